This design comes from an exercise in tuning for small area on the open sky130 flow, not from production work. RTL that was checked went through simulation tests only; none was proved equivalent to the original. Order is by start time. A run may have started before the one above it ended, and the first run may already hold edits. The series may have gaps, and a smaller design here may also do less where the tests do not look. The RTL of runs 1 to 3 was laid out without a check of its function. Power is estimated from default activity; no workload was simulated.

<file path="flow/run.sh">
#!/bin/bash
# synth_recipe.tcl (not shown) runs the flow's synth.tcl, then flattens the netlist and writes it again
# the make line also repeats each setting of config.mk as NAME=value (left out here)
make -C /OpenROAD-flow-scripts/flow DESIGN_CONFIG=/design/flow/config.mk WORK_HOME=/design/flow/orfs CLKGATE_MAP_FILE= SYNTH_SCRIPT=/design/flow/synth_recipe.tcl finish
</file>
<file path="flow/config.mk">
export PLATFORM = sky130hd
export DESIGN_NAME = iso14443a_ctrl
export DESIGN_NICKNAME = iso14443a_ctrl
export VERILOG_FILES = /design/flow/design.v
export SDC_FILE = /design/flow/constraint.sdc
export NUM_CORES = 4
export LEC_CHECK = 0
export CAP_MARGIN = 20
export CORE_MARGIN = 2
export CORE_UTILIZATION = 40
export SLEW_MARGIN = 20
</file>
<file path="flow/constraint.sdc">
create_clock -name core_clock -period 15.0 [get_ports {clk}]
set_input_delay 3.0000 -clock core_clock [delete_from_list [all_inputs] [get_ports {clk}]]
set_output_delay 3.0000 -clock core_clock [all_outputs]
set_load 0.01 [all_outputs]
</file>
<file path="flow/design.v">
module iso14443a_ctrl #(
    parameter [15:0] TIMEOUT_RESET = 16'h0040,
    parameter [7:0]  STATUS_DATA   = 8'h80,
    parameter [7:0]  TXF_WAKE      = 8'h07,
    parameter [7:0]  TXF_ANTICOLL  = 8'h08,
    parameter [7:0]  TXF_SELECT    = 8'h28
) (
    input  wire         clk,
    input  wire         rst,
    input  wire         host_we,
    input  wire [11:0]  host_addr,
    input  wire [31:0]  host_wdata,
    output reg  [31:0]  host_rdata,
    input  wire         rx_avail,      
    input  wire [7:0]   rx_byte,       
    output wire         rx_pop,        
    output wire         rx_flush,      
    output wire         tx_valid,
    output wire [5:0]   tx_nbytes,     
    output wire [255:0] tx_frame,      
    input  wire         tick
);
    localparam [3:0] OP_NOP = 4'd0, OP_FRESET = 4'd1, OP_FAPPEND = 4'd2,
                     OP_SEND = 4'd3, OP_RECV = 4'd4, OP_DISCOVER = 4'd5;
    localparam [1:0] PH_IDLE = 2'd0, PH_STATUS = 2'd1, PH_LENGTH = 2'd2,
                     PH_PAYLOAD = 2'd3;
    localparam [3:0] ST_IDLE = 4'd0, ST_WAKE = 4'd1, ST_AC1 = 4'd2, ST_SEL1 = 4'd3,
                     ST_AC2 = 4'd4, ST_SEL2 = 4'd5, ST_DONE = 4'd6, ST_FAILED = 4'd7;
    localparam [2:0] STEP_NONE = 3'd0, STEP_FRAME = 3'd1, STEP_RECEIVE = 3'd2,
                     STEP_WAKE = 3'd3, STEP_AC1 = 3'd4, STEP_SEL1 = 3'd5,
                     STEP_AC2 = 3'd6, STEP_SEL2 = 3'd7;
    localparam [2:0] C_NONE = 3'd0, C_TIMEOUT = 3'd1, C_STATUS = 3'd2, C_SHORT = 3'd3,
                     C_CONSTR = 3'd4, C_BCC = 3'd5, C_ILLEGAL = 3'd6;
    localparam [7:0] CMD_SENDRECV = 8'h04;
    reg        busy, done, ok, overrun;
    reg [3:0]  fsm_state;
    reg        wake_try;
    reg [2:0]  err_step, err_cause;
    reg        bcc_check;
    reg [15:0] timeout;
    reg [4:0]  fb_len;
    reg        fb_ovf;
    reg [7:0]  fb_payload [0:29];
    reg [1:0]  rx_phase;
    reg [7:0]  rx_status, rx_len, rx_cnt;
    reg [15:0] elapsed;
    reg [3:0]  op_latch;
    reg [7:0]  arg_latch;
    reg        op_stage;         
    reg [7:0]  cand1 [0:4];
    reg [7:0]  cand2 [0:4];
    reg [7:0]  sak_tmp;
    reg [7:0]  uid [0:6];
    reg [3:0]  uid_len;
    reg [7:0]  sak, atqa0, atqa1;
    reg [3:0]  family;
    wire [2047:0] rx_buf;
    assign rx_buf[2047:2040] = 8'h00;
    integer i;
    function [3:0] sak_family;
        input [7:0] s;
        begin
            case (s)
                8'h00: sak_family = 4'd1;
                8'h08: sak_family = 4'd2;
                8'h09: sak_family = 4'd3;
                8'h18: sak_family = 4'd4;
                8'h10: sak_family = 4'd5;
                8'h11: sak_family = 4'd6;
                8'h20: sak_family = 4'd7;
                8'h28: sak_family = 4'd8;
                8'h38: sak_family = 4'd9;
                8'h88: sak_family = 4'd10;
                8'h98: sak_family = 4'd11;
                default: sak_family = 4'd0;
            endcase
        end
    endfunction
    wire run_step   = busy & op_stage;                  
    wire eng_pop    = run_step & rx_avail;
    wire eng_tmo    = run_step & ~rx_avail & (elapsed > timeout);
    wire pop_status  = eng_pop & (rx_phase == PH_STATUS);
    wire pop_length  = eng_pop & (rx_phase == PH_LENGTH);
    wire pop_payload = eng_pop & (rx_phase == PH_PAYLOAD);
    wire [7:0] rx_cnt_inc = rx_cnt + 8'd1;
    wire eng_ok  = (pop_length & (rx_byte == 8'h00)) |
                   (pop_payload & (rx_cnt_inc == rx_len));
    wire eng_end = eng_ok | eng_tmo;                   
    wire [7:0] resp_len = pop_length ? rx_byte : rx_len;
    wire [7:0] resp_b0  = (pop_payload && rx_cnt == 8'd0) ? rx_byte : rx_buf[7:0];
    wire [7:0] resp_b1  = (pop_payload && rx_cnt == 8'd1) ? rx_byte : rx_buf[15:8];
    wire [7:0] resp_b2  = (pop_payload && rx_cnt == 8'd2) ? rx_byte : rx_buf[23:16];
    wire [7:0] resp_b3  = (pop_payload && rx_cnt == 8'd3) ? rx_byte : rx_buf[31:24];
    wire [7:0] resp_b4  = (pop_payload && rx_cnt == 8'd4) ? rx_byte : rx_buf[39:32];
    wire status_bad = (rx_status != STATUS_DATA);
    function [2:0] check;
        input       tmo;
        input       st_bad;
        input [7:0] len;
        input [7:0] min;
        begin
            if (tmo)             check = C_TIMEOUT;
            else if (st_bad)     check = C_STATUS;
            else if (len < min)  check = C_SHORT;
            else                 check = C_NONE;
        end
    endfunction
    wire [2:0] chk1 = check(eng_tmo, status_bad, resp_len, 8'd1);
    wire [2:0] chk2 = check(eng_tmo, status_bad, resp_len, 8'd2);
    wire [2:0] chk5 = check(eng_tmo, status_bad, resp_len, 8'd5);
    wire bcc_bad = bcc_check & (resp_b4 != (resp_b0 ^ resp_b1 ^ resp_b2 ^ resp_b3));
    wire [2:0] chk_ac = (chk5 != C_NONE) ? chk5 : (bcc_bad ? C_BCC : C_NONE);
    wire issue = busy & ~op_stage;
    wire issue_send     = issue & (op_latch == OP_SEND);
    wire issue_recv     = issue & (op_latch == OP_RECV);
    wire issue_discover = issue & (op_latch == OP_DISCOVER);
    wire disc_resp      = run_step & eng_end & (op_latch == OP_DISCOVER);
    reg        x_go;            
    reg [2:0]  x_kind;          
    always @(*) begin
        x_go   = 1'b0;
        x_kind = 3'd0;
        if (issue_discover) begin
            x_go = 1'b1; x_kind = 3'd0;
        end else if (disc_resp) begin
            case (fsm_state)
                ST_WAKE: begin
                    if (chk2 == C_NONE) begin x_go = 1'b1; x_kind = 3'd2; end
                    else if (!wake_try) begin x_go = 1'b1; x_kind = 3'd1; end
                end
                ST_AC1:  if (chk_ac == C_NONE) begin x_go = 1'b1; x_kind = 3'd3; end
                ST_SEL1: if (chk1 == C_NONE && cand1[0] == 8'h88) begin x_go = 1'b1; x_kind = 3'd4; end
                ST_AC2:  if (chk_ac == C_NONE) begin x_go = 1'b1; x_kind = 3'd5; end
                default: ;
            endcase
        end
    end
    wire send_ok    = issue_send & ~fb_ovf;
    wire start_rx   = issue_recv | x_go;             
    reg [255:0] frame;
    reg [5:0]   frame_n;
    always @(*) begin
        frame   = 256'd0;
        frame_n = 6'd0;
        if (x_go) begin
            frame[7:0] = CMD_SENDRECV;
            case (x_kind)
                3'd0, 3'd1: begin
                    frame[15:8]  = 8'h02;
                    frame[23:16] = (x_kind == 3'd0) ? 8'h52 : 8'h26;
                    frame[31:24] = TXF_WAKE;
                    frame_n      = 6'd4;
                end
                3'd2, 3'd4: begin
                    frame[15:8]  = 8'h03;
                    frame[23:16] = (x_kind == 3'd2) ? 8'h93 : 8'h95;
                    frame[31:24] = 8'h20;
                    frame[39:32] = TXF_ANTICOLL;
                    frame_n      = 6'd5;
                end
                default: begin
                    frame[15:8]  = 8'h08;
                    frame[23:16] = (x_kind == 3'd3) ? 8'h93 : 8'h95;
                    frame[31:24] = 8'h70;
                    frame[39:32] = resp_b0;
                    frame[47:40] = resp_b1;
                    frame[55:48] = resp_b2;
                    frame[63:56] = resp_b3;
                    frame[71:64] = resp_b4;
                    frame[79:72] = TXF_SELECT;
                    frame_n      = 6'd10;
                end
            endcase
        end else begin
            frame[7:0]  = arg_latch;
            frame[15:8] = {3'b000, fb_len};
            for (i = 0; i < 30; i = i + 1)
                frame[8*(i+2) +: 8] = fb_payload[i];
            frame_n = {1'b0, fb_len} + 6'd2;
        end
    end
    assign tx_valid  = send_ok | x_go;
    assign tx_nbytes = frame_n;
    assign tx_frame  = frame;
    assign rx_flush  = tx_valid;
    assign rx_pop    = eng_pop;
    wire ends_now = issue ? ~(issue_recv | issue_discover)
                          : (run_step & eng_end & ~x_go);
    wire busy_b   = busy & ~ends_now;
    wire [9:0] waddr = host_addr[11:2];
    wire wr_cmd  = host_we & (waddr == 10'h000);
    wire wr_cfg  = host_we & (waddr == 10'h002);
    wire wr_tmo  = host_we & (waddr == 10'h003);
    wire wr_ctl  = wr_cmd | wr_cfg | wr_tmo;
    wire accept  = wr_cmd & ~busy_b & (host_wdata[3:0] != OP_NOP);
    wire rx_clear = start_rx | eng_tmo;
    genvar g;
    generate
        for (g = 0; g < 255; g = g + 1) begin : rxb
            reg [7:0] q;
            always @(posedge clk) begin
                if (rst || rx_clear)
                    q <= 8'h00;
                else if (pop_payload && rx_cnt == g)
                    q <= rx_byte;
            end
            assign rx_buf[8*g +: 8] = q;
        end
    endgenerate
    always @(posedge clk) begin
        if (rst) begin
            busy <= 1'b0; done <= 1'b0; ok <= 1'b0; overrun <= 1'b0;
            fsm_state <= ST_IDLE; wake_try <= 1'b0;
            err_step <= STEP_NONE; err_cause <= C_NONE;
            bcc_check <= 1'b0; timeout <= TIMEOUT_RESET;
            fb_len <= 5'd0; fb_ovf <= 1'b0;
            for (i = 0; i < 30; i = i + 1) fb_payload[i] <= 8'h00;
            rx_phase <= PH_IDLE; rx_status <= 8'h00; rx_len <= 8'h00; rx_cnt <= 8'h00;
            elapsed <= 16'h0000;
            op_latch <= 4'd0; arg_latch <= 8'h00; op_stage <= 1'b0;
            for (i = 0; i < 5; i = i + 1) begin cand1[i] <= 8'h00; cand2[i] <= 8'h00; end
            sak_tmp <= 8'h00;
            for (i = 0; i < 7; i = i + 1) uid[i] <= 8'h00;
            uid_len <= 4'd0; sak <= 8'h00; atqa0 <= 8'h00; atqa1 <= 8'h00; family <= 4'd0;
        end else begin
            if (issue) begin
                op_stage <= 1'b1;
                case (op_latch)
                    OP_FRESET: begin
                        fb_len <= 5'd0; fb_ovf <= 1'b0;
                        busy <= 1'b0; done <= 1'b1; ok <= 1'b1;
                    end
                    OP_FAPPEND: begin
                        if (fb_len < 5'd30) begin
                            fb_payload[fb_len] <= arg_latch;
                            fb_len <= fb_len + 5'd1;
                            busy <= 1'b0; done <= 1'b1; ok <= 1'b1;
                        end else begin
                            fb_ovf <= 1'b1;
                            err_step <= STEP_FRAME; err_cause <= C_CONSTR;
                            busy <= 1'b0; done <= 1'b1; ok <= 1'b0;
                        end
                    end
                    OP_SEND: begin
                        fb_len <= 5'd0; fb_ovf <= 1'b0;
                        busy <= 1'b0; done <= 1'b1;
                        if (fb_ovf) begin
                            err_step <= STEP_FRAME; err_cause <= C_CONSTR;
                            ok <= 1'b0;
                        end else begin
                            ok <= 1'b1;
                        end
                    end
                    OP_RECV: ;                       
                    OP_DISCOVER: begin
                        for (i = 0; i < 7; i = i + 1) uid[i] <= 8'h00;
                        uid_len <= 4'd0; sak <= 8'h00; atqa0 <= 8'h00; atqa1 <= 8'h00;
                        family <= 4'd0;
                        for (i = 0; i < 5; i = i + 1) begin cand1[i] <= 8'h00; cand2[i] <= 8'h00; end
                        sak_tmp <= 8'h00;
                        wake_try <= 1'b0;            
                    end
                    default: begin                   
                        err_step <= STEP_NONE; err_cause <= C_ILLEGAL;
                        busy <= 1'b0; done <= 1'b1; ok <= 1'b0;
                    end
                endcase
            end
            if (eng_pop) begin
                case (rx_phase)
                    PH_STATUS: begin
                        rx_status <= rx_byte;
                        rx_phase  <= PH_LENGTH;
                    end
                    PH_LENGTH: begin
                        rx_len   <= rx_byte;
                        rx_phase <= (rx_byte == 8'h00) ? PH_IDLE : PH_PAYLOAD;
                    end
                    PH_PAYLOAD: begin
                        rx_cnt <= rx_cnt_inc;
                        if (rx_cnt_inc == rx_len) rx_phase <= PH_IDLE;
                    end
                    default: ;
                endcase
            end else if (eng_tmo) begin
                rx_status <= 8'h00; rx_len <= 8'h00; rx_cnt <= 8'h00;
                rx_phase  <= PH_IDLE;
            end
            if (run_step && eng_end && op_latch == OP_RECV) begin
                busy <= 1'b0; done <= 1'b1;
                if (eng_ok) ok <= 1'b1;
                else begin
                    ok <= 1'b0; err_step <= STEP_RECEIVE; err_cause <= C_TIMEOUT;
                end
            end
            if (disc_resp) begin
                case (fsm_state)
                    ST_WAKE: begin
                        if (chk2 == C_NONE) begin
                            atqa0 <= resp_b0; atqa1 <= resp_b1;
                        end else if (!wake_try) begin
                            wake_try <= 1'b1;
                        end else begin
                            fsm_state <= ST_FAILED;
                            err_step <= STEP_WAKE; err_cause <= chk2;
                            busy <= 1'b0; done <= 1'b1; ok <= 1'b0;
                        end
                    end
                    ST_AC1: begin
                        if (chk_ac == C_NONE) begin
                            cand1[0] <= resp_b0; cand1[1] <= resp_b1; cand1[2] <= resp_b2;
                            cand1[3] <= resp_b3; cand1[4] <= resp_b4;
                        end else begin
                            fsm_state <= ST_FAILED;
                            err_step <= STEP_AC1; err_cause <= chk_ac;
                            busy <= 1'b0; done <= 1'b1; ok <= 1'b0;
                        end
                    end
                    ST_SEL1: begin
                        if (chk1 != C_NONE) begin
                            fsm_state <= ST_FAILED;
                            err_step <= STEP_SEL1; err_cause <= chk1;
                            busy <= 1'b0; done <= 1'b1; ok <= 1'b0;
                        end else begin
                            sak_tmp <= resp_b0;
                            if (cand1[0] != 8'h88) begin
                                uid[0] <= cand1[0]; uid[1] <= cand1[1];
                                uid[2] <= cand1[2]; uid[3] <= cand1[3];
                                uid[4] <= 8'h00; uid[5] <= 8'h00; uid[6] <= 8'h00;
                                uid_len <= 4'd4;
                                sak <= resp_b0;
                                family <= sak_family(resp_b0);
                                fsm_state <= ST_DONE;
                                busy <= 1'b0; done <= 1'b1; ok <= 1'b1;
                            end
                        end
                    end
                    ST_AC2: begin
                        if (chk_ac == C_NONE) begin
                            cand2[0] <= resp_b0; cand2[1] <= resp_b1; cand2[2] <= resp_b2;
                            cand2[3] <= resp_b3; cand2[4] <= resp_b4;
                        end else begin
                            fsm_state <= ST_FAILED;
                            err_step <= STEP_AC2; err_cause <= chk_ac;
                            busy <= 1'b0; done <= 1'b1; ok <= 1'b0;
                        end
                    end
                    ST_SEL2: begin
                        if (chk1 != C_NONE) begin
                            fsm_state <= ST_FAILED;
                            err_step <= STEP_SEL2; err_cause <= chk1;
                            busy <= 1'b0; done <= 1'b1; ok <= 1'b0;
                        end else begin
                            uid[0] <= cand1[1]; uid[1] <= cand1[2]; uid[2] <= cand1[3];
                            uid[3] <= cand2[0]; uid[4] <= cand2[1]; uid[5] <= cand2[2];
                            uid[6] <= cand2[3];
                            uid_len <= 4'd7;
                            sak <= resp_b0;
                            family <= sak_family(resp_b0);
                            fsm_state <= ST_DONE;
                            busy <= 1'b0; done <= 1'b1; ok <= 1'b1;
                        end
                    end
                    default: ;
                endcase
            end
            if (x_go) begin
                case (x_kind)
                    3'd0, 3'd1: fsm_state <= ST_WAKE;
                    3'd2:       fsm_state <= ST_AC1;
                    3'd3:       fsm_state <= ST_SEL1;
                    3'd4:       fsm_state <= ST_AC2;
                    default:    fsm_state <= ST_SEL2;
                endcase
            end
            if (start_rx) begin
                rx_status <= 8'h00; rx_len <= 8'h00; rx_cnt <= 8'h00;
                rx_phase  <= PH_STATUS;
                elapsed   <= 16'h0000;
            end else if (tick && elapsed != 16'hFFFF && run_step && !eng_end) begin
                elapsed <= elapsed + 16'd1;
            end
            if (wr_ctl && busy_b) begin
                overrun <= 1'b1;
            end else begin
                if (accept) begin
                    op_latch  <= host_wdata[3:0];
                    arg_latch <= host_wdata[15:8];
                    op_stage  <= 1'b0;
                    busy <= 1'b1; done <= 1'b0; ok <= 1'b0;
                    err_step <= STEP_NONE; err_cause <= C_NONE;
                end
                if (wr_cfg) bcc_check <= host_wdata[0];
                if (wr_tmo) timeout   <= host_wdata[15:0];
            end
        end
    end
    wire [31:0] status_word = {9'd0, err_cause, 1'b0, err_step, 3'd0, wake_try, fsm_state,
                               4'd0, overrun, ok, done, busy};
    always @(*) begin
        case (waddr)
            10'h001: host_rdata = status_word;
            10'h002: host_rdata = {31'd0, bcc_check};
            10'h003: host_rdata = {16'd0, timeout};
            10'h004: host_rdata = {26'd0, fb_ovf, fb_len};
            10'h005: host_rdata = {6'd0, rx_phase, rx_cnt, rx_len, rx_status};
            10'h006: host_rdata = {uid[3], uid[2], uid[1], uid[0]};
            10'h007: host_rdata = {8'd0, uid[6], uid[5], uid[4]};
            10'h008: host_rdata = {family, uid_len, atqa1, atqa0, sak};
            10'h009: host_rdata = {16'd0, elapsed};
            default: begin
                if (waddr >= 10'h010 && waddr < 10'h050)
                    host_rdata = rx_buf[32*(waddr - 10'h010) +: 32];
                else
                    host_rdata = 32'd0;
            end
        endcase
    end
endmodule
</file>
==> impl_metrics.csv, run 1 <==
group,metric,value,unit
power,switching_power,3.34,mW
yosys,muxShareOfSynthArea,0.150,
cells_and_area,area_growth,12.2,%
grt,grt_max_degree,222,
grt,grt-ovfl-total,0,
power,p_per_area,112,nW/um^2
min_path,hp-class,"flip-flop to flip-flop",
yosys,synth_cell_types,82,
yosys,async_flop_share,0,
yosys,synth.most_common_cell,"dfxtp_1",
critical_path,end_kind,"output port",
die,initial_core_util,0.402,
yosys,synth_xor_area_frac,0.00556,
timing,fin_setup_tns,0,ps
die,row_count,196,
yosys,synth.yosys.seq_area_share,0.463,
timing,skew,38.8,ps
timing,fmax,0.0799,GHz
drt,wirelength,393000,um
yosys,yosysTopAreaCell,"dfxtp_1",
critical_path,critical_path_class,"primary input to output port",
grt,track_usage,0.258,
timing,min_period_over_period,0.834,
power,p_leak,43.9,nW
clock_network,cts_sinks,2524,
drt,wl_met2,178000,um
cells_and_area,nets,12500,
place,dp_hpwl,238000,um
critical_path,path_common_cell,"clkdlybuf4s50_1",
cells_and_area,final_layout_size_suffix_gt1_frac,0.106,
clock_network,cts_buffer_depth,4,
place,globalplace.congestion,0.969,
critical_path,max_stage_delay,990,ps
clock_network,clk-insertion-delay-late,880,ps
yosys,synthAdderAreaFrac,0.00317,
critical_path,start_kind,"primary input",
timing,grt_setup_unrepaired,"no",
die,fp.coreArea,285000,um^2
timing,finalMaxSlewViolations,0,
clock_network,cts_setup_buffers,0,
yosys,synth_compound_area_frac,0.186,
yosys,synth_warnings,4,
drt,vias,97100,
yosys,synth_ff_type,"dfxtp_1",
timing,relSlewSlack,0.179,
critical_path,crit_buf_inv,3,
power,combPwrFrac,0.045,
clock_network,clockRootBuffer,"clkbuf_16",
power,intPower,11.0,mW
critical_path,worstPathRequired,12000,ps
yosys,synth_common_cells,"2284 x dfxtp_1, 1992 x nand2_1, 1928 x a21oi_1",
yosys,netlist.area_leader.share,0.400,
drt,remaining_drc_errors,0,
drt,wl_per_cell,24.0,um
clock_network,post_cts_resize_count,0,
die,die_h,539,um
timing,hold_viol,0,
power,clkPwrFrac,0.479,
timing,fin_crit,12510,ps
die,ios,354,
cells_and_area,final_cell_count_no_fill,16400,
yosys,syn_inst,12800,
clock_network,cts_hold_buf,0,
place,port_buffers,332,
power,seqPwrFrac,0.475,
yosys,yosys_register_bits,2524,
grt,antenna_found_initial,15,
yosys,avgSynthCellArea,8.93,um^2
yosys,synth_simple_gate_area_share,0.145,
drt,highest_layer,"met5",
grt,grt_pass1_vias,89300,
yosys,synth.area.top_cells,"dfxtp_1 40%, mux4_2 11%, a21oi_1 8.4%, o21ai_0 7.4%, nand2_1 6.5%",
run_status,status,"complete, no violations",
drt,dr.pass1.iters,8,
timing,final.setup.worst_slack,2490,ps
drt,met1_length,167000,um
critical_path,crit_arrival,9510,ps
place,place_area,119000,um^2
die,dieArea,290000,um^2
critical_path,cp_top_family,"simple AND/OR/NAND/NOR gates",
drt,drtAntennaViolNets,0,
critical_path,critPathSlowestCell,"nor4_4",
place,place_inst,15900,
power,switching_share,0.232,
job,maxCapViolations,0,
place,place_ws,2620,ps
yosys,synth-edff-count,240,
cells_and_area,stdcell_area,128000,um^2
critical_path,crit_fanout,48,
drt,dr_wl_met3,34500,um
drt,via_per_inst,5.94,
clock_network,cts-buffers-inserted,275,
clock_network,h-tree-depth,5,
timing,worst_slew_pin_slew,1230,ps
die,fp.dieW,539,um
clock_network,clkTransAtPathRegs,60,ps
drt,drt_iter0_markers,11400,
yosys,synth_comb_area_leader,"compound AO/OA/AOI/OAI gates",
critical_path,crit_chain,"clkdlybuf4s50_1, nand4b_4, nor4_4, mux2i_2, xnor2_1, xnor3_1, nor4_2, a21oi_2, nor2_1, o21a_1, o211ai_4, buf_4, o21ai_0, clkdlybuf4s50_1",
power,peakVddDrop,0.0922,mV
timing,holdWs,452,ps
timing,setup_viol,0,
grt,grt_pass1_wl,588000,um
clock_network,cts_tree,"done",
yosys,netlist_area,114000,um^2
## routing by layer
layer,track usage,vias to the layer above
met2,0.400,4086
met3,0.0478,671
met5,0,-
li1,-,44400
met4,0.0815,14
met1,0.362,48000
## layout make-up
class / instances / area (um^2)
diodes: 10 / 25.0
inverters: 40 / 153
clock inverters: 61 / 723
well taps: 3762 / 4710
flip-flops and latches: 2524 / 52900
multi-input cells: 8985 / 56300
repair buffers: 553 / 5270
clock buffers: 415 / 8260
fillers: 27500 / 156000
## state kept, by name (all words and copies together), names as in the netlist, 4 cells and up
name,flops
cand1,32
rx_cnt,8
sak,8
rxb.q,2040
arg_latch,8
fb_payload,240
family,4
elapsed,16
rx_len,8
rx_status,8
cand2,32
op_latch,4
timeout,16
uid,56
fb_len,5
uid_len,4
atqa1,8
atqa0,8
## kinds of logic after synthesis
| logic type | after synthesis |
|---|---|
| flip-flops | 2524 |
| other | 1 |
| multiplexers | 1033 |
| adder cells (fa/ha/maj) | 29 |
| buffers and inverters | 1306 |
| AO/OA/AOI/OAI | 4036 |
| XOR/XNOR | 60 |
| AND/OR/NAND/NOR | 3824 |
## tightest hold or removal path: stages, from the launching register on
cell	delay (ps)
dfxtp_1	300
nand2_1	50
a21oi_1	50
## path summary, 6_finish.rpt
| check | from | end | cells after the start | slack [ps] |
|---|---|---|---|---|
| max | rx_avail | tx_frame[71] | 14 | 2490 |
| min | rxb[110].q[2] | rxb[110].q[2] | 2 | 450 |
| max reg2reg | rx_cnt[0] | rxb[67].q[1] | 14 | 7050 |
| min reg2reg | rxb[110].q[2] | rxb[110].q[2] | 2 | 450 |
## layout by cell type, fill, tap and decap left out, types with 22 or more instances in the layout
master	count
dfxtp_1	2284
mux2i_1	477
nor2_1	845
nor2b_1	75
edfxtp_1	240
o21ai_0	1694
clkbuf_16	287
clkinv_2	31
clkdlybuf4s50_1	318
nor3_1	35
clkbuf_8	61
a211oi_1	82
and3_1	213
a21oi_1	1928
o21ai_1	22
xnor2_1	37
ha_1	28
and2_1	250
inv_1	38
o22ai_1	32
or2_2	65
mux4_2	541
clkbuf_1	68
buf_4	202
a22oi_1	107
nand3_1	238
a31oi_1	56
nand2_1	1974
## power by group through the flow
stage / clock network (mW) / logic, mW / registers [mW]
finish: 6.89 / 0.649 / 6.84
floorplan: 0 / 0.395 / 6.97
global placement: 0 / 0.641 / 6.99
global route: 7.23 / 0.670 / 6.83
detailed placement: 0 / 0.640 / 6.98
CTS: 6.96 / 0.640 / 6.84
## through the flow
step,power [mW],utilization
after floorplan,7.37,-
after global placement,7.63,0.419
after detailed placement,7.62,0.419
after CTS,14.4,0.451
after global routing,14.7,0.451
final,14.4,0.451
==> run 2: changes to the inputs <==
==> flow/design.v (replaced) <==
module iso14443a_ctrl #(
    parameter [15:0] TIMEOUT_RESET = 16'h0040,
    parameter [7:0]  STATUS_DATA   = 8'h80,
    parameter [7:0]  TXF_WAKE      = 8'h07,
    parameter [7:0]  TXF_ANTICOLL  = 8'h08,
    parameter [7:0]  TXF_SELECT    = 8'h28
) (
    input  wire         clk,
    input  wire         rst,
    input  wire         host_we,
    input  wire [11:0]  host_addr,
    input  wire [31:0]  host_wdata,
    output reg  [31:0]  host_rdata,
    input  wire         rx_avail,      
    input  wire [7:0]   rx_byte,       
    output wire         rx_pop,        
    output wire         rx_flush,      
    output wire         tx_valid,
    output wire [5:0]   tx_nbytes,     
    output wire [255:0] tx_frame,      
    input  wire         tick
);
    localparam [3:0] OP_NOP = 4'd0, OP_FRESET = 4'd1, OP_FAPPEND = 4'd2,
                     OP_SEND = 4'd3, OP_RECV = 4'd4, OP_DISCOVER = 4'd5;
    localparam [1:0] PH_IDLE = 2'd0, PH_STATUS = 2'd1, PH_LENGTH = 2'd2,
                     PH_PAYLOAD = 2'd3;
    localparam [2:0] ST_IDLE = 3'd0, ST_WAKE = 3'd1, ST_AC1 = 3'd2, ST_SEL1 = 3'd3,
                     ST_AC2 = 3'd4, ST_SEL2 = 3'd5, ST_DONE = 3'd6, ST_FAILED = 3'd7;
    localparam [2:0] STEP_NONE = 3'd0, STEP_FRAME = 3'd1, STEP_RECEIVE = 3'd2,
                     STEP_WAKE = 3'd3, STEP_AC1 = 3'd4, STEP_SEL1 = 3'd5,
                     STEP_AC2 = 3'd6, STEP_SEL2 = 3'd7;
    localparam [2:0] C_NONE = 3'd0, C_TIMEOUT = 3'd1, C_STATUS = 3'd2, C_SHORT = 3'd3,
                     C_CONSTR = 3'd4, C_BCC = 3'd5, C_ILLEGAL = 3'd6;
    localparam [7:0] CMD_SENDRECV = 8'h04;
    reg        busy, done, ok, overrun;
    reg [2:0]  fsm_state;
    reg        wake_try;
    reg [2:0]  err_step, err_cause;
    reg        bcc_check;
    reg [15:0] timeout;
    reg [4:0]  fb_len;
    reg        fb_ovf;
    wire [7:0] fb_payload [0:29];
    reg [1:0]  rx_phase;
    reg [7:0]  rx_status, rx_len, rx_cnt;
    reg [15:0] elapsed;
    reg [3:0]  op_latch;
    reg [7:0]  arg_latch;
    reg        op_stage;         
    reg [7:0]  uidr [0:6];
    reg        casc;             
    reg [7:0]  sak;              
    reg [7:0]  atqa0, atqa1;
    wire [2047:0] rx_buf;
    assign rx_buf[2047:2040] = 8'h00;
    integer i;
    function [3:0] sak_family;
        input [7:0] s;
        begin
            case (s)
                8'h00: sak_family = 4'd1;
                8'h08: sak_family = 4'd2;
                8'h09: sak_family = 4'd3;
                8'h18: sak_family = 4'd4;
                8'h10: sak_family = 4'd5;
                8'h11: sak_family = 4'd6;
                8'h20: sak_family = 4'd7;
                8'h28: sak_family = 4'd8;
                8'h38: sak_family = 4'd9;
                8'h88: sak_family = 4'd10;
                8'h98: sak_family = 4'd11;
                default: sak_family = 4'd0;
            endcase
        end
    endfunction
    wire run_step   = busy & op_stage;                  
    wire eng_pop    = run_step & rx_avail;
    wire eng_tmo    = run_step & ~rx_avail & (elapsed > timeout);
    wire pop_status  = eng_pop & (rx_phase == PH_STATUS);
    wire pop_length  = eng_pop & (rx_phase == PH_LENGTH);
    wire pop_payload = eng_pop & (rx_phase == PH_PAYLOAD);
    wire [7:0] rx_cnt_inc = rx_cnt + 8'd1;
    wire eng_ok  = (pop_length & (rx_byte == 8'h00)) |
                   (pop_payload & (rx_cnt_inc == rx_len));
    wire eng_end = eng_ok | eng_tmo;
    wire [7:0] resp_len = pop_length ? rx_byte : rx_len;
    wire [7:0] buf0 = rx_buf[7:0];
    wire [7:0] buf1 = rx_buf[15:8];
    wire [7:0] buf2 = rx_buf[23:16];
    wire [7:0] buf3 = rx_buf[31:24];
    wire [7:0] buf4 = rx_buf[39:32];
    wire [7:0] resp_b0 = (pop_payload && rx_cnt == 8'd0) ? rx_byte : buf0;    
    wire [7:0] resp_b1 = (pop_payload && rx_cnt == 8'd1) ? rx_byte : buf1;    
    wire [7:0] resp_b4 = (pop_payload && rx_cnt == 8'd4) ? rx_byte : buf4;    
    wire status_bad = (rx_status != STATUS_DATA);
    function [2:0] check;
        input       tmo;
        input       st_bad;
        input [7:0] len;
        input [7:0] min;
        begin
            if (tmo)             check = C_TIMEOUT;
            else if (st_bad)     check = C_STATUS;
            else if (len < min)  check = C_SHORT;
            else                 check = C_NONE;
        end
    endfunction
    wire [2:0] chk1 = check(eng_tmo, status_bad, resp_len, 8'd1);
    wire [2:0] chk2 = check(eng_tmo, status_bad, resp_len, 8'd2);
    wire [2:0] chk5 = check(eng_tmo, status_bad, resp_len, 8'd5);
    wire bcc_bad = bcc_check & (resp_b4 != (buf0 ^ buf1 ^ buf2 ^ buf3));
    wire [2:0] chk_ac = (chk5 != C_NONE) ? chk5 : (bcc_bad ? C_BCC : C_NONE);
    wire issue = busy & ~op_stage;
    wire issue_send     = issue & (op_latch == OP_SEND);
    wire issue_recv     = issue & (op_latch == OP_RECV);
    wire issue_discover = issue & (op_latch == OP_DISCOVER);
    wire disc_resp      = run_step & eng_end & (op_latch == OP_DISCOVER);
    wire st_wake = (fsm_state == ST_WAKE);
    wire st_ac1  = (fsm_state == ST_AC1);
    wire st_sel1 = (fsm_state == ST_SEL1);
    wire st_ac2  = (fsm_state == ST_AC2);
    wire st_sel2 = (fsm_state == ST_SEL2);
    wire wake_acc = disc_resp & st_wake & (chk2 == C_NONE);
    wire ac1_acc  = disc_resp & st_ac1  & (chk_ac == C_NONE);
    wire ac2_acc  = disc_resp & st_ac2  & (chk_ac == C_NONE);
    wire sel1_acc = disc_resp & st_sel1 & (chk1 == C_NONE);
    wire sel2_acc = disc_resp & st_sel2 & (chk1 == C_NONE);
    wire x_wall  = issue_discover;                                
    wire x_widle = disc_resp & st_wake & (chk2 != C_NONE) & ~wake_try;
    wire x_ac1   = wake_acc;
    wire x_sel   = ac1_acc | ac2_acc;
    wire x_ac2   = sel1_acc & casc;
    wire x_go    = x_wall | x_widle | x_ac1 | x_sel | x_ac2;
    wire lvl2    = st_ac2;                                        
    wire send_ok  = issue_send & ~fb_ovf;
    wire start_rx = issue_recv | x_go;
    wire x_wake = x_wall | x_widle;
    wire x_ac   = x_ac1 | x_ac2;
    wire [7:0] f1 = x_wake ? 8'h02 : x_ac ? 8'h03 : 8'h08;
    wire [7:0] f2 = x_wake ? (x_wall ? 8'h52 : 8'h26) :
                    ((x_ac ? x_ac2 : lvl2) ? 8'h95 : 8'h93);
    wire [7:0] f3 = x_wake ? TXF_WAKE : x_ac ? 8'h20 : 8'h70;
    wire [7:0] f4 = x_ac ? TXF_ANTICOLL : buf0;
    reg [255:0] frame;
    always @(*) begin
        for (i = 0; i < 30; i = i + 1)
            frame[8*(i+2) +: 8] = fb_payload[i];
        if (x_go) begin
            frame[7:0]   = CMD_SENDRECV;
            frame[15:8]  = f1;
            frame[23:16] = f2;
            frame[31:24] = f3;
            frame[39:32] = f4;
            frame[47:40] = buf1;
            frame[55:48] = buf2;
            frame[63:56] = buf3;
            frame[71:64] = resp_b4;
            frame[79:72] = TXF_SELECT;
        end else begin
            frame[7:0]   = arg_latch;
            frame[15:8]  = {3'b000, fb_len};
        end
    end
    assign tx_valid  = send_ok | x_go;
    assign tx_nbytes = x_go ? (x_wake ? 6'd4 : x_ac ? 6'd5 : 6'd10)
                            : ({1'b0, fb_len} + 6'd2);
    assign tx_frame  = frame;
    assign rx_flush  = tx_valid;
    assign rx_pop    = eng_pop;
    wire ends_now = issue ? ~(issue_recv | issue_discover)
                          : (run_step & eng_end & ~x_go);
    wire busy_b   = busy & ~ends_now;
    wire [9:0] waddr = host_addr[11:2];
    wire wr_cmd  = host_we & (waddr == 10'h000);
    wire wr_cfg  = host_we & (waddr == 10'h002);
    wire wr_tmo  = host_we & (waddr == 10'h003);
    wire wr_ctl  = wr_cmd | wr_cfg | wr_tmo;
    wire accept  = wr_cmd & ~busy_b & (host_wdata[3:0] != OP_NOP);
    wire rx_clear = rst | start_rx | eng_tmo;
    wire rx_hold  = ~rx_clear;
    wire rx_wen   = pop_payload & ~rx_clear;
    genvar g;
    generate
        for (g = 0; g < 255; g = g + 1) begin : rxb
            wire wr = rx_wen & (rx_cnt == g);
            iso14443a_ctrl_hw u (.clk(clk), .hold(rx_hold), .wr(wr), .d(rx_byte),
                                 .q(rx_buf[8*g +: 8]));
        end
    endgenerate
    wire fb_app = issue & (op_latch == OP_FAPPEND) & (fb_len < 5'd30);
    generate
        for (g = 0; g < 30; g = g + 1) begin : fbb
            wire wr = fb_app & (fb_len == g);
            iso14443a_ctrl_hw u (.clk(clk), .hold(~wr), .wr(wr), .d(arg_latch),
                                 .q(fb_payload[g]));
        end
    endgenerate
    wire b0_ct = (buf0 == 8'h88);
    always @(posedge clk) begin
        if (ac1_acc) begin
            casc <= b0_ct;
            if (b0_ct) begin
                uidr[0] <= buf1; uidr[1] <= buf2; uidr[2] <= buf3;
            end else begin
                uidr[0] <= buf0; uidr[1] <= buf1; uidr[2] <= buf2; uidr[3] <= buf3;
            end
        end
        if (ac2_acc) begin
            uidr[3] <= buf0; uidr[4] <= buf1; uidr[5] <= buf2; uidr[6] <= buf3;
        end
        if ((sel1_acc & ~casc) | sel2_acc)
            sak <= resp_b0;
    end
    always @(posedge clk) begin
        if (rst) begin
            busy <= 1'b0; done <= 1'b0; ok <= 1'b0; overrun <= 1'b0;
            fsm_state <= ST_IDLE; wake_try <= 1'b0;
            err_step <= STEP_NONE; err_cause <= C_NONE;
            bcc_check <= 1'b0; timeout <= TIMEOUT_RESET;
            fb_len <= 5'd0; fb_ovf <= 1'b0;
            rx_phase <= PH_IDLE; rx_status <= 8'h00; rx_len <= 8'h00; rx_cnt <= 8'h00;
            elapsed <= 16'h0000;
            op_latch <= 4'd0; arg_latch <= 8'h00; op_stage <= 1'b0;
            atqa0 <= 8'h00; atqa1 <= 8'h00;
        end else begin
            if (issue) begin
                op_stage <= 1'b1;
                case (op_latch)
                    OP_FRESET: begin
                        fb_len <= 5'd0; fb_ovf <= 1'b0;
                        busy <= 1'b0; done <= 1'b1; ok <= 1'b1;
                    end
                    OP_FAPPEND: begin
                        if (fb_len < 5'd30) begin
                            fb_len <= fb_len + 5'd1;
                            busy <= 1'b0; done <= 1'b1; ok <= 1'b1;
                        end else begin
                            fb_ovf <= 1'b1;
                            err_step <= STEP_FRAME; err_cause <= C_CONSTR;
                            busy <= 1'b0; done <= 1'b1; ok <= 1'b0;
                        end
                    end
                    OP_SEND: begin
                        fb_len <= 5'd0; fb_ovf <= 1'b0;
                        busy <= 1'b0; done <= 1'b1;
                        if (fb_ovf) begin
                            err_step <= STEP_FRAME; err_cause <= C_CONSTR;
                            ok <= 1'b0;
                        end else begin
                            ok <= 1'b1;
                        end
                    end
                    OP_RECV: ;
                    OP_DISCOVER: begin
                        atqa0 <= 8'h00; atqa1 <= 8'h00;
                        wake_try <= 1'b0;
                    end
                    default: begin
                        err_step <= STEP_NONE; err_cause <= C_ILLEGAL;
                        busy <= 1'b0; done <= 1'b1; ok <= 1'b0;
                    end
                endcase
            end
            if (eng_pop) begin
                case (rx_phase)
                    PH_STATUS: begin
                        rx_status <= rx_byte;
                        rx_phase  <= PH_LENGTH;
                    end
                    PH_LENGTH: begin
                        rx_len   <= rx_byte;
                        rx_phase <= (rx_byte == 8'h00) ? PH_IDLE : PH_PAYLOAD;
                    end
                    PH_PAYLOAD: begin
                        rx_cnt <= rx_cnt_inc;
                        if (rx_cnt_inc == rx_len) rx_phase <= PH_IDLE;
                    end
                    default: ;
                endcase
            end else if (eng_tmo) begin
                rx_status <= 8'h00; rx_len <= 8'h00; rx_cnt <= 8'h00;
                rx_phase  <= PH_IDLE;
            end
            if (run_step && eng_end && op_latch == OP_RECV) begin
                busy <= 1'b0; done <= 1'b1;
                if (eng_ok) ok <= 1'b1;
                else begin
                    ok <= 1'b0; err_step <= STEP_RECEIVE; err_cause <= C_TIMEOUT;
                end
            end
            if (disc_resp) begin
                case (fsm_state)
                    ST_WAKE: begin
                        if (chk2 == C_NONE) begin
                            atqa0 <= buf0; atqa1 <= resp_b1;
                        end else if (!wake_try) begin
                            wake_try <= 1'b1;
                        end else begin
                            fsm_state <= ST_FAILED;
                            err_step <= STEP_WAKE; err_cause <= chk2;
                            busy <= 1'b0; done <= 1'b1; ok <= 1'b0;
                        end
                    end
                    ST_AC1: begin
                        if (chk_ac != C_NONE) begin
                            fsm_state <= ST_FAILED;
                            err_step <= STEP_AC1; err_cause <= chk_ac;
                            busy <= 1'b0; done <= 1'b1; ok <= 1'b0;
                        end
                    end
                    ST_SEL1: begin
                        if (chk1 != C_NONE) begin
                            fsm_state <= ST_FAILED;
                            err_step <= STEP_SEL1; err_cause <= chk1;
                            busy <= 1'b0; done <= 1'b1; ok <= 1'b0;
                        end else if (!casc) begin
                            fsm_state <= ST_DONE;
                            busy <= 1'b0; done <= 1'b1; ok <= 1'b1;
                        end
                    end
                    ST_AC2: begin
                        if (chk_ac != C_NONE) begin
                            fsm_state <= ST_FAILED;
                            err_step <= STEP_AC2; err_cause <= chk_ac;
                            busy <= 1'b0; done <= 1'b1; ok <= 1'b0;
                        end
                    end
                    ST_SEL2: begin
                        if (chk1 != C_NONE) begin
                            fsm_state <= ST_FAILED;
                            err_step <= STEP_SEL2; err_cause <= chk1;
                            busy <= 1'b0; done <= 1'b1; ok <= 1'b0;
                        end else begin
                            fsm_state <= ST_DONE;
                            busy <= 1'b0; done <= 1'b1; ok <= 1'b1;
                        end
                    end
                    default: ;
                endcase
            end
            if (x_wake)     fsm_state <= ST_WAKE;
            else if (x_ac1) fsm_state <= ST_AC1;
            else if (x_sel) fsm_state <= lvl2 ? ST_SEL2 : ST_SEL1;
            else if (x_ac2) fsm_state <= ST_AC2;
            if (start_rx) begin
                rx_status <= 8'h00; rx_len <= 8'h00; rx_cnt <= 8'h00;
                rx_phase  <= PH_STATUS;
                elapsed   <= 16'h0000;
            end else if (tick && elapsed != 16'hFFFF && run_step && !eng_end) begin
                elapsed <= elapsed + 16'd1;
            end
            if (wr_ctl && busy_b) begin
                overrun <= 1'b1;
            end else begin
                if (accept) begin
                    op_latch  <= host_wdata[3:0];
                    arg_latch <= host_wdata[15:8];
                    op_stage  <= 1'b0;
                    busy <= 1'b1; done <= 1'b0; ok <= 1'b0;
                    err_step <= STEP_NONE; err_cause <= C_NONE;
                end
                if (wr_cfg) bcc_check <= host_wdata[0];
                if (wr_tmo) timeout   <= host_wdata[15:0];
            end
        end
    end
    wire        is_done = (fsm_state == ST_DONE);
    wire        is_uid7 = is_done & casc;
    wire [3:0]  uid_len = {1'b0, is_done, is_uid7, is_uid7};
    wire [3:0]  family  = is_done ? sak_family(sak) : 4'd0;
    wire [7:0]  sak_rd  = is_done ? sak : 8'h00;
    wire [31:0] uid0_rd = is_done ? {uidr[3], uidr[2], uidr[1], uidr[0]} : 32'd0;
    wire [23:0] uid1_rd = is_uid7 ? {uidr[6], uidr[5], uidr[4]} : 24'd0;
    wire [31:0] status_word = {9'd0, err_cause, 1'b0, err_step, 3'd0, wake_try, 1'b0, fsm_state,
                               4'd0, overrun, ok, done, busy};
    reg [31:0] rd_regs;
    always @(*) begin
        case (waddr)
            10'h001: rd_regs = status_word;
            10'h002: rd_regs = {31'd0, bcc_check};
            10'h003: rd_regs = {16'd0, timeout};
            10'h004: rd_regs = {26'd0, fb_ovf, fb_len};
            10'h005: rd_regs = {6'd0, rx_phase, rx_cnt, rx_len, rx_status};
            10'h006: rd_regs = uid0_rd;
            10'h007: rd_regs = {8'd0, uid1_rd};
            10'h008: rd_regs = {family, uid_len, atqa1, atqa0, sak_rd};
            10'h009: rd_regs = {16'd0, elapsed};
            default: rd_regs = 32'd0;
        endcase
    end
    wire [63:0] wsel;
    generate
        for (g = 0; g < 64; g = g + 1) begin : ws
            assign wsel[g] = (waddr == (10'h010 + g));
        end
    endgenerate
    wire [31:0] rd_buf;
    iso14443a_ctrl_rdmux u_rdmux (.sel(wsel), .data(rx_buf), .y(rd_buf));
    always @(*) host_rdata = rd_regs | rd_buf;
endmodule
module iso14443a_ctrl_hw (
    input  wire       clk,
    input  wire       hold,
    input  wire       wr,
    input  wire [7:0] d,
    output reg  [7:0] q
);
    always @(posedge clk)
        q <= (q & {8{hold}}) | (d & {8{wr}});
endmodule
module iso14443a_ctrl_rdmux (
    input  wire [63:0]   sel,
    input  wire [2047:0] data,
    output wire [31:0]   y
);
    wire [31:0] t [0:21];        
    genvar k;
    generate
        for (k = 0; k < 21; k = k + 1) begin : g3
            iso14443a_ctrl_aoi3 u (.s(sel[3*k +: 3]), .d0(data[96*k +: 32]),
                                   .d1(data[96*k+32 +: 32]), .d2(data[96*k+64 +: 32]),
                                   .y(t[k]));
        end
    endgenerate
    iso14443a_ctrl_nand2v u63 (.a({32{sel[63]}}), .b(data[2016 +: 32]), .y(t[21]));
    wire [31:0] o0, o1, o2, o3, o4, o5;    
    iso14443a_ctrl_nand4v n0 (.a(t[0]),  .b(t[1]),  .c(t[2]),  .d(t[3]),  .y(o0));
    iso14443a_ctrl_nand4v n1 (.a(t[4]),  .b(t[5]),  .c(t[6]),  .d(t[7]),  .y(o1));
    iso14443a_ctrl_nand4v n2 (.a(t[8]),  .b(t[9]),  .c(t[10]), .d(t[11]), .y(o2));
    iso14443a_ctrl_nand4v n3 (.a(t[12]), .b(t[13]), .c(t[14]), .d(t[15]), .y(o3));
    iso14443a_ctrl_nand3v n4 (.a(t[16]), .b(t[17]), .c(t[18]), .y(o4));
    iso14443a_ctrl_nand3v n5 (.a(t[19]), .b(t[20]), .c(t[21]), .y(o5));
    wire [31:0] p0, p1;
    iso14443a_ctrl_nor3v r0 (.a(o0), .b(o1), .c(o2), .y(p0));
    iso14443a_ctrl_nor3v r1 (.a(o3), .b(o4), .c(o5), .y(p1));
    iso14443a_ctrl_nand2v f (.a(p0), .b(p1), .y(y));
endmodule
module iso14443a_ctrl_aoi3 (
    input  wire [2:0]  s,
    input  wire [31:0] d0, d1, d2,
    output wire [31:0] y
);
    assign y = ~(({32{s[0]}} & d0) | ({32{s[1]}} & d1) | ({32{s[2]}} & d2));
endmodule
module iso14443a_ctrl_nand2v (input wire [31:0] a, b, output wire [31:0] y);
    assign y = ~(a & b);
endmodule
module iso14443a_ctrl_nand3v (input wire [31:0] a, b, c, output wire [31:0] y);
    assign y = ~(a & b & c);
endmodule
module iso14443a_ctrl_nand4v (input wire [31:0] a, b, c, d, output wire [31:0] y);
    assign y = ~(a & b & c & d);
endmodule
module iso14443a_ctrl_nor3v (input wire [31:0] a, b, c, output wire [31:0] y);
    assign y = ~(a | b | c);
endmodule
--- a/flow/config.mk
+++ b/flow/config.mk
@@ -9,3 +9,4 @@
 export CORE_MARGIN = 2
 export CORE_UTILIZATION = 40
 export SLEW_MARGIN = 20
+export SYNTH_HIERARCHICAL = 1
==> impl_metrics.csv, run 2 <==
group,metric,value,unit
run_status,status,"complete, no violations",
clock_network,cts_buffer_depth,3,
timing,min_period_over_period,0.812,
grt,antenna_found_initial,15,
timing,fin_setup_tns,0,ps
power,peakVddDrop,0.101,mV
place,dp_hpwl,212000,um
die,fp.dieW,489,um
min_path,holdPathStages,2,
grt,grt_max_degree,257,
cells_and_area,area_growth,11.4,%
place,place_ws,3000,ps
timing,finalMaxSlewViolations,0,
yosys,yosys_register_bits,2453,
drt,via_per_inst,6.64,
job,maxCapViolations,0,
drt,vias,75600,
critical_path,critical_path_class,"primary input to output port",
clock_network,clk-insertion-delay-late,910,ps
clock_network,cts_tree,"done",
grt,grt_pass1_vias,69900,
critical_path,crit_fanout,74,
grt,busiest_layer,"met2",
cells_and_area,largest-register,"rxb.u.q",
clock_network,cts-buffers-inserted,235,
clock_network,cts_hold_buf,0,
grt,grt_pass1_wl,484000,um
yosys,synth-edff-count,65,
cells_and_area,largest_reg_flops,2040,
drt,drtAntennaViolNets,0,
power,p_per_area,124,nW/um^2
yosys,avgSynthCellArea,11.6,um^2
timing,relSlewSlack,0.198,
grt,track_usage,0.265,
timing,setup_viol,0,
yosys,synth_common_cells,"2388 x dfxtp_1, 2287 x a22o_1, 686 x a222oi_1",
drt,wl_per_cell,29.5,um
clock_network,cts_setup_buffers,0,
cells_and_area,final_layout_size_suffix_gt1_frac,0.111,
timing,fin_crit,12180,ps
timing,hold_viol,0,
die,row_count,178,
grt,grtUsageMet2,0.388,
yosys,yosysTopAreaCell,"dfxtp_1",
drt,drt_iter0_markers,12200,
cells_and_area,final_cell_mix,"2388 x dfxtp_1, 2287 x a22o_1, 686 x a222oi_1",
die,die_h,489,um
timing,fmax,0.0821,GHz
critical_path,startpoint,"rx_avail",
grt,grt_use_met3,0.0493,
cells_and_area,top_regs,"rxb.u.q (2040), fbb.u.q (240), uidr (56)",
yosys,synth.area.top_cells,"dfxtp_1 51%, a22o_1 21%, a222oi_1 7.3%, buf_6 4.9%, edfxtp_1 2.1%",
yosys,synth_ff_type,"dfxtp_1",
clock_network,post_cts_resize_count,0,
yosys,synth_cell_types,86,
critical_path,start_kind,"primary input",
critical_path,r2r_cells,15,
die,fp.coreArea,235000,um^2
drt,wirelength,336000,um
clock_network,clkTransAtPathRegs,60,ps
drt,dr.pass1.iters,10,
yosys,syn_inst,8123,
critical_path,endpoint,"tx_frame[38]",
yosys,netlist.area_leader.share,0.507,
place,globalplace.congestion,0.920,
critical_path,r2r-end,"rxb[145].u.q[3]",
die,dieArea,240000,um^2
cells_and_area,final_common_cell,"dfxtp_1",
power,p_leak,38.1,nW
critical_path,r2r_slack,7650,ps
die,ios,354,
grt,met1_usage,0.375,
timing,grt_setup_unrepaired,"no",
critical_path,end_kind,"output port",
yosys,synth.most_common_cell,"dfxtp_1",
critical_path,crit_arrival,9180,ps
timing,worst_slew_pin_slew,1200,ps
clock_network,h-tree-depth,4,
critical_path,worstPathRequired,12000,ps
min_path,hp-class,"flip-flop to flip-flop",
timing,final.setup.worst_slack,2820,ps
yosys,netlist_area,94200,um^2
timing,skew,66.8,ps
cells_and_area,nets,8109,
die,initial_core_util,0.401,
grt,grt-ovfl-total,0,
clock_network,clockRootBuffer,"clkbuf_16",
yosys,async_flop_share,0,
yosys,synth.yosys.seq_area_share,0.528,
place,port_buffers,332,
yosys,synth_warnings,11,
drt,remaining_drc_errors,0,
critical_path,rr_startpoint,"timeout[9]",
clock_network,cts_sinks,2453,
==> run 2: cell types whose count changed in the layout (fill, tap and decap cells not counted), sizes merged, moves of 541 or more <==
cell,change
o21ai,-1668
a222oi,+674
mux4,-541
a22o,+2276
nand2,-1768
nor2,-625
a21oi,-1802
==> run 2: report_power, final <==
part | switching [mW] | internal (mW)
Clock | 2.66 | 3.51
Combinational | 0.237 | 0.0365
Sequential | 0.0000625 | 6.54
Total | 2.89 | 10.1
==> run 2: logic make-up (layout without fill, tap and decap cells) <==
group | count (synthesis) | count (layout) | share of synthesized area
simple gates | 1195 | 1195 | 0.0663
buf+inv | 1009 | 1102 | 0.0788
mux | 88 | 88 | 0.0102
xor+xnor | 55 | 55 | 0.00511
fa+ha+maj | 27 | 27 | 0.00358
flops | 2453 | 2453 | 0.528
other cells | 1 | 21 | 0.0000398
compound gates | 3295 | 3295 | 0.308
==> run 2: area by class of cell <==
type	count	area [um^2]
diodes	10	25.0
clock buffers	350	6980
clock inverters	88	1080
fillers	21600	130000
inverters	85	327
multi-input cells	4671	37600
flip-flops and latches	2453	49800
well taps	3150	3940
repair buffers	579	5320
==> run 2: per-stage QoR <==
step	utilization	power (mW)	hold slack (ps)	area, um^2	cells
floorplan	-	6.89	426	94300	8133
global placement	0.412	6.94	445	96700	10900
detailed placement	0.412	6.95	454	96800	10900
CTS	0.447	13.0	462	105000	11400
global route	0.447	13.3	482	105000	11400
finish	0.447	13.0	463	105000	11400
==> run 2: worst min path at each step <==
| stage | from | end | slack, ps |
|---|---|---|---|
| after CTS | overrun | overrun | 460 |
| after global routing | atqa1[4] | atqa1[4] | 480 |
| final | overrun | overrun | 460 |
| after detailed placement | overrun | overrun | 450 |
| after floorplan | overrun | overrun | 430 |
| after global placement | overrun | overrun | 450 |
==> run 2: critical path: stages <==
cell and delay [ps]:
clkdlybuf4s50_1 660, nand3_2 210, inv_2 420, nand3_4 530
or3_1 620, a2111o_1 460, a31oi_1 840, o21ai_0 400
o21ai_4 210, buf_4 640, nand3_1 140, o21ai_0 260
clkdlybuf4s50_1 700
==> run 2: modules after synthesis (local to each module, per instance), excerpt <==
module                 area (um^2)  flip-flops and latches  copies in the design  cells
iso14443a_ctrl_aoi3            403                       0                    21     41
iso14443a_ctrl_nand4v          200                       0                     4     32
iso14443a_ctrl_nand2v          120                       0                     2     32
iso14443a_ctrl_hw              246                       8                   285     18
iso14443a_ctrl               13500                     173                     1   1812
iso14443a_ctrl_nor3v           320                       0                     2     32
iso14443a_ctrl_nand3v          160                       0                     2     32
==> run 2: metal layers <==
| layer | part of all wire | wire (um) |
|---|---|---|
| met3 | 0.096 | 32200 |
| met2 | 0.43 | 145000 |
| met5 | 0.00023 | 76 |
| met4 | 0.048 | 16000 |
| met1 | 0.42 | 142000 |
==> run 3: changes to the inputs <==
--- a/flow/design.v
+++ b/flow/design.v
@@ -47,10 +47,10 @@
     reg [3:0]  op_latch;
     reg [7:0]  arg_latch;
     reg        op_stage;         
-    reg [7:0]  uidr [0:6];
+    wire [7:0] uidr [0:6];
     reg        casc;             
-    reg [7:0]  sak;              
-    reg [7:0]  atqa0, atqa1;
+    wire [7:0] sak;              
+    wire [7:0] atqa0, atqa1;
     wire [2047:0] rx_buf;
     assign rx_buf[2047:2040] = 8'h00;
     integer i;
@@ -195,22 +195,22 @@
                                  .q(fb_payload[g]));
         end
     endgenerate
-    wire b0_ct = (buf0 == 8'h88);
-    always @(posedge clk) begin
-        if (ac1_acc) begin
-            casc <= b0_ct;
-            if (b0_ct) begin
-                uidr[0] <= buf1; uidr[1] <= buf2; uidr[2] <= buf3;
-            end else begin
-                uidr[0] <= buf0; uidr[1] <= buf1; uidr[2] <= buf2; uidr[3] <= buf3;
-            end
-        end
-        if (ac2_acc) begin
-            uidr[3] <= buf0; uidr[4] <= buf1; uidr[5] <= buf2; uidr[6] <= buf3;
-        end
-        if ((sel1_acc & ~casc) | sel2_acc)
-            sak <= resp_b0;
-    end
+    wire u0_wr  = ac1_acc | ac2_acc;
+    wire sak_wr = (sel1_acc & ~casc) | sel2_acc;
+    iso14443a_ctrl_hw u_uid0 (.clk(clk), .hold(~u0_wr),   .wr(u0_wr),   .d(buf0), .q(uidr[0]));
+    iso14443a_ctrl_hw u_uid1 (.clk(clk), .hold(~ac1_acc), .wr(ac1_acc), .d(buf1), .q(uidr[1]));
+    iso14443a_ctrl_hw u_uid2 (.clk(clk), .hold(~ac1_acc), .wr(ac1_acc), .d(buf2), .q(uidr[2]));
+    iso14443a_ctrl_hw u_uid3 (.clk(clk), .hold(~ac1_acc), .wr(ac1_acc), .d(buf3), .q(uidr[3]));
+    iso14443a_ctrl_hw u_uid4 (.clk(clk), .hold(~ac2_acc), .wr(ac2_acc), .d(buf1), .q(uidr[4]));
+    iso14443a_ctrl_hw u_uid5 (.clk(clk), .hold(~ac2_acc), .wr(ac2_acc), .d(buf2), .q(uidr[5]));
+    iso14443a_ctrl_hw u_uid6 (.clk(clk), .hold(~ac2_acc), .wr(ac2_acc), .d(buf3), .q(uidr[6]));
+    iso14443a_ctrl_hw u_sak  (.clk(clk), .hold(~sak_wr),  .wr(sak_wr),  .d(resp_b0), .q(sak));
+    wire atqa_wr   = wake_acc & ~rst;
+    wire atqa_hold = ~(wake_acc | issue_discover | rst);
+    iso14443a_ctrl_hw u_atqa0 (.clk(clk), .hold(atqa_hold), .wr(atqa_wr), .d(buf0),    .q(atqa0));
+    iso14443a_ctrl_hw u_atqa1 (.clk(clk), .hold(atqa_hold), .wr(atqa_wr), .d(resp_b1), .q(atqa1));
+    always @(posedge clk)
+        if (ac1_acc) casc <= (buf0 == 8'h88);
     always @(posedge clk) begin
         if (rst) begin
             busy <= 1'b0; done <= 1'b0; ok <= 1'b0; overrun <= 1'b0;
@@ -221,7 +221,6 @@
             rx_phase <= PH_IDLE; rx_status <= 8'h00; rx_len <= 8'h00; rx_cnt <= 8'h00;
             elapsed <= 16'h0000;
             op_latch <= 4'd0; arg_latch <= 8'h00; op_stage <= 1'b0;
-            atqa0 <= 8'h00; atqa1 <= 8'h00;
         end else begin
             if (issue) begin
                 op_stage <= 1'b1;
@@ -252,7 +251,6 @@
                     end
                     OP_RECV: ;
                     OP_DISCOVER: begin
-                        atqa0 <= 8'h00; atqa1 <= 8'h00;
                         wake_try <= 1'b0;
                     end
                     default: begin
@@ -292,7 +290,6 @@
                 case (fsm_state)
                     ST_WAKE: begin
                         if (chk2 == C_NONE) begin
-                            atqa0 <= buf0; atqa1 <= resp_b1;
                         end else if (!wake_try) begin
                             wake_try <= 1'b1;
                         end else begin
@@ -369,7 +366,8 @@
     wire [3:0]  uid_len = {1'b0, is_done, is_uid7, is_uid7};
     wire [3:0]  family  = is_done ? sak_family(sak) : 4'd0;
     wire [7:0]  sak_rd  = is_done ? sak : 8'h00;
-    wire [31:0] uid0_rd = is_done ? {uidr[3], uidr[2], uidr[1], uidr[0]} : 32'd0;
+    wire [31:0] uid0_rd = is_uid7 ? {uidr[0], uidr[3], uidr[2], uidr[1]} :
+                          is_done ? {uidr[3], uidr[2], uidr[1], uidr[0]} : 32'd0;
     wire [23:0] uid1_rd = is_uid7 ? {uidr[6], uidr[5], uidr[4]} : 24'd0;
     wire [31:0] status_word = {9'd0, err_cause, 1'b0, err_step, 3'd0, wake_try, 1'b0, fsm_state,
                                4'd0, overrun, ok, done, busy};
--- a/flow/config.mk
+++ b/flow/config.mk
@@ -7,6 +7,9 @@
 export LEC_CHECK = 0
 export CAP_MARGIN = 20
 export CORE_MARGIN = 2
-export CORE_UTILIZATION = 40
+export CORE_UTILIZATION = 65
+export CTS_BUF_LIST = sky130_fd_sc_hd__clkbuf_16
+export CTS_CLUSTER_DIAMETER = 60
+export CTS_CLUSTER_SIZE = 30
 export SLEW_MARGIN = 20
 export SYNTH_HIERARCHICAL = 1
==> impl_metrics.csv, run 3 <==
group,metric,value,unit
cells_and_area,top_regs,"rxb.u.q (2040), fbb.u.q (240)",
min_path,timing.hold.worst.start,"overrun",
clock_network,cts_setup_buffers,0,
timing,final.setup.worst_slack,3820,ps
drt,dr.pass1.iters,14,
min_path,holdPathStages,2,
die,fp.dieW,384,um
clock_network,clockRootBuffer,"clkbuf_16",
yosys,synth_cell_types,78,
cells_and_area,final_common_cell,"dfxtp_1",
critical_path,rr_startpoint,"rx_cnt[0]",
timing,relSlewSlack,0.123,
place,globalplace.congestion,0.986,
clock_network,h-tree-depth,4,
grt,antenna_found_initial,5,
critical_path,r2r_slack,7570,ps
grt,grt-ovfl-total,0,
cells_and_area,largest-register,"rxb.u.q",
drt,drtAntennaViolNets,0,
critical_path,worstPathRequired,12000,ps
timing,finalMaxSlewViolations,0,
grt,track_usage,0.397,
die,initial_core_util,0.653,
yosys,avgSynthCellArea,11.4,um^2
yosys,synth.area.top_cells,"dfxtp_1 52%, a22o_1 22%, a222oi_1 7.2%, buf_6 5.1%, buf_2 2.0%",
power,p_leak,36.7,nW
job,maxCapViolations,0,
clock_network,cts_sinks,2453,
yosys,yosysTopAreaCell,"dfxtp_1",
critical_path,cp_top_family,"simple AND/OR/NAND/NOR gates",
timing,fin_crit,11180,ps
grt,grt_pass1_wl,448000,um
critical_path,crit_chain,"clkdlybuf4s50_1, nor2_1, nand2_1, nor2_2, buf_4, a222oi_1, nand4_1, nor3_2, nand2_1, a21oi_1, nand2_1, a21oi_1, nand2_1, clkdlybuf4s50_1",
critical_path,critPathSlowestCell,"nor3_2",
drt,wl_per_cell,30.8,um
yosys,synth_common_cells,"2452 x dfxtp_1, 2365 x a22o_1, 677 x a222oi_1",
critical_path,r2r_cells,14,
drt,wirelength,307000,um
clock_network,cts-buffers-inserted,143,
critical_path,critical_path_class,"primary input to output port",
clock_network,clk-insertion-delay-late,830,ps
yosys,synth_warnings,9,
place,dp_hpwl,200000,um
critical_path,start_kind,"primary input",
grt,grt_pass1_vias,67000,
yosys,synth.most_common_cell,"dfxtp_1",
yosys,syn_inst,8218,
die,fp.coreArea,143000,um^2
clock_network,cts_buffer_depth,3,
timing,min_period_over_period,0.745,
yosys,synth.yosys.seq_area_share,0.525,
clock_network,post_cts_resize_count,0,
drt,drt_iter0_markers,12800,
min_path,hp-class,"flip-flop to flip-flop",
drt,vias,74600,
yosys,synth-edff-count,1,
yosys,netlist_area,93600,um^2
timing,grt_setup_unrepaired,"no",
die,dieArea,147000,um^2
timing,skew,49.3,ps
power,p_per_area,115,nW/um^2
power,peakVddDrop,0.135,mV
timing,hold_viol,0,
critical_path,r2r-end,"rxb[74].u.q[2]",
yosys,synth_ff_type,"dfxtp_1",
die,die_h,384,um
cells_and_area,largest_reg_flops,2040,
yosys,yosys_register_bits,2453,
critical_path,end_kind,"output port",
clock_network,clkTransAtPathRegs,70,ps
die,row_count,139,
yosys,netlist.area_leader.share,0.524,
place,place_ws,4130,ps
cells_and_area,final_layout_size_suffix_gt1_frac,0.0740,
cells_and_area,final_cell_mix,"2452 x dfxtp_1, 2365 x a22o_1, 677 x a222oi_1",
timing,fin_setup_tns,0,ps
cells_and_area,area_growth,5.86,%
cells_and_area,nets,8044,
clock_network,cts_tree,"done",
critical_path,max_stage_delay,870,ps
critical_path,crit_arrival,8180,ps
clock_network,cts_hold_buf,0,
run_status,status,"complete, no violations",
critical_path,crit_fanout,32,
min_path,min_to,"overrun",
timing,fmax,0.0894,GHz
place,port_buffers,332,
timing,setup_viol,0,
die,ios,354,
critical_path,crit_buf_inv,3,
yosys,async_flop_share,0,
timing,worst_slew_pin_slew,1310,ps
drt,remaining_drc_errors,0,
drt,via_per_inst,7.47,
grt,grt_max_degree,266,
critical_path,path_common_cell,"nand2_1",
## run 3: cell count changes in the layout (fill, tap and decap cells not counted), sizes merged, moves of 42 or more
cell,delta
buf,-87
clkbuf,-199
a22o,+78
nor4,-79
mux2,-42
nor2,+233
nor3,-145
a21oi,-44
dfxtp,+64
edfxtp,-64
nand2,+128
## run 3: per-layer routing
| metal | wire (um) | track usage |
|---|---|---|
| met2 | 131000 | 0.571 |
| met4 | 15900 | 0.186 |
| met1 | 124000 | 0.557 |
| met5 | 13 | 0 |
| met3 | 37400 | 0.101 |
## run 3: where the power goes
part / leakage [nW] / internal (mW) / switching (mW)
Clock: 2.53 / 2.14 / 2.47
Sequential: 19.7 / 6.51 / 0.0000513
Combinational: 14.4 / 0.0360 / 0.222
## run 3: area by class of cell
type | instances | area, um^2
sequential | 2453 | 49100
fill | 10800 | 44200
multi-input combinational | 4805 | 37500
timing repair buffer | 491 | 4680
clock buffer | 153 | 3830
tap | 1903 | 2380
clock inverter | 113 | 1370
inverter | 66 | 248
antenna | 3 | 7.51
## run 3: stage by stage
step	instance area [um^2]	power, mW	hold WS, ps	util	std cells
2_1_floorplan	93700	6.84	425	-	8228
3_3_place_gp	93900	6.90	446	0.655	9715
3_5_place_dp	93900	6.91	453	0.655	9717
4_1_cts	99100	11.4	467	0.691	9983
5_1_grt	99100	11.7	491	0.692	9984
6_report	99100	11.4	472	0.692	9987
## run 3: cells by family (layout without fill, tap and decap cells)
group	Yosys count	in the layout	synth area share
xor+xnor	60	60	0.00561
other cells	1	14	0.0000400
flops	2453	2453	0.525
simple gates	1347	1347	0.0696
buf+inv	970	823	0.0780
fa+ha+maj	27	27	0.00361
compound gates	3299	3299	0.312
mux	61	61	0.00677
## run 3: worst max-delay path by stage
stage	start	end	slack, ps	cells past startpoint
3_3_place_gp	rx_avail	tx_frame[39]	4140	13
2_1_floorplan	rx_avail	rxb[148].u.q[0]	4270	15
5_1_grt	rx_avail	tx_frame[17]	3800	14
3_5_place_dp	rx_avail	tx_frame[39]	4130	13
6_report	host_addr[4]	host_rdata[4]	3820	14
4_1_cts	rx_avail	tx_frame[39]	4100	13
## run 3: per-module statistics from Yosys, one instance, submodules excluded, a selection
module                 flops+latches  area [um^2]
iso14443a_ctrl_aoi3                0          403
iso14443a_ctrl                    93        10500
iso14443a_ctrl_nor3v               0          320
iso14443a_ctrl_hw                  8          246
iso14443a_ctrl_nand2v              0          120
iso14443a_ctrl_nand4v              0          200
iso14443a_ctrl_nand3v              0          160
## run 3: worst reg2reg max path, stage by stage (launching register included)
cell	delay [ps]
dfxtp_1	430
inv_1	130
ha_1	460
and3b_1	470
nand4_4	310
mux2i_1	500
xnor2_1	150
nand4_1	230
o21ai_1	210
o21ai_2	470
and3_4	780
buf_4	850
buf_12	760
buf_4	1260
a22o_1	370
==> run 4: changes to the inputs <==
--- a/flow/design.v
+++ b/flow/design.v
@@ -428,10 +428,11 @@
     iso14443a_ctrl_nand4v n3 (.a(t[12]), .b(t[13]), .c(t[14]), .d(t[15]), .y(o3));
     iso14443a_ctrl_nand3v n4 (.a(t[16]), .b(t[17]), .c(t[18]), .y(o4));
     iso14443a_ctrl_nand3v n5 (.a(t[19]), .b(t[20]), .c(t[21]), .y(o5));
-    wire [31:0] p0, p1;
-    iso14443a_ctrl_nor3v r0 (.a(o0), .b(o1), .c(o2), .y(p0));
-    iso14443a_ctrl_nor3v r1 (.a(o3), .b(o4), .c(o5), .y(p1));
-    iso14443a_ctrl_nand2v f (.a(p0), .b(p1), .y(y));
+    wire [31:0] p0, p1, p2;
+    iso14443a_ctrl_nor2v r0 (.a(o0), .b(o1), .y(p0));
+    iso14443a_ctrl_nor2v r1 (.a(o2), .b(o3), .y(p1));
+    iso14443a_ctrl_nor2v r2 (.a(o4), .b(o5), .y(p2));
+    iso14443a_ctrl_nand3v f (.a(p0), .b(p1), .c(p2), .y(y));
 endmodule
 module iso14443a_ctrl_aoi3 (
     input  wire [2:0]  s,
@@ -449,6 +450,6 @@
 module iso14443a_ctrl_nand4v (input wire [31:0] a, b, c, d, output wire [31:0] y);
     assign y = ~(a & b & c & d);
 endmodule
-module iso14443a_ctrl_nor3v (input wire [31:0] a, b, c, output wire [31:0] y);
-    assign y = ~(a | b | c);
+module iso14443a_ctrl_nor2v (input wire [31:0] a, b, output wire [31:0] y);
+    assign y = ~(a | b);
 endmodule
==> impl_metrics.csv, run 4 <==
group,metric,value,unit
die,fp.coreArea,143000,um^2
clock_network,cts_buffer_depth,3,
grt,grt_pass1_wl,459000,um
timing,fmax,0.0850,GHz
cells_and_area,postLayoutCoreUtil,0.691,
grt,grt_pass1_vias,67700,
grt,grt-ovfl-total,0,
timing,worst_slew_pin_slew,1250,ps
timing,skew,58.4,ps
yosys,synth_warnings,9,
place,globalplace.congestion,1.01,
clock_network,cts_setup_buffers,0,
critical_path,crit_arrival,8770,ps
clock_network,clk-insertion-delay-late,820,ps
timing,fin_setup_tns,0,ps
cells_and_area,final_cell_count_no_fill,10000,
drt,remaining_drc_errors,0,
power,peakVddDrop,0.127,mV
clock_network,cts_sinks,2453,
critical_path,max_stage_delay,810,ps
grt,antenna_found_initial,17,
yosys,netlist_area,93400,um^2
power,p_leak,36.6,nW
die,die_h,383,um
yosys,synth_common_cells,"2452 x dfxtp_1, 2365 x a22o_1, 677 x a222oi_1",
yosys,synth-edff-count,1,
drt,drtAntennaViolNets,0,
place,place_inst,9750,
place,port_buffers,332,
drt,vias,74800,
cells_and_area,area_growth,5.94,%
cells_and_area,largest_reg_flops,2040,
critical_path,crit_chain,"clkdlybuf4s50_1, and4_1, nand4_4, mux2i_1, xnor2_1, nand4_1, o21ai_1, nand3_1, inv_1, o211ai_1, inv_1, clkdlybuf4s50_1",
critical_path,end_kind,"output port",
die,dieArea,147000,um^2
yosys,async_flop_share,0,
die,ios,354,
place,dp_hpwl,203000,um
timing,grt_setup_unrepaired,"no",
clock_network,h-tree-depth,4,
clock_network,cts-buffers-inserted,142,
clock_network,cts_hold_buf,0,
cells_and_area,final_layout_size_suffix_gt1_frac,0.0686,
clock_network,clockRootBuffer,"clkbuf_16",
yosys,synth.most_common_cell,"dfxtp_1",
power,p_per_area,114,nW/um^2
die,initial_core_util,0.653,
yosys,syn_inst,8250,
clock_network,cts_tree,"done",
cells_and_area,final_cell_mix,"2446 x dfxtp_1, 2365 x a22o_1, 677 x a222oi_1",
critical_path,critical_path_class,"primary input to output port",
timing,hold_viol,0,
drt,via_per_inst,7.45,
die,row_count,139,
run_status,status,"complete, no violations",
timing,setup_viol,0,
min_path,hp-class,"flip-flop to flip-flop",
cells_and_area,fillers,10800,
timing,finalMaxSlewViolations,0,
drt,dr.pass1.iters,10,
cells_and_area,top_regs,"rxb.u.q (2040), fbb.u.q (240)",
yosys,yosys_register_bits,2453,
critical_path,start_kind,"primary input",
yosys,synth.area.top_cells,"dfxtp_1 53%, a22o_1 22%, a222oi_1 7.3%, buf_6 5.1%, nor2_1 2.2%",
die,fp.dieW,383,um
yosys,netlist.area_leader.share,0.526,
drt,wl_per_cell,31.5,um
critical_path,worstPathRequired,12000,ps
job,maxCapViolations,0,
grt,grt_max_degree,277,
yosys,yosysTopAreaCell,"dfxtp_1",
timing,relSlewSlack,0.168,
cells_and_area,nets,8080,
timing,fin_crit,11770,ps
cells_and_area,final_common_cell,"dfxtp_1",
timing,min_period_over_period,0.784,
grt,track_usage,0.411,
clock_network,clkTransAtPathRegs,80,ps
drt,drt_iter0_markers,12700,
power,power,11.3,mW
drt,wirelength,316000,um
yosys,avgSynthCellArea,11.3,um^2
clock_network,post_cts_resize_count,0,
cells_and_area,largest-register,"rxb.u.q",
critical_path,crit_fanout,13,
yosys,synth_ff_type,"dfxtp_1",
timing,holdWs,473,ps
yosys,synth_cell_types,77,
yosys,synth.yosys.seq_area_share,0.526,
critical_path,critPathSlowestCell,"inv_1",
run 4: changes by cell type after synthesis:
cell | before | now
nor2_1 | 458 | 554
nor3_2 | 64 | 0
nand2_1 | 352 | 320
nand3_1 | 147 | 179
run 4: cells by family (layout without fill, tap and decap cells):
family | Yosys count | in the layout | share of synthesized area
compound gates | 3299 | 3299 | 0.313
xor+xnor | 60 | 60 | 0.00563
fa+ha+maj | 27 | 27 | 0.00362
buf+inv | 970 | 825 | 0.0782
flops | 2453 | 2453 | 0.526
mux | 61 | 61 | 0.00679
other cells | 1 | 24 | 0.0000402
simple gates | 1379 | 1379 | 0.0672
run 4: per-layer routing:
metal  global-route usage  vias to the layer above  share of wire
li1                     -                    32300              -
met1                0.574                    37400           0.40
met2                0.581                     4393           0.42
met3                0.106                      718           0.12
met4                0.219                        2          0.059
met5                    0                        -       0.000035
run 4: layout make-up:
type,count,area [um^2],area share
timing repair buffer,496,4770,0.0483
multi-input combinational,4837,37300,0.377
clock buffer,151,3780,0.0382
tap,1903,2380,0.0241
inverter,66,248,0.00250
clock inverter,112,1310,0.0133
sequential,2453,49100,0.496
antenna,13,32.5,0.000329
run 4: power by group:
part / switching, mW / total [mW] / internal [mW]
Clock: 2.44 / 4.55 / 2.11
Sequential: 0.0000481 / 6.51 / 6.51
Combinational: 0.226 / 0.263 / 0.0374
run 4: worst max-delay path: cells and delay by family:
family,cells,cell delay (ps)
AOI/OAI and AO/OA,2,820
xor gates and xnor gates,1,190
buffers and inverters,4,2080
muxes,1,610
and+or+nand+nor,4,2040
run 4: final timing paths:
check | start | to | slack (ps) | cells past startpoint
setup / recovery | rx_avail | tx_nbytes[1] | 3230 | 12
hold / removal | rx_status[5] | rx_status[5] | 470 | 2
setup reg to reg | rx_cnt[0] | rxb[37].u.q[5] | 7390 | 14
hold reg to reg | rx_status[5] | rx_status[5] | 470 | 2
run 4: per-module statistics from Yosys, one instance, submodules excluded, excerpt:
| module | cells inside | area [um^2] | copies in the design | flip-flops and latches |
|---|---|---|---|---|
| iso14443a_ctrl | 1727 | 10500 | 1 | 93 |
| iso14443a_ctrl_aoi3 | 41 | 403 | 21 | 0 |
| iso14443a_ctrl_hw | 18 | 246 | 295 | 8 |
| iso14443a_ctrl_nand4v | 32 | 200 | 4 | 0 |
| iso14443a_ctrl_nand3v | 32 | 160 | 3 | 0 |
| iso14443a_ctrl_nand2v | 32 | 120 | 1 | 0 |
| iso14443a_ctrl_nor2v | 32 | 120 | 3 | 0 |
run 4: metrics by stage:
step	cell area [um^2]	setup WS, ps
2_1_floorplan	93400	4270
4_1_cts	98800	3670
3_3_place_gp	93700	3770
6_report	98900	3230
3_5_place_dp	93700	3690
5_1_grt	98900	3280
==> run 5: changes to the inputs <==
--- a/flow/design.v
+++ b/flow/design.v
@@ -401,10 +401,24 @@
     input  wire       hold,
     input  wire       wr,
     input  wire [7:0] d,
-    output reg  [7:0] q
+    output wire [7:0] q
+);
+    genvar b;
+    generate
+        for (b = 0; b < 8; b = b + 1) begin : bt
+            iso14443a_ctrl_hb u (.clk(clk), .hold(hold), .wr(wr), .d(d[b]), .q(q[b]));
+        end
+    endgenerate
+endmodule
+module iso14443a_ctrl_hb (
+    input  wire clk,
+    input  wire hold,
+    input  wire wr,
+    input  wire d,
+    output reg  q
 );
     always @(posedge clk)
-        q <= (q & {8{hold}}) | (d & {8{wr}});
+        q <= (q & hold) | (d & wr);
 endmodule
 module iso14443a_ctrl_rdmux (
     input  wire [63:0]   sel,
==> flow/flow/run.sh (new file) <==
#!/bin/bash
# Layout flow: the standard layout (standard.sh: standard synthesis,
# floorplan, power grid, tap cells, placement, CTS, routing) with two options
# changed:
# - every input and output port still gets its own buffer, but the smallest
#   one (sky130_fd_sc_hd__buf_1);
# - clock tree: clkbuf_8 buffers, sink clusters of at most 16 flip-flops
#   within 60 um, and no dummy loads for balancing.
# Each tool's output is in the ORFS logs under orfs/logs/; the make output
# goes to standard_flow.log in this folder.
set -euo pipefail
export BUFFER_PORTS_ARGS="-buffer_cell sky130_fd_sc_hd__buf_1"
export CTS_ARGS="-sink_clustering_enable -repair_clock_nets -sink_clustering_size 16 -sink_clustering_max_diameter 60 -buf_list sky130_fd_sc_hd__clkbuf_8 -dont_use_dummy_load"
bash standard.sh finish > standard_flow.log 2>&1
==> flow/standard.sh (new file) <==
#!/bin/bash
# synth_recipe.tcl (not shown) runs the flow's synth.tcl, then flattens the netlist and writes it again
# the make line also repeats each setting of config.mk as NAME=value (left out here)
make -C /OpenROAD-flow-scripts/flow DESIGN_CONFIG=/design/flow/config.mk WORK_HOME=/design/flow/orfs CLKGATE_MAP_FILE= SYNTH_SCRIPT=/design/flow/synth_recipe.tcl "${@:-finish}"
--- a/flow/config.mk
+++ b/flow/config.mk
@@ -8,8 +8,5 @@
 export CAP_MARGIN = 20
 export CORE_MARGIN = 2
 export CORE_UTILIZATION = 65
-export CTS_BUF_LIST = sky130_fd_sc_hd__clkbuf_16
-export CTS_CLUSTER_DIAMETER = 60
-export CTS_CLUSTER_SIZE = 30
 export SLEW_MARGIN = 20
 export SYNTH_HIERARCHICAL = 1
removed: flow/run.sh
==> impl_metrics.csv, run 5 <==
group,metric,value,unit
run_status,status,"complete, no violations",
critical_path,crit_buf_inv,3,
job,maxCapViolations,0,
timing,finalMaxSlewViolations,0,
power,switching_share,0.228,
yosys,yosys_register_bits,2453,
yosys,async_flop_share,0,
place,dp_hpwl,195000,um
place,port_buffers,332,
grt,grt-ovfl-total,0,
cells_and_area,top_regs,"rxb.u.bt.u.q (2040), fbb.u.bt.u.q (240)",
clock_network,cts_setup_buffers,0,
critical_path,crit_arrival,7680,ps
timing,fin_setup_tns,0,ps
die,fp.dieW,373,um
yosys,synth.yosys.seq_area_share,0.554,
die,ios,354,
clock_network,post_cts_resize_count,0,
clock_network,clk-insertion-delay-late,970,ps
grt,grt_max_degree,253,
grt,grt_pass1_wl,447000,um
cells_and_area,largest_reg_flops,2040,
yosys,synth_cell_types,77,
cells_and_area,final_layout_size_suffix_gt1_frac,0.0584,
yosys,synth_common_cells,"2452 x dfxtp_1, 2365 x a22o_1, 677 x a222oi_1",
timing,worst_slew_pin_slew,1220,ps
grt,antenna_found_initial,8,
die,row_count,135,
power,p_leak,34.7,nW
clock_network,cts-buffers-inserted,176,
die,initial_core_util,0.655,
cells_and_area,final_cell_mix,"2452 x dfxtp_1, 2365 x a22o_1, 677 x a222oi_1",
power,p_per_area,105,nW/um^2
critical_path,worstPathRequired,12000,ps
yosys,synth.area.top_cells,"dfxtp_1 55%, a22o_1 23%, a222oi_1 7.6%, nor2_1 2.3%, buf_6 1.6%",
cells_and_area,fillers,10300,
power,peakVddDrop,0.0928,mV
critical_path,cp_top_family,"simple AND/OR/NAND/NOR gates",
drt,vias,74500,
critical_path,crit_fanout,32,
critical_path,critPathSlowestCell,"a221oi_1",
clock_network,cts_tree,"done",
yosys,netlist_area,88600,um^2
yosys,synth.most_common_cell,"dfxtp_1",
place,place_inst,9635,
clock_network,cts_sinks,2453,
yosys,avgSynthCellArea,11.6,um^2
drt,wl_per_cell,30.8,um
grt,track_usage,0.415,
critical_path,critical_path_class,"primary input to output port",
cells_and_area,final_common_cell,"dfxtp_1",
clock_network,clockRootBuffer,"clkbuf_8",
yosys,netlist.area_leader.share,0.554,
grt,grt_pass1_vias,68800,
yosys,synth_warnings,9,
power,switching_power,2.24,mW
yosys,yosysTopAreaCell,"dfxtp_1",
yosys,syn_inst,7660,
yosys,synth-edff-count,1,
grt,busiest_layer,"met2",
power,seqPwrFrac,0.662,
yosys,synth_ff_type,"dfxtp_1",
die,dieArea,139000,um^2
power,intPower,7.58,mW
drt,wirelength,303000,um
cells_and_area,area_growth,6.10,%
die,fp.coreArea,135000,um^2
min_path,hp-class,"flip-flop to flip-flop",
grt,grt_use_met3,0.106,
drt,via_per_inst,7.59,
timing,skew,95.9,ps
critical_path,crit_chain,"buf_1, nor2b_1, nand2_1, nor2_2, buf_4, a222oi_1, nand4_1, nor2_1, nand3_1, a221oi_1, nand4_1, buf_1",
power,combPwrFrac,0.025,
die,die_h,373,um
timing,setup_viol,0,
clock_network,cts_hold_buf,0,
critical_path,max_stage_delay,710,ps
cells_and_area,final_cell_count_no_fill,9822,
timing,fmax,0.0936,GHz
critical_path,end_kind,"output port",
grt,met1_usage,0.563,
drt,remaining_drc_errors,0,
cells_and_area,largest-register,"rxb.u.bt.u.q",
place,globalplace.congestion,0.996,
power,clkPwrFrac,0.313,
timing,min_period_over_period,0.712,
drt,drtAntennaViolNets,0,
timing,grt_setup_unrepaired,"no",
timing,fin_crit,10680,ps
clock_network,clkTransAtPathRegs,70,ps
critical_path,start_kind,"primary input",
clock_network,cts_buffer_depth,3,
drt,drt_iter0_markers,12400,
grt,grtUsageMet2,0.597,
cells_and_area,nets,8120,
clock_network,h-tree-depth,4,
timing,relSlewSlack,0.189,
drt,dr.pass1.iters,10,
timing,hold_viol,0,
[run 5: changes by cell type after synthesis]
cell   delta
buf_6   -295
buf_2   -295
[run 5: kinds of logic after synthesis]
logic type,Yosys count,synth area share
compound gates,3299,0.330
flops,2453,0.554
simple gates,1379,0.0708
buf+inv,380,0.0283
mux,61,0.00716
xor+xnor,60,0.00593
fa+ha+maj,27,0.00381
other cells,1,0.0000423
[run 5: power by group through the flow]
| stage | Combinational (mW) | Clock (mW) | Sequential (mW) |
|---|---|---|---|
| floorplan | 0.0818 | 0 | 6.66 |
| global placement | 0.230 | 0 | 6.66 |
| detailed placement | 0.235 | 0 | 6.66 |
| CTS | 0.236 | 3.09 | 6.51 |
| global route | 0.257 | 3.32 | 6.51 |
| finish | 0.245 | 3.07 | 6.51 |
[run 5: tightest hold or removal path, cell delays in order (launching register included)]
cell and delay, ps:
dfxtp_1 320, nand2_1 60, a21oi_1 50
[run 5: routing by layer]
layer  share of wire  up-vias  wire [um]
met2            0.42     4488     127000
li1                -    32100          -
met1            0.40    37100     120000
met5         0.00015        -         45
met3            0.12      810      34900
met4           0.068        6      20600
[run 5: layout make-up]
cell class	count	area, um^2	area share
tap	1781	2230	0.0237
sequential	2453	49100	0.522
multi-input combinational	4837	37300	0.397
clock buffer	176	2420	0.0258
antenna	7	17.5	0.000186
inverter	66	248	0.00264
timing repair buffer	502	2690	0.0286
[run 5: path summary, 6_finish.rpt]
kind | from | end | slack (ps) | depth (start not counted)
max reg2reg | rx_cnt[0] | rxb[126].u.bt[4].u.q | 7850 | 14
max | host_addr[4] | host_rdata[8] | 4320 | 12
min | rx_status[7] | rx_status[7] | 470 | 2
min reg2reg | rx_status[7] | rx_status[7] | 470 | 2
[run 5: per-module statistics from Yosys (local to each module, per instance), excerpt]
module | copies in the design | cells inside | cell area (um^2)
iso14443a_ctrl_nand4v | 4 | 32 | 200
iso14443a_ctrl | 1 | 1727 | 10500
iso14443a_ctrl_hb | 2360 | 2 | 28.8
iso14443a_ctrl_nand3v | 3 | 32 | 160
iso14443a_ctrl_aoi3 | 21 | 41 | 403
iso14443a_ctrl_nor2v | 3 | 32 | 120
iso14443a_ctrl_nand2v | 1 | 32 | 120
[run 5: metrics by stage]
step	total power, mW	instance area, um^2	hold slack [ps]	worst slack (ps)	utilization
after floorplan	6.74	88600	425	1130	-
after global placement	6.89	91500	455	4550	0.676
after detailed placement	6.89	91500	459	4520	0.676
after CTS	9.83	93900	470	4510	0.694
after global routing	10.1	94000	499	4240	0.695
final	9.83	94000	474	4320	0.695
==> run 6: changes to the inputs <==
==> flow/run.sh (new file) <==
#!/bin/bash
# synth_recipe.tcl (not shown) runs the flow's synth.tcl, then flattens the netlist and writes it again
# the make line also repeats each setting of config.mk as NAME=value (left out here)
make -C /OpenROAD-flow-scripts/flow DESIGN_CONFIG=/design/flow/config.mk WORK_HOME=/design/flow/orfs CLKGATE_MAP_FILE= SYNTH_SCRIPT=/design/flow/synth_recipe.tcl finish
--- a/flow/config.mk
+++ b/flow/config.mk
@@ -8,5 +8,8 @@
 export CAP_MARGIN = 20
 export CORE_MARGIN = 2
 export CORE_UTILIZATION = 65
+export CTS_BUF_LIST = sky130_fd_sc_hd__clkbuf_8
+export CTS_CLUSTER_DIAMETER = 60
+export CTS_CLUSTER_SIZE = 16
 export SLEW_MARGIN = 20
 export SYNTH_HIERARCHICAL = 1
removed: flow/flow/run.sh
removed: flow/standard.sh
==> impl_metrics.csv, run 6 <==
group,metric,value,unit
place,port_buffers,332,
drt,dr_wl_met3,36200,um
power,power,10.0,mW
drt,highest_layer,"met5",
timing,fmax,0.0854,GHz
critical_path,endpoint,"host_rdata[8]",
yosys,synth_warnings,9,
yosys,syn_inst,7660,
job,maxCapViolations,0,
timing,grt_setup_unrepaired,"no",
grt,track_usage,0.415,
timing,fin_crit,11710,ps
drt,wl_per_cell,30.8,um
clock_network,cts_hold_buf,0,
cells_and_area,largest-register,"rxb.u.bt.u.q",
clock_network,h-tree-depth,4,
drt,wirelength,304000,um
drt,remaining_drc_errors,0,
critical_path,critPathSlowestCell,"nand2_1",
critical_path,crit_buf_inv,3,
die,row_count,135,
drt,drt_iter0_markers,12700,
cells_and_area,final_cell_count_no_fill,9870,
grt,antenna_found_initial,13,
die,fp.coreArea,135000,um^2
yosys,yosys_register_bits,2453,
yosys,async_flop_share,0,
yosys,yosysTopAreaCell,"dfxtp_1",
critical_path,crit_arrival,8710,ps
grt,grt_pass1_vias,68600,
cells_and_area,final_cell_mix,"2452 x dfxtp_1, 2365 x a22o_1, 677 x a222oi_1",
power,p_leak,35.7,nW
critical_path,end_kind,"output port",
place,dp_hpwl,197000,um
timing,min_period_over_period,0.781,
drt,met1_length,121000,um
critical_path,r2r-end,"rxb[125].u.bt[0].u.q",
yosys,synth-edff-count,1,
grt,grt_max_degree,270,
clock_network,cts_setup_buffers,0,
place,place_area,93600,um^2
critical_path,r2r_slack,7750,ps
place,globalplace.congestion,0.973,
yosys,netlist_area,88600,um^2
yosys,synth.most_common_cell,"dfxtp_1",
timing,relSlewSlack,0.0973,
power,p_per_area,104,nW/um^2
cells_and_area,fillers,10000,
yosys,synth.yosys.seq_area_share,0.554,
cells_and_area,nets,8122,
run_status,status,"complete, no violations",
critical_path,start_kind,"primary input",
critical_path,cp_num_cells,12,
clock_network,clkTransAtPathRegs,100,ps
die,die_h,373,um
cells_and_area,final_common_cell,"dfxtp_1",
clock_network,cts_tree,"done",
clock_network,post_cts_resize_count,0,
clock_network,clk-insertion-delay-late,980,ps
drt,wl_met2,127000,um
cells_and_area,top_regs,"rxb.u.bt.u.q (2040), fbb.u.bt.u.q (240)",
drt,via_per_inst,7.61,
cells_and_area,stdcell_area,96600,um^2
clock_network,cts_buffer_depth,3,
cells_and_area,postLayoutCoreUtil,0.714,
critical_path,cp_top_family,"simple AND/OR/NAND/NOR gates",
critical_path,startpoint,"host_addr[5]",
clock_network,clockRootBuffer,"clkbuf_8",
timing,hold_viol,0,
min_path,hp-class,"flip-flop to flip-flop",
critical_path,crit_chain,"clkdlybuf4s50_1, nor2b_1, nand2_1, nor2_2, buf_4, a222oi_1, nand4_1, nor2_1, nand3_1, a221oi_1, nand4_1, clkdlybuf4s50_1",
drt,drtAntennaViolNets,0,
cells_and_area,largest_reg_flops,2040,
die,initial_core_util,0.655,
clock_network,cts_sinks,2453,
timing,fin_setup_tns,0,ps
critical_path,critical_path_class,"primary input to output port",
critical_path,crit_fanout,32,
clock_network,cts-buffers-inserted,179,
drt,vias,75100,
cells_and_area,final_layout_size_suffix_gt1_frac,0.0630,
critical_path,r2r_cells,12,
grt,grt_pass1_wl,448000,um
drt,dr.pass1.iters,12,
timing,setup_viol,0,
place,place_inst,9637,
yosys,synth.area.top_cells,"dfxtp_1 55%, a22o_1 23%, a222oi_1 7.6%, nor2_1 2.3%, buf_6 1.6%",
yosys,netlist.area_leader.share,0.554,
critical_path,worstPathRequired,12000,ps
die,dieArea,139000,um^2
die,fp.dieW,373,um
yosys,avgSynthCellArea,11.6,um^2
timing,skew,58.0,ps
power,peakVddDrop,0.114,mV
yosys,synth_ff_type,"dfxtp_1",
grt,grt-ovfl-total,0,
critical_path,max_stage_delay,650,ps
critical_path,rr_startpoint,"busy",
timing,finalMaxSlewViolations,0,
timing,worst_slew_pin_slew,1350,ps
die,ios,354,
cells_and_area,area_growth,8.98,%
yosys,synth_cell_types,77,
yosys,synth_common_cells,"2452 x dfxtp_1, 2365 x a22o_1, 677 x a222oi_1",
==> run 6: cell counts after synthesis <==
No cell type changed its count.
==> run 6: area by class of cell <==
class                      count  area (um^2)  area share
antenna                        6         15.0    0.000156
clock buffer                 187         2570      0.0267
clock inverter                39          325     0.00337
inverter                      66          248     0.00257
multi-input combinational   4837        37300       0.387
sequential                  2453        49100       0.509
tap                         1781         2230      0.0231
timing repair buffer         501         4720      0.0489
==> run 6: stage by stage <==
stage / hold WS, ps / setup slack [ps]
final: 462 / 3290
after global routing: 498 / 3390
after CTS: 467 / 3690
after detailed placement: 453 / 3710
after global placement: 445 / 3630
after floorplan: 425 / 1130
==> run 6: routing by layer <==
layer  up-vias  track usage
met5         -            0
met4         8        0.235
met3       809       0.0991
met2      4836        0.598
met1     37300        0.572
li1      32200            -
==> run 6: worst min path at each step <==
stage            startpoint            to  slack, ps  cells after the start
4_1_cts        arg_latch[7]  arg_latch[7]        470                      2
5_1_grt        rx_status[1]  rx_status[1]        500                      2
3_3_place_gp   arg_latch[4]  arg_latch[4]        450                      2
3_5_place_dp   arg_latch[7]  arg_latch[7]        450                      2
6_report       arg_latch[7]  arg_latch[7]        460                      2
2_1_floorplan       overrun       overrun        430                      2
==> run 6: cell families (layout without fill, tap and decap cells) <==
| logic type | count (synthesis) | in the layout | share of synthesized area |
|---|---|---|---|
| AOI/OAI and AO/OA | 3299 | 3299 | 0.330 |
| DFF | 2453 | 2453 | 0.554 |
| adders and majority gates | 27 | 27 | 0.00381 |
| buffers and inverters | 380 | 793 | 0.0283 |
| muxes | 61 | 61 | 0.00716 |
| other | 1 | 17 | 0.0000423 |
| xor gates and xnor gates | 60 | 60 | 0.00593 |
| and+or+nand+nor | 1379 | 1379 | 0.0708 |
==> run 6: Yosys stat by module, one instance, submodules excluded, a selection <==
module | cell area, um^2 | cells | copies in the design | flops+latches
iso14443a_ctrl_nand4v | 200 | 32 | 4 | 0
iso14443a_ctrl_hb | 28.8 | 2 | 2360 | 1
iso14443a_ctrl_aoi3 | 403 | 41 | 21 | 0
iso14443a_ctrl_nand2v | 120 | 32 | 1 | 0
iso14443a_ctrl_nor2v | 120 | 32 | 3 | 0
iso14443a_ctrl_nand3v | 160 | 32 | 3 | 0
iso14443a_ctrl | 10500 | 1727 | 1 | 93
==> run 6: report_power, final <==
part	switching, mW	total, mW	internal, mW
Sequential	0.0000495	6.51	6.51
Combinational	0.218	0.249	0.0307
Clock	2.11	3.29	1.18
Total	2.33	10.0	7.72
==> run 6: worst reg2reg max path, cell delays in order, from the launching register on <==
cell     delay, ps
dfxtp_1        580
and4_1         590
nand4_4        360
mux2i_1        610
xnor2_1        150
nand4_1        270
o21ai_1        230
o21ai_2        470
and3_4         750
buf_12         720
buf_4         1200
buf_4          960
a22o_1         310

==> port drivers added, routing unchanged <==
No port has a modelled driver above. Below, the same layouts with a new extraction and two added sets of constraints. Step 1, drivers: a clkbuf_16 drives clk and a buf_2 each remaining input, both assumed. Step 2 moves the port delays by t, midway between the first and last clock arrival at a register: inputs arrive t later, outputs are due t later. That takes back most of the time a late clock gives input paths. Slacks: ideal ports / drivers / drivers and shift; pairs: ideal ports / drivers.
| run | t (ns) | setup slack, ns | worst setup path after step 2 | slew at the worst register clock pin (ns) | pins driven straight from the clock port |
|---|---|---|---|---|---|
| run 1 | 0.957 | 2.487 / 2.449 / 2.449 | input to output | 0.07 / 0.07 | 1 |
| run 2 | 0.969 | 2.816 / 2.661 / 2.661 | input to output | 0.07 / 0.07 | 1 |
| run 3 | 0.895 | 3.820 / 3.794 / 3.794 | input to output | 0.11 / 0.11 | 1 |
| run 4 | 0.877 | 3.234 / 3.101 / 3.101 | input to output | 0.11 / 0.11 | 1 |
| run 5 | 1.003 | 4.320 / 4.254 / 4.254 | input to output | 0.11 / 0.11 | 1 |
| run 6 | 1.033 | 3.292 / 3.269 / 3.269 | input to output | 0.11 / 0.11 | 1 |
After both steps setup and hold are still met in every run listed. The setup slack of run 2, which loses most, moves by -0.155 ns with the drivers and by -0.155 ns with both steps.
